This is an optimization exercise on Yosys and OpenROAD, whose aim is small area, not a production implementation. Where RTL was checked, it was by simulation tests only, not by an equivalence proof against the original. The runs stand in the order in which they began. Some may have run side by side, so a run need not build on the results above it, and the first need not be the original design. Not every run is shown, and edits may drop behaviour that the tests do not exercise. For run 3, only the layout was checked, not whether the RTL still works. The clock port is modelled as an ideal driver; clocking choices that lean on that would not hold on a real chip. No activity file was given, so power comes from the tool's default toggle rates.

### design/flow/config.mk
export PLATFORM = sky130hd
export DESIGN_NAME = rets_dgim
export DESIGN_NICKNAME = rets_dgim
export VERILOG_FILES = /design/flow/design.v
export SDC_FILE = /design/flow/constraint.sdc
export NUM_CORES = 4
export LEC_CHECK = 0
export CAP_MARGIN = 20
export CORE_MARGIN = 2
export CORE_UTILIZATION = 30
export SLEW_MARGIN = 20
### design/flow/constraint.sdc
create_clock -name core_clock -period 20.0 [get_ports {clk}]
set_input_delay 4.0000 -clock core_clock [delete_from_list [all_inputs] [get_ports {clk}]]
set_output_delay 4.0000 -clock core_clock [all_outputs]
set_load 0.01 [all_outputs]
### design/flow/design.v
module rets_dgim (
    input  logic        clk,
    input  logic        rst,           
    input  logic        cmd_valid,
    input  logic [31:0] cmd,
    input  logic [31:0] cmd_data,
    input  logic        tick,
    input  logic [15:0] gpio_in,       
    output logic        rsp_valid,
    output logic [3:0]  rsp_status,
    output logic [63:0] rsp_value,
    output logic        cb_valid,
    output logic [7:0]  cb_id,
    output logic        cb_is_gpio,
    output logic [3:0]  cb_port,
    output logic [3:0]  cb_index,
    output logic [15:0] gpio_out,
    output logic [15:0] gpio_oe,
    output logic [15:0] gpio_pull_en
);
    localparam logic [15:0] DEBOUNCE = 16'd100;
    logic [15:0]          cnt_q;
    logic                 run_q;
    logic [31:0]          round_q;
    logic                 ovf_q;
    logic [7:0][15:0]     ccr_q;
    logic [7:0]           armed_q;        
    logic [7:0]           ccifg_q;
    logic [7:0][31:0]     tround_q;
    logic [7:0][7:0]      tcb_q;          
    logic                 cpend0_q, cpendv_q;
    logic [15:0]          tspur_q;
    logic [1:0][7:0]      out_q, dir_q, ren_q, ies_q, ie_q, ifg_q, ext_q;
    logic [1:0][7:0][7:0] pcb_q;
    logic [1:0][7:0]      deb_q;
    logic [1:0][7:0][15:0] last_q;
    logic [1:0]           pend_q;
    logic [1:0][15:0]     bounce_q, spur_q;
    logic                 ginit_q;
    logic                 gie_q, busy_q;
    logic                 fault_uninit_q, fault_ovf_q, flag_multi_q;
    logic [1:0]           cbp_q;          
    logic [2:0]           cbi_q;          
    logic [3:0] op;
    logic [3:0] f_reg;
    logic       illegal;
    assign op    = cmd[31:28];
    assign f_reg = cmd[23:20];
    always_comb begin
        case (op)
            4'h0, 4'h1, 4'h2, 4'h3, 4'h7, 4'hD:
                illegal = (cmd[27:0] != 28'd0);
            4'h4:
                illegal = 1'b0;
            4'h5, 4'h6:
                illegal = (cmd[23:0] != 24'd0);
            4'h8:
                illegal = (cmd[15:14] != 2'd0);
            4'h9:
                illegal = (cmd[15:0] != 16'd0);
            4'hA:
                illegal = (cmd[19:0] != 20'd0) || f_reg[3];
            4'hB:
                illegal = (cmd[19:8] != 12'd0) || (f_reg == 4'd0) || (f_reg >= 4'd7);
            4'hC:
                illegal = (cmd[27:1] != 27'd0);
            4'hE:
                illegal = (cmd[19:0] != 20'd0) || (f_reg > 4'd5) ||
                          ((f_reg[1:0] == 2'd0 || f_reg[1:0] == 2'd1 || f_reg[2]) &&
                           (cmd[27:24] != 4'd0));
            default:
                illegal = 1'b1;
        endcase
    end
    logic cv;
    assign cv = cmd_valid & ~illegal;
    logic c_tinit, c_tnow, c_tnowx, c_tset, c_tunset, c_tquery, c_ginit, c_gset;
    logic c_gquery, c_prd, c_pwr, c_intctl, c_cbdone, c_diag;
    assign c_tinit  = cv && op == 4'h1;
    assign c_tnow   = cv && op == 4'h2;
    assign c_tnowx  = cv && op == 4'h3;
    assign c_tset   = cv && op == 4'h4;
    assign c_tunset = cv && op == 4'h5;
    assign c_tquery = cv && op == 4'h6;
    assign c_ginit  = cv && op == 4'h7;
    assign c_gset   = cv && op == 4'h8;
    assign c_gquery = cv && op == 4'h9;
    assign c_prd    = cv && op == 4'hA;
    assign c_pwr    = cv && op == 4'hB;
    assign c_intctl = cv && op == 4'hC;
    assign c_cbdone = cv && op == 4'hD;
    assign c_diag   = cv && op == 4'hE;
    logic [2:0] ch;
    logic       ch_ok, port_ok, pi;
    logic [7:0] mask, flags, vbyte;
    assign ch      = cmd[26:24];
    assign ch_ok   = ~cmd[27];
    assign port_ok = (cmd[27:26] == 2'b00) && (cmd[25] ^ cmd[24]);
    assign pi      = cmd[25];
    assign mask    = cmd[23:16];
    assign flags   = cmd[15:8];
    assign vbyte   = cmd[7:0];
    function automatic logic [7:0] lowbit(input logic [7:0] m);
        lowbit = m & (~m + 8'd1);
    endfunction
    function automatic logic [2:0] enc8(input logic [7:0] oh);
        enc8 = {oh[4] | oh[5] | oh[6] | oh[7],
                oh[2] | oh[3] | oh[6] | oh[7],
                oh[1] | oh[3] | oh[5] | oh[7]};
    endfunction
    logic svc, s_ovf, s_c0, s_cv, s_port;
    assign svc    = gie_q & ~busy_q & (ovf_q | cpend0_q | cpendv_q | (|pend_q));
    assign s_ovf  = svc & ovf_q;
    assign s_c0   = svc & ~ovf_q & cpend0_q;
    assign s_cv   = svc & ~ovf_q & ~cpend0_q & cpendv_q;
    assign s_port = svc & ~ovf_q & ~cpend0_q & ~cpendv_q;
    logic [7:0]  ccact;
    logic [7:0]  voh;           
    logic        found, many;
    logic [2:0]  xc;
    logic [31:0] tr_x, dlt, rinc;
    logic [7:0]  tcb_x;
    logic        ovf_poll, do_exp, fire, t_emit;
    assign ccact = ccifg_q & armed_q;
    assign voh   = lowbit({ccact[7:1], 1'b0});
    assign found = |ccact[7:1];
    assign many  = |({ccact[7:1], 1'b0} & ~voh);
    assign xc    = (ovf_q | cpend0_q) ? 3'd0 : enc8(voh);
    assign tr_x  = tround_q[xc];
    assign tcb_x = tcb_q[xc];
    assign dlt   = tr_x - round_q;
    assign rinc  = round_q + 32'd1;
    assign ovf_poll = armed_q[0] && (dlt == 32'd1) && (cnt_q >= ccr_q[0]);
    assign do_exp   = (s_ovf & ovf_poll) | (s_c0 & ccact[0]) | (s_cv & found);
    assign fire     = do_exp & (ovf_q | dlt[31] | (dlt == 32'd0));
    assign t_emit   = fire & (tcb_x != 8'd0);
    logic [7:0] xoh;
    assign xoh = 8'd1 << xc;
    logic        sp;
    logic [7:0]  pv, pin_oh;
    logic [2:0]  pin;
    logic        pin_ie, dbn, bnc, acc, g_emit, finish, emit;
    logic [15:0] lst, elapsed;
    logic [7:0]  pcbv;
    assign sp      = ~pend_q[0];
    assign pv      = ifg_q[sp];
    assign pin_oh  = lowbit(pv);
    assign pin     = enc8(pin_oh);
    assign pin_ie  = |(pin_oh & ie_q[sp]);
    assign lst     = last_q[sp][pin];
    assign dbn     = deb_q[sp][pin];
    assign pcbv    = pcb_q[sp][pin];
    assign elapsed = cnt_q - lst;
    assign bnc     = dbn & (elapsed <= DEBOUNCE);
    assign acc     = s_port & pin_ie & ~bnc;
    assign g_emit  = acc & (pcbv != 8'd0);
    assign finish  = s_port & ~g_emit;
    assign emit    = t_emit | g_emit;
    logic       busy_1, gpio_1;
    logic [1:0] port_1;
    logic [2:0] idx_1;
    logic [7:0] ecb_1;
    assign busy_1 = busy_q | emit;
    assign gpio_1 = emit ? g_emit : cb_is_gpio;
    assign port_1 = emit ? (g_emit ? {sp, ~sp} : 2'd0) : cbp_q;
    assign idx_1  = emit ? (g_emit ? pin : xc) : cbi_q;
    assign ecb_1  = emit ? (g_emit ? pcbv : tcb_x) : cb_id;
    logic [7:0] armed_1, ccifg_1;
    logic [31:0] round_1;
    logic ovf_1, cpend0_1, cpendv_1;
    logic [1:0] pend_1;
    logic [15:0] tspur_1;
    logic [1:0][15:0] bounce_1, spur_1;
    logic [1:0][7:0] ifg_1;
    assign armed_1  = armed_q & ~(fire ? xoh : 8'd0);
    assign ccifg_1  = ccifg_q & ~(do_exp ? xoh : 8'd0);
    assign round_1  = s_ovf ? rinc : round_q;
    assign ovf_1    = ovf_q & ~s_ovf;
    assign cpend0_1 = cpend0_q & ~s_c0;
    assign cpendv_1 = s_cv ? many : cpendv_q;
    assign pend_1   = pend_q & ~(s_port ? {sp, ~sp} : 2'b00);
    assign tspur_1  = tspur_q + {15'd0, (s_c0 & ~ccact[0]) | (s_cv & ~found)};
    always_comb begin
        for (int p = 0; p < 2; p++) begin
            bounce_1[p] = bounce_q[p] + {15'd0, s_port & (sp == p[0]) & pin_ie & bnc};
            spur_1[p]   = spur_q[p] + {15'd0, s_port & (sp == p[0]) & ~pin_ie};
            ifg_1[p]    = ifg_q[p];
            if (s_port && sp == p[0])
                ifg_1[p] = finish ? 8'd0 : (pv & ~pin_oh);
        end
    end
    logic tset_ok, tunset_ok, gset_ok, gen, gdis, cbdone_g;
    logic [7:0] chd;               
    assign chd       = 8'd1 << ch;
    assign tset_ok   = c_tset & run_q & ch_ok;
    assign tunset_ok = c_tunset & ch_ok;
    assign gset_ok   = c_gset & ginit_q & port_ok & (mask != 8'd0);
    assign gen       = gset_ok & ~flags[2];
    assign gdis      = gset_ok & flags[2];
    assign cbdone_g  = c_cbdone & busy_1 & gpio_1;
    logic [7:0] hoh;
    always_comb begin
        hoh = 8'd0;
        for (int k = 0; k < 8; k++)
            if (mask[k]) hoh = 8'(1 << k);
    end
    logic pu, pd, pwr_ok;
    assign pu     = flags[3];
    assign pd     = flags[4] & ~flags[3];
    assign pwr_ok = c_pwr & port_ok;
    logic [1:0][7:0] out_d, dir_d, ren_d, ies_d, ie_d, ifg_d;
    logic [1:0]      pend_d;
    logic [1:0][7:0] ie_eff_d;
    logic            busy_d;
    logic [1:0]      busyp_d;
    assign busy_d = busy_1 & ~c_cbdone;
    assign busyp_d = (busy_d & gpio_1) ? port_1 : 2'b00;
    always_comb begin
        for (int p = 0; p < 2; p++) begin
            logic sel, g, d, w;
            logic [7:0] lvl0, lvl2, ecmd, eenv, clr;
            sel = port_ok & (pi == p[0]);
            g   = gen & sel;
            d   = gdis & sel;
            w   = pwr_ok & sel;
            out_d[p] = out_q[p];
            if (g && pu) out_d[p] = out_q[p] | mask;
            if (g && pd) out_d[p] = out_q[p] & ~mask;
            if (w && f_reg[2:0] == 3'd1) out_d[p] = vbyte;
            dir_d[p] = dir_q[p];
            if (g) dir_d[p] = dir_q[p] & ~mask;
            if (w && f_reg[2:0] == 3'd2) dir_d[p] = vbyte;
            ren_d[p] = ren_q[p];
            if (g) ren_d[p] = (pu | pd) ? (ren_q[p] | mask) : (ren_q[p] & ~mask);
            if (w && f_reg[2:0] == 3'd3) ren_d[p] = vbyte;
            ies_d[p] = ies_q[p];
            if (g) ies_d[p] = flags[1] ? (ies_q[p] | mask) : (ies_q[p] & ~mask);
            if (w && f_reg[2:0] == 3'd4) ies_d[p] = vbyte;
            ie_d[p] = ie_q[p];
            if (g) ie_d[p] = ie_q[p] | mask;
            if (d) ie_d[p] = ie_q[p] & ~mask;
            if (w && f_reg[2:0] == 3'd5) ie_d[p] = vbyte;
            lvl0 = (dir_q[p] & out_q[p]) | (~dir_q[p] & ext_q[p]);
            lvl2 = (dir_d[p] & out_d[p]) | (~dir_d[p] & ext_q[p]);
            ecmd = (~lvl0 & lvl2 & ~ies_d[p]) | (lvl0 & ~lvl2 & ies_d[p]);
            clr  = (g ? hoh : 8'd0) |
                   ((c_prd && sel && f_reg[2:0] == 3'd7) ? lowbit(ifg_1[p]) : 8'd0);
            ifg_d[p] = (ifg_1[p] | ecmd) & ~clr;
            if (cbdone_g && port_1 == 2'(p + 1)) ifg_d[p] = 8'd0;
            if (w && f_reg[2:0] == 3'd6) ifg_d[p] = vbyte;
            eenv = ~dir_d[p] & ((~ext_q[p] & gpio_in[p*8 +: 8] & ~ies_d[p]) |
                                (ext_q[p] & ~gpio_in[p*8 +: 8] & ies_d[p]));
            ifg_d[p] = ifg_d[p] | eenv;
            ie_eff_d[p] = busyp_d[p] ? 8'd0 : ie_d[p];
            pend_d[p]   = pend_1[p] | (|(ifg_d[p] & ie_eff_d[p]));
        end
    end
    logic        ticked, wrap, ovf_2;
    logic [15:0] cnt_2, cnt_n;
    logic [7:0]  tsetc, armed_d, ccifg_d;
    logic [7:0][15:0] ccr_2;
    assign tsetc  = tset_ok ? chd : 8'd0;
    assign ticked = tick & (run_q | c_tinit);
    assign cnt_2  = c_tinit ? 16'd0 : cnt_q;
    assign cnt_n  = cnt_2 + 16'd1;
    assign wrap   = ticked & (cnt_2 == 16'hFFFF);
    assign ovf_2  = ovf_1 & ~c_tinit;
    always_comb begin
        for (int c = 0; c < 8; c++) begin
            ccr_2[c] = tsetc[c] ? cmd[15:0] : ccr_q[c];
        end
        armed_d = (armed_1 | tsetc) & ~(tunset_ok ? chd : 8'd0) & {8{~c_tinit}};
        ccifg_d = ccifg_1 & ~(((tset_ok | tunset_ok) ? chd : 8'd0)) & {8{~c_tinit}};
        if (ticked)
            for (int c = 0; c < 8; c++)
                if (cnt_n == ccr_2[c]) ccifg_d[c] = 1'b1;
    end
    logic [3:0]  st_d;
    logic [63:0] val_d;
    always_comb begin
        st_d = 4'd0;
        if (cmd_valid && illegal) st_d = 4'd4;
        if (c_tset && !run_q) st_d = 4'd6;
        else if ((c_tset || c_tunset || c_tquery) && !ch_ok) st_d = 4'd1;
        if (c_gset && !ginit_q) st_d = 4'd6;
        else if ((c_gset || c_gquery || c_prd || c_pwr ||
                  (c_diag && f_reg[2:1] == 2'b01)) && !port_ok) st_d = 4'd2;
        else if (c_gset && mask == 8'd0) st_d = 4'd3;
        else if (c_gquery && cmd[23:19] != 5'd0) st_d = 4'd3;
        if (c_cbdone && !busy_1) st_d = 4'd5;
    end
    always_comb begin
        logic [7:0] ifgp, lv;
        logic [2:0] pn;
        logic [15:0] lastv;
        val_d = 64'd0;
        lv   = (dir_q[pi] & out_q[pi]) | (~dir_q[pi] & ext_q[pi]);
        ifgp = ifg_1[pi];
        pn   = cmd[18:16];
        lastv = last_q[pi][pn];
        if (c_tnow) val_d[15:0] = cnt_q;
        if (c_tnowx) val_d[47:0] = {ovf_q ? rinc : round_q, cnt_q};
        if (c_tquery && ch_ok)
            val_d = {armed_1[ch] ? tcb_q[ch] : 8'd0, 5'd0, ccifg_1[ch], armed_1[ch],
                     armed_1[ch], ccr_q[ch], tround_q[ch]};
        if (c_gquery && port_ok && cmd[23:19] == 5'd0) begin
            if (s_port && acc && dbn && sp == pi && pin == pn) lastv = cnt_q;
            val_d[31:0] = {pcb_q[pi][pn], 7'd0, deb_q[pi][pn], lastv};
        end
        if (c_prd && port_ok) begin
            case (f_reg[2:0])
                3'd0: val_d[7:0] = lv;
                3'd1: val_d[7:0] = out_q[pi];
                3'd2: val_d[7:0] = dir_q[pi];
                3'd3: val_d[7:0] = ren_q[pi];
                3'd4: val_d[7:0] = ies_q[pi];
                3'd5: val_d[7:0] = ie_q[pi];
                3'd6: val_d[7:0] = ifgp;
                3'd7: if (ifgp != 8'd0)
                          val_d[7:0] = {3'd0, enc8(lowbit(ifgp)) + 4'd1, 1'b0};
            endcase
        end
        if (c_diag) begin
            case (f_reg[2:0])
                3'd0: val_d[31:0] = {13'd0, pend_1, 1'b0, 5'd0, flag_multi_q,
                                     fault_ovf_q, fault_uninit_q, 1'b0,
                                     cpendv_1, cpend0_1, ovf_1, busy_1,
                                     ginit_q, run_q, gie_q};
                3'd1: if (busy_1) begin
                    if (gpio_1) val_d[31:0] = {8'd0, ecb_1, 5'd0, idx_1, 2'd0, port_1, 4'b0011};
                    else        val_d[31:0] = {8'd0, ecb_1, 8'd0, 1'b0, idx_1, 4'b0001};
                end
                3'd2: if (port_ok) val_d[15:0] = bounce_1[pi];
                3'd3: if (port_ok) val_d[15:0] = spur_1[pi];
                3'd4: val_d[15:0] = tspur_1;
                3'd5: val_d[31:0] = round_1;
                default: ;
            endcase
        end
    end
    logic clr_t;                   
    logic clr_g;                   
    assign clr_t = rst | c_tinit;
    assign clr_g = rst | c_ginit;
    logic [15:0] ccr_wd, last_wd;
    logic [31:0] tr_wd;
    logic [7:0]  pcb_wd;
    logic        deb_wd;
    assign ccr_wd  = cmd[15:0] & {16{~rst}};
    assign tr_wd   = cmd_data & {32{~rst}};
    assign last_wd = cnt_q & {16{~clr_g}};
    assign pcb_wd  = cmd[7:0] & {8{~clr_g}};
    assign deb_wd  = flags[5] & ~clr_g;
    always_ff @(posedge clk) begin
        for (int c = 0; c < 8; c++) begin
            if (rst | tsetc[c]) begin
                ccr_q[c]    <= ccr_wd;
                tround_q[c] <= tr_wd;
            end
            if (tsetc[c]) tcb_q[c] <= cmd[23:16];
        end
        for (int p = 0; p < 2; p++) begin
            for (int i = 0; i < 8; i++) begin
                if (clr_g | (gen & port_ok & (pi == p[0]) & hoh[i])) begin
                    pcb_q[p][i] <= pcb_wd;
                    deb_q[p][i] <= deb_wd;
                end
                if (clr_g | (s_port & acc & dbn & (sp == p[0]) & (pin == 3'(i))))
                    last_q[p][i] <= last_wd;
            end
        end
        ext_q <= gpio_in;
        rsp_status <= st_d;
        rsp_value  <= val_d;
        if (emit) begin
            cb_id      <= ecb_1;
            cb_is_gpio <= g_emit;
            cbp_q      <= port_1;
            cbi_q      <= idx_1;
        end
    end
    always_ff @(posedge clk) begin
        if (rst) begin
            cnt_q <= '0;  run_q <= 1'b0;  round_q <= '0;  ovf_q <= 1'b0;
            armed_q <= '0;  ccifg_q <= '0;
            cpend0_q <= 1'b0;  cpendv_q <= 1'b0;  tspur_q <= '0;
            out_q <= '0;  dir_q <= '0;  ren_q <= '0;  ies_q <= '0;
            ie_q <= '0;  ifg_q <= '0;  pend_q <= '0;
            bounce_q <= '0;  spur_q <= '0;  ginit_q <= 1'b0;
            gie_q <= 1'b0;  busy_q <= 1'b0;
            fault_uninit_q <= 1'b0;  fault_ovf_q <= 1'b0;  flag_multi_q <= 1'b0;
            rsp_valid <= 1'b0;  cb_valid <= 1'b0;
        end else begin
            cnt_q   <= ticked ? cnt_n : cnt_2;
            run_q   <= run_q | c_tinit;
            round_q <= c_tinit ? 32'd0 : round_1;
            ovf_q   <= ovf_2 | wrap;
            armed_q <= armed_d;
            ccifg_q <= ccifg_d;
            cpend0_q <= cpend0_1 | (ccifg_d[0] & armed_d[0]);
            cpendv_q <= cpendv_1 | (|(ccifg_d[7:1] & armed_d[7:1]));
            tspur_q <= tspur_1;
            out_q <= out_d;  dir_q <= dir_d;  ren_q <= ren_d;  ies_q <= ies_d;
            ie_q <= ie_d;  ifg_q <= ifg_d;  pend_q <= pend_d;
            bounce_q <= bounce_1;  spur_q <= spur_1;
            ginit_q <= ginit_q | c_ginit;
            gie_q <= c_intctl ? cmd[0] : gie_q;
            busy_q <= busy_d;
            fault_uninit_q <= fault_uninit_q | (c_tset & ~run_q) | (c_gset & ~ginit_q);
            fault_ovf_q <= fault_ovf_q | (wrap & ovf_2);
            flag_multi_q <= flag_multi_q | (gen & (|(mask & ~hoh)));
            rsp_valid <= cmd_valid;
            cb_valid <= emit;
        end
    end
    assign cb_port  = {2'b00, cbp_q};
    assign cb_index = {1'b0, cbi_q};
    assign gpio_out     = out_q;
    assign gpio_oe      = dir_q;
    assign gpio_pull_en = ren_q;
endmodule
### design/flow/run.sh
#!/bin/bash
# synth_recipe.tcl (not shown) runs the flow's synth.tcl, then flattens the netlist and writes it again
# the make line also repeats each setting of config.mk as NAME=value (left out here)
make -C /OpenROAD-flow-scripts/flow DESIGN_CONFIG=/design/flow/config.mk WORK_HOME=/design/flow/orfs CLKGATE_MAP_FILE= SYNTH_SCRIPT=/design/flow/synth_recipe.tcl finish
==> impl_results.md, run 1 <==
* Critical path launch point type: primary input
* Root Driver: clkbuf_16
* Ys Warns at 1
* Final Max Slew Viols at 0
* Commonest non-fill, non-tap cell in the layout: edfxtp_1
* Main synth FF type: edfxtp_1
* CTS hold repair buffers at 0
* Die height at 473 um
* Mapped Cells at 6273
* Leakage at 27.0 nW
* Std cell rows at 172
* Total Wirelength at 302000 um
* Max-cap violations at 0
* Distinct cells, synth at 122
* #FFs+latches synth at 1193
* Final setup fails at 0
* RSZ-0062 raised after global routing: false
* CTS buffer count at 134
* PwrDens at 81.6 nW/um^2
* Initial antenna violation count at 42
* Number of global-route vias before repair at 53.9k
* Status: timing/DRC/antenna clean
* Final Non-Filler Cells at 9385
* Clock Sink Count at 1193
* Initial Utilization at 0.301
* Area of the mapped netlist at 66100 um^2
* Routed vias at 57.1k
* DRT Pass-1 Iters at 6
* Post-synth EDFFs at 861
* Maximum VDD drop at 0.0837 mV
* Core Box Area at 219000 um^2
* Worst-Margin Slew at 1.24 ns
* Shortest period the worst path allows at 10.67 ns
* Final critical-path share of the clock period at 0.533
* Post-CTS sizing at 0
* GP Congestion at 1.01
* Critical path endpoint category: flop
* Post-CTS Setup Bufs at 0
* Port bufs at 209
* Total GRT Usage at 0.260
* HP Class: flop to flop
* CTS tree: done
* Synth async-reset ratio at 0
* Setup TNS at 0 ns
* Layout cell share with drive strength beyond 1 at 0.111
* CP required at 20.72 ns
* Arrival @ worst endpoint at 11.39 ns
* Hold_sp: fault_ovf_q
* # nets final at 6536
* Worst Setup SP: cmd[20]
* CTS clk-pin slew, worst paths at 0.06 ns
* Largest net degree at the start of global routing at 111
* Final antenna-violating net count at 0
* I/O pin count at 219
* Post-DP Area at 71800 um^2
* Clock Path Buffers at 3
* Relative slew slack at 0.167
* Final Hold Viols at 0
* Congestion Overflow GR at 0
* Clk Latency, worst-skew pair at 0.86 ns
* Layout Skew at 0.0720 ns
* Register area share after synthesis at 0.492
* Worst Setup Path Type: primary input to flop
* Largest fanout on the critical path at 29
* Width of the die at 473 um
* Area growth, synth to finish at 15.6%
* Vias/cell at 6.09
* Hold WS at 0.484 ns
* Max Freq at 0.0937 GHz
* Post-route DRC at 0
* WL per Instance at 32.2 um
* # H-tree levels at 4
* Post-Place Cells at 9107
* First-pass GRT wire length at 417000 um
* HPWL after detailed placement at 212000 um
* Post-Layout Inst Area at 76400 um^2
* Die footprint at 224000 um^2
* Leading cell types in the layout, fill and taps excluded: edfxtp_1, nand2_1, nor2_1
* Reg-to-Reg Start: pend_q[0]
* Initial DRC count at 8960
* Post-Syn Area per Cell at 10.5 um^2
* Total power at 6.24 mW
layout make-up:
| type | count | area [um^2] |
|---|---|---|
| timing repair buffer | 387 | 3500 |
| antenna | 31 | 77.6 |
| sequential | 1193 | 32500 |
| clock buffer | 177 | 3670 |
| clock inverter | 70 | 876 |
| tap | 2871 | 3590 |
| inverter | 128 | 482 |
| multi-input combinational | 4528 | 31700 |
| fill | 21500 | 143000 |
kinds of logic after synthesis:
family | synth area share
AOI/OAI and AO/OA | 0.153
xor gates and xnor gates | 0.0405
adders and majority gates | 0.0156
buffers and inverters | 0.0348
DFF | 0.492
muxes | 0.113
other | 0.0000567
and+or+nand+nor | 0.152
synthesized netlist by cell type (21+ instances only):
cell type	number	area share
edfxtp_1	861	0.39
nand2_1	670	0.038
nor2_1	573	0.033
mux2i_1	340	0.051
dfxtp_1	332	0.10
a21oi_1	319	0.024
clkbuf_1	312	0.018
o21ai_0	288	0.022
xnor2_1	194	0.026
o22ai_1	182	0.017
nand3_1	169	0.013
mux4_2	168	0.057
inv_1	120	0.0068
xor2_1	109	0.014
and2_1	97	0.0092
nor3_1	91	0.0069
nor2b_1	86	0.0081
a31oi_1	81	0.0077
ha_1	79	0.015
a211oi_1	77	0.0087
and3_1	76	0.0072
buf_1	65	0.0037
nand4_1	61	0.0058
o221ai_1	58	0.0077
a22oi_1	53	0.0060
nand2b_1	53	0.0050
nor4_1	45	0.0043
or3_1	45	0.0043
a311oi_1	39	0.0052
a32oi_1	39	0.0052
nor3b_1	30	0.0034
a21o_1	29	0.0033
buf_2	29	0.0022
o211ai_1	27	0.0031
o32ai_1	24	0.0032
a221oi_1	23	0.0030
o31ai_1	22	0.0025
a221o_1	21	0.0032
nand3b_1	21	0.0024
flip-flops by register name, indices dropped and copies added, names as in the netlist, 32 cells and up, named ones only:
register and cells:
ccr_q 128, bounce_q 32, tround_q 256, pcb_q 128, round_q 32, tcb_q 64, rsp_value 58, last_q 256
spur_q 32
per-stage QoR:
stage / util / setup WS (ns)
CTS: 0.348 / 9.50
global route: 0.348 / 8.94
finish: 0.348 / 9.33
detailed placement: 0.327 / 8.64
floorplan: - / 9.44
global placement: 0.327 / 8.82
worst max-delay path, cell delays in order:
cell and delay [ns]:
buf_4 0.36, or3_1 0.90, o32ai_1 0.38, and2_1 0.30
nand2_1 0.62, or3_1 0.45, nand2_1 0.32, inv_1 0.25
ha_1 0.25, nand3_1 0.20, nor4_1 0.59, nand3_1 0.23
nor2_1 0.18, xnor2_1 0.09, nor2_1 0.79, xnor2_1 0.16
nor3_1 0.22, nand3_1 0.13, nor4_1 0.34, a41oi_1 0.12
o2111a_1 0.29, a41oi_1 0.18
report_power, final:
group	leakage, nW	internal (mW)	switching (mW)
logic	13.8	0.274	0.561
registers	11.0	2.78	0.0750
clock network	2.18	1.40	1.14
total	27.0	4.46	1.78
routing by layer:
layer  vias to the layer above  wire length (um)  GRT usage
met5                         -               149          0
met4                        22             22300      0.169
met3                       804             32200     0.0591
met2                      3737            129000      0.384
met1                     28600            119000      0.342
li1                      24000                 -          -
path summary, 6_finish.rpt:
| kind | end | slack [ns] | depth (start not counted) |
|---|---|---|---|
| worst max-delay path | cpendv_q | 9.33 | 22 |
| worst min-delay path | fault_ovf_q | 0.48 | 2 |
| worst max register to register | rsp_value[3] | 9.67 | 31 |
| worst min register to register | fault_ovf_q | 0.48 | 2 |
==> inputs of run 2 (changes only) <==
--- a/design/flow/design.v
+++ b/design/flow/design.v
@@ -128,4 +128,12 @@
     assign xc    = (ovf_q | cpend0_q) ? 3'd0 : enc8(voh);
-    assign tr_x  = tround_q[xc];
-    assign tcb_x = tcb_q[xc];
+    logic [7:0] xsel;              
+    assign xsel = (ovf_q | cpend0_q) ? 8'd1 : voh;
+    always_comb begin
+        tr_x  = 32'd0;
+        tcb_x = 8'd0;
+        for (int c = 0; c < 8; c++) begin
+            tr_x  = tr_x  | (tround_q[c] & {32{xsel[c]}});
+            tcb_x = tcb_x | (tcb_q[c] & {8{xsel[c]}});
+        end
+    end
     assign dlt   = tr_x - round_q;
@@ -149,5 +157,16 @@
     assign pin_ie  = |(pin_oh & ie_q[sp]);
-    assign lst     = last_q[sp][pin];
-    assign dbn     = deb_q[sp][pin];
-    assign pcbv    = pcb_q[sp][pin];
+    logic [1:0][7:0] psel;         
+    assign psel[0] = pend_q[0] ? lowbit(ifg_q[0]) : 8'd0;
+    assign psel[1] = pend_q[0] ? 8'd0 : lowbit(ifg_q[1]);
+    always_comb begin
+        lst  = 16'd0;
+        dbn  = 1'b0;
+        pcbv = 8'd0;
+        for (int p = 0; p < 2; p++)
+            for (int i = 0; i < 8; i++) begin
+                lst  = lst  | (last_q[p][i] & {16{psel[p][i]}});
+                dbn  = dbn  | (deb_q[p][i] & psel[p][i]);
+                pcbv = pcbv | (pcb_q[p][i] & {8{psel[p][i]}});
+            end
+    end
     assign elapsed = cnt_q - lst;
@@ -260,3 +279,3 @@
     logic [7:0]  tsetc, armed_d, ccifg_d;
-    logic [7:0][15:0] ccr_2;
+    logic        wr_hit;
     assign tsetc  = tset_ok ? chd : 8'd0;
@@ -267,6 +286,4 @@
     assign ovf_2  = ovf_1 & ~c_tinit;
+    assign wr_hit = (cmd[15:0] == cnt_n);    
     always_comb begin
-        for (int c = 0; c < 8; c++) begin
-            ccr_2[c] = tsetc[c] ? cmd[15:0] : ccr_q[c];
-        end
         armed_d = (armed_1 | tsetc) & ~(tunset_ok ? chd : 8'd0) & {8{~c_tinit}};
@@ -275,6 +292,5 @@
             for (int c = 0; c < 8; c++)
-                if (cnt_n == ccr_2[c]) ccifg_d[c] = 1'b1;
+                if (tsetc[c] ? wr_hit : (cnt_n == ccr_q[c])) ccifg_d[c] = 1'b1;
     end
     logic [3:0]  st_d;
-    logic [63:0] val_d;
     always_comb begin
@@ -291,31 +307,43 @@
     end
+    localparam logic [3:0] R_ZERO   = 4'd0;
+    localparam logic [3:0] R_TNOW   = 4'd1;
+    localparam logic [3:0] R_TNOWX  = 4'd2;
+    localparam logic [3:0] R_TQUERY = 4'd3;
+    localparam logic [3:0] R_GQUERY = 4'd4;
+    localparam logic [3:0] R_PREG   = 4'd5;    
+    localparam logic [3:0] R_SNAP8  = 4'd6;    
+    localparam logic [3:0] R_STATUS = 4'd7;
+    localparam logic [3:0] R_CBINFO = 4'd8;
+    localparam logic [3:0] R_BOUNCE = 4'd9;
+    localparam logic [3:0] R_SPUR   = 4'd10;
+    localparam logic [3:0] R_TSPUR  = 4'd11;
+    localparam logic [3:0] R_ROUND  = 4'd12;
+    logic [3:0]  rk_d, rk_q;
+    logic [7:0]  tq_sel;           
+    logic [1:0][7:0] gq_sel;       
+    logic [2:0]  rsub_q;           
+    logic        rpi_q;            
+    logic        rbit_d, rbit_q;   
+    logic [7:0]  snap_d;
+    logic [15:0] snap_q;
     always_comb begin
         logic [7:0] ifgp, lv;
-        logic [2:0] pn;
-        logic [15:0] lastv;
-        val_d = 64'd0;
-        lv   = (dir_q[pi] & out_q[pi]) | (~dir_q[pi] & ext_q[pi]);
-        ifgp = ifg_1[pi];
-        pn   = cmd[18:16];
-        lastv = last_q[pi][pn];
-        if (c_tnow) val_d[15:0] = cnt_q;
-        if (c_tnowx) val_d[47:0] = {ovf_q ? rinc : round_q, cnt_q};
-        if (c_tquery && ch_ok)
-            val_d = {armed_1[ch] ? tcb_q[ch] : 8'd0, 5'd0, ccifg_1[ch], armed_1[ch],
-                     armed_1[ch], ccr_q[ch], tround_q[ch]};
-        if (c_gquery && port_ok && cmd[23:19] == 5'd0) begin
-            if (s_port && acc && dbn && sp == pi && pin == pn) lastv = cnt_q;
-            val_d[31:0] = {pcb_q[pi][pn], 7'd0, deb_q[pi][pn], lastv};
-        end
+        ifgp   = ifg_1[pi];
+        lv     = (dir_q[pi] & out_q[pi]) | (~dir_q[pi] & ext_q[pi]);
+        rk_d   = R_ZERO;
+        rbit_d = c_tnowx ? ovf_q : ccifg_1[ch];
+        snap_d = cnt_q[7:0];
+        if (c_tnow)  rk_d = R_TNOW;
+        if (c_tnowx) rk_d = R_TNOWX;
+        if (c_tquery && ch_ok) rk_d = R_TQUERY;
+        if (c_gquery && port_ok && cmd[23:19] == 5'd0) rk_d = R_GQUERY;
         if (c_prd && port_ok) begin
             case (f_reg[2:0])
-                3'd0: val_d[7:0] = lv;
-                3'd1: val_d[7:0] = out_q[pi];
-                3'd2: val_d[7:0] = dir_q[pi];
-                3'd3: val_d[7:0] = ren_q[pi];
-                3'd4: val_d[7:0] = ies_q[pi];
-                3'd5: val_d[7:0] = ie_q[pi];
-                3'd6: val_d[7:0] = ifgp;
-                3'd7: if (ifgp != 8'd0)
-                          val_d[7:0] = {3'd0, enc8(lowbit(ifgp)) + 4'd1, 1'b0};
+                3'd0: begin rk_d = R_SNAP8; snap_d = lv; end
+                3'd6: begin rk_d = R_SNAP8; snap_d = ifgp; end
+                3'd7: begin
+                    rk_d = R_SNAP8;
+                    snap_d = (ifgp != 8'd0) ? {3'd0, enc8(lowbit(ifgp)) + 4'd1, 1'b0} : 8'd0;
+                end
+                default: rk_d = R_PREG;
             endcase
@@ -324,15 +352,11 @@
             case (f_reg[2:0])
-                3'd0: val_d[31:0] = {13'd0, pend_1, 1'b0, 5'd0, flag_multi_q,
-                                     fault_ovf_q, fault_uninit_q, 1'b0,
-                                     cpendv_1, cpend0_1, ovf_1, busy_1,
-                                     ginit_q, run_q, gie_q};
-                3'd1: if (busy_1) begin
-                    if (gpio_1) val_d[31:0] = {8'd0, ecb_1, 5'd0, idx_1, 2'd0, port_1, 4'b0011};
-                    else        val_d[31:0] = {8'd0, ecb_1, 8'd0, 1'b0, idx_1, 4'b0001};
+                3'd0: begin
+                    rk_d = R_STATUS;
+                    snap_d = {2'b00, pend_1, fault_ovf_q, cpendv_1, cpend0_1, ovf_1};
                 end
-                3'd2: if (port_ok) val_d[15:0] = bounce_1[pi];
-                3'd3: if (port_ok) val_d[15:0] = spur_1[pi];
-                3'd4: val_d[15:0] = tspur_1;
-                3'd5: val_d[31:0] = round_1;
-                default: ;
+                3'd1: rk_d = R_CBINFO;
+                3'd2: if (port_ok) rk_d = R_BOUNCE;
+                3'd3: if (port_ok) rk_d = R_SPUR;
+                3'd4: rk_d = R_TSPUR;
+                default: rk_d = R_ROUND;
             endcase
@@ -340,2 +364,44 @@
     end
+    always_comb begin
+        logic [2:0] k;
+        logic       p;
+        k = rsub_q;
+        p = rpi_q;
+        rsp_value = 64'd0;
+        case (rk_q)
+            R_TNOW:   rsp_value[15:0] = snap_q;
+            R_TNOWX:  rsp_value[47:0] = {rbit_q ? rinc : round_q, snap_q};
+            R_PREG: begin
+                case (k)
+                    3'd1:    rsp_value[7:0] = out_q[p];
+                    3'd2:    rsp_value[7:0] = dir_q[p];
+                    3'd3:    rsp_value[7:0] = ren_q[p];
+                    3'd4:    rsp_value[7:0] = ies_q[p];
+                    default: rsp_value[7:0] = ie_q[p];
+                endcase
+            end
+            R_SNAP8:  rsp_value[7:0] = snap_q[7:0];
+            R_STATUS: rsp_value[31:0] = {13'd0, snap_q[5:4], 1'b0, 5'd0, flag_multi_q,
+                                         snap_q[3], fault_uninit_q, 1'b0,
+                                         snap_q[2:0], busy_q, ginit_q, run_q, gie_q};
+            R_CBINFO: if (busy_q) begin
+                if (cb_is_gpio) rsp_value[31:0] = {8'd0, cb_id, 5'd0, cbi_q, 2'd0, cbp_q, 4'b0011};
+                else            rsp_value[31:0] = {8'd0, cb_id, 8'd0, 1'b0, cbi_q, 4'b0001};
+            end
+            R_BOUNCE: rsp_value[15:0] = bounce_q[p];
+            R_SPUR:   rsp_value[15:0] = spur_q[p];
+            R_TSPUR:  rsp_value[15:0] = tspur_q;
+            R_ROUND:  rsp_value[31:0] = round_q;
+            default: ;
+        endcase
+        for (int c = 0; c < 8; c++)
+            if (tq_sel[c])
+                rsp_value = rsp_value | {armed_q[c] ? tcb_q[c] : 8'd0, 5'd0, rbit_q, armed_q[c],
+                                         armed_q[c], ccr_q[c], tround_q[c]};
+        for (int q = 0; q < 2; q++)
+            for (int i = 0; i < 8; i++)
+                if (gq_sel[q][i])
+                    rsp_value[31:0] = rsp_value[31:0] |
+                                      {pcb_q[q][i], 7'd0, deb_q[q][i], last_q[q][i]};
+    end
     logic clr_t;                   
@@ -373,3 +439,10 @@
         rsp_status <= st_d;
-        rsp_value  <= val_d;
+        rk_q       <= rk_d;
+        tq_sel     <= (c_tquery & ch_ok) ? chd : 8'd0;
+        gq_sel[0]  <= (rk_d == R_GQUERY && !pi) ? 8'(1 << cmd[18:16]) : 8'd0;
+        gq_sel[1]  <= (rk_d == R_GQUERY && pi) ? 8'(1 << cmd[18:16]) : 8'd0;
+        rsub_q     <= (c_gquery ? cmd[18:16] : (c_tquery ? ch : f_reg[2:0]));
+        rpi_q      <= pi;
+        rbit_q     <= rbit_d;
+        snap_q     <= {cnt_q[15:8], snap_d};
         if (emit) begin
==> design/flow/flow/run.sh (new file) <==
#!/bin/bash
# Layout flow: the standard layout, with three changes in how it is made:
#   - synthesis maps the logic with an area-oriented ABC script (flow/abc_area.script);
#     everything else in synthesis, including the register mapping, is the standard one;
#   - ports are buffered with sky130_fd_sc_hd__buf_1;
#   - clock tree synthesis inserts no dummy loads.
set -euo pipefail
W=$(pwd)
rm -rf "$W/scripts_area"
mkdir -p "$W/scripts_area"
cp -r "$FLOW_HOME/scripts/." "$W/scripts_area/"
cp "$W/flow/abc_area.script" "$W/scripts_area/abc_area.script"
bash "$W/standard.sh" SCRIPTS_DIR="$W/scripts_area" ABC_AREA=1 synth > "$W/run_synth.log" 2>&1
bash "$W/standard.sh" \
  "BUFFER_PORTS_ARGS=-buffer_cell sky130_fd_sc_hd__buf_1" \
  "CTS_ARGS=-sink_clustering_enable -repair_clock_nets -dont_use_dummy_load" \
  finish > "$W/run_layout.log" 2>&1
==> design/flow/flow/abc_area.script (new file) <==
strash
&get -n
&st
&dch -f
&nf -R 1000 -F 8 -A 4 -p
&put
topo
==> design/flow/standard.sh (new file) <==
#!/bin/bash
# synth_recipe.tcl (not shown) runs the flow's synth.tcl, then flattens the netlist and writes it again
# the make line also repeats each setting of config.mk as NAME=value (left out here)
make -C /OpenROAD-flow-scripts/flow DESIGN_CONFIG=/design/flow/config.mk WORK_HOME=/design/flow/orfs CLKGATE_MAP_FILE= SYNTH_SCRIPT=/design/flow/synth_recipe.tcl "${@:-finish}"
removed: design/flow/run.sh
==> impl_results.md, run 2 <==
* Status: timing/DRC/antenna clean
* Largest fanout on the critical path at 39
* Top flop regs: last_q (256), tround_q (256)
* Met1 wire length at 94100 um
* CP required at 20.57 ns
* Synth top cells by count: edfxtp_1, nand2_1, nor2_1
* First-pass GRT wire length at 349000 um
* Leakage at 22.4 nW
* Initial Utilization at 0.303
* Post-CTS Setup Bufs at 0
* Main synth FF type: edfxtp_1
* Post-Syn Area per Cell at 11.3 um^2
* Die height at 437 um
* Width of the die at 437 um
* Vias/cell at 6.24
* Fill count at 18.4k
* Hold depth at 1
* Routed wl met3 at 32100 um
* Max-cap violations at 0
* Largest area contributor in the netlist: edfxtp_1
* Critical path endpoint category: flop
* Maximum VDD drop at 0.0925 mV
* Final Hold Viols at 0
* Congestion Overflow GR at 0
* HPWL after detailed placement at 170000 um
* # H-tree levels at 4
* RSZ-0062 raised after global routing: false
* Worst-Margin Slew at 1.18 ns
* Number of global-route vias before repair at 46.8k
* Slowest CP cell: nor4_1
* Arrival @ worst endpoint at 12.58 ns
* Commonest non-fill, non-tap cell in the layout: edfxtp_1
* # nets final at 5637
* Slowest stage delay, CP at 0.78 ns
* Final Non-Filler Cells at 7968
* Clock Path Buffers at 3
* Die footprint at 191000 um^2
* WL per Instance at 31.6 um
* Initial antenna violation count at 23
* I/O pin count at 219
* Port bufs at 209
* Top-area cell type share of the netlist area at 0.460
* Post-route DRC at 0
* Largest cells by area after synthesis: edfxtp_1, dfxtp_1, a222oi_1
* Relative slew slack at 0.192
* Post-Place Cells at 7816
* Worst Setup Path Type: flop to flop
* Largest net degree at the start of global routing at 155
* Area growth, synth to finish at 15.7%
* Metal2 WL at 107000 um
* HP Class: flop to flop
* Post-CTS sizing at 0
* Std cell rows at 158
* Root Driver: clkbuf_16
* Top layer in use: met5
* CTS tree: done
* Leading cell types in the layout, fill and taps excluded: edfxtp_1, nand2_1, nor2_1
* Final critical-path share of the clock period at 0.601
* Total GRT Usage at 0.253
* Final antenna-violating net count at 0
* Initial DRC count at 9646
* Synth async-reset ratio at 0
* Routed vias at 49.8k
* Reg2reg path depth at 40
* Clock Sink Count at 1184
* Total power at 5.26 mW
* Final Max Slew Viols at 0
* Setup TNS at 0 ns
* Core Box Area at 186000 um^2
* Area of the multi-input gates at 23800 um^2
* DRT Pass-1 Iters at 11
* CTS buffer count at 133
* Sequential Area at 32300 um^2
* Layout cell share with drive strength beyond 1 at 0.0713
* Layout Skew at 0.0815 ns
* Critical path launch point type: flop
* Final setup fails at 0
* Ys Warns at 1
* Register area share after synthesis at 0.576
* Post-synth EDFFs at 861
* Area of the mapped netlist at 56200 um^2
* Clk Latency, worst-skew pair at 0.78 ns
* CTS hold repair buffers at 0
* GP Congestion at 0.999
* Shortest period the worst path allows at 12.02 ns
* PwrDens at 81.0 nW/um^2
* Final core utilization at 0.350
* Hold WS at 0.456 ns
* CTS clk-pin slew, worst paths at 0.06 ns
* #FFs+latches synth at 1184
* Top-count cell post-synth: edfxtp_1
* Distinct cells, synth at 65
* Total Wirelength at 252000 um
* Mapped Cells at 4965
* Max Freq at 0.0832 GHz
-- run 2: cell count changes after synthesis, moves of 120 or more --
cell / change
nor2_1: -166
mux2i_1: -246
a222oi_1: +287
inv_1: -120
o22ai_1: -149
clkbuf_1: -312
mux4_2: -167
a22oi_1: +121
-- run 2: worst paths after layout --
path	start	to	slack [ns]
hold / removal	spur_q[15]	spur_q[15]	0.46
hold reg to reg	spur_q[15]	spur_q[15]	0.46
setup / recovery	ovf_q	pend_q[0]	7.98
setup reg to reg	ovf_q	pend_q[0]	7.98
-- run 2: power breakdown --
part	switching, mW	leakage, nW	internal [mW]
clock	0.915	1.64	1.16
sequential	0.0840	11.0	2.76
combinational	0.254	9.73	0.0833
-- run 2: cells by family after synthesis --
family / synth area share
mux: 0.0192
simple gates: 0.150
buf+inv: 0.00709
other cells: 0.0000668
xor+xnor: 0.0329
fa+ha+maj: 0.0180
compound gates: 0.197
flops: 0.576
-- run 2: cell type report --
cell class              count  area share
diodes                     17    0.000655
clock buffers             133      0.0512
inverters                  86     0.00497
multi-input cells        3693       0.366
flip-flops and latches   1184       0.498
well taps                2480      0.0477
repair buffers            375      0.0316
-- run 2: layer usage --
layer / vias to the layer above / global-route usage
met3: 660 / 0.0669
met5: - / 0
met4: 6 / 0.163
met1: 24200 / 0.326
met2: 3787 / 0.373
li1: 21100 / -
-- run 2: metrics by stage --
stage	setup WS, ns	cell area, um^2
3_5_place_dp	7.47	61600
6_report	7.98	65000
5_1_grt	7.29	65000
4_1_cts	8.26	64900
3_3_place_gp	7.65	61600
2_1_floorplan	9.04	56200
-- run 2: worst max-delay path, delay by kind of cell, from the launching register on --
family          cells  cell delay, ns
buf+inv             5            1.70
flops               1            0.53
compound gates     19            4.48
xor+xnor            1            0.11
simple gates       14            4.61
fa+ha+maj           1            0.35
==> inputs of run 3 (changes only) <==
--- a/design/flow/design.v
+++ b/design/flow/design.v
@@ -101,3 +101,3 @@
     assign flags   = cmd[15:8];
-    assign vbyte   = cmd[7:0];
+    assign vbyte   = cmd[7:0] & {8{~rst}};
     function automatic logic [7:0] lowbit(input logic [7:0] m);
@@ -240,6 +240,6 @@
             logic [7:0] lvl0, lvl2, ecmd, eenv, clr;
-            sel = port_ok & (pi == p[0]);
+            sel = port_ok & (pi == p[0]) & ~rst;
             g   = gen & sel;
             d   = gdis & sel;
-            w   = pwr_ok & sel;
+            w   = (pwr_ok & sel) | rst;      
             out_d[p] = out_q[p];
@@ -247,12 +247,12 @@
             if (g && pd) out_d[p] = out_q[p] & ~mask;
-            if (w && f_reg[2:0] == 3'd1) out_d[p] = vbyte;
+            if (w && (rst || f_reg[2:0] == 3'd1)) out_d[p] = vbyte;
             dir_d[p] = dir_q[p];
             if (g) dir_d[p] = dir_q[p] & ~mask;
-            if (w && f_reg[2:0] == 3'd2) dir_d[p] = vbyte;
+            if (w && (rst || f_reg[2:0] == 3'd2)) dir_d[p] = vbyte;
             ren_d[p] = ren_q[p];
             if (g) ren_d[p] = (pu | pd) ? (ren_q[p] | mask) : (ren_q[p] & ~mask);
-            if (w && f_reg[2:0] == 3'd3) ren_d[p] = vbyte;
+            if (w && (rst || f_reg[2:0] == 3'd3)) ren_d[p] = vbyte;
             ies_d[p] = ies_q[p];
             if (g) ies_d[p] = flags[1] ? (ies_q[p] | mask) : (ies_q[p] & ~mask);
-            if (w && f_reg[2:0] == 3'd4) ies_d[p] = vbyte;
+            if (w && (rst || f_reg[2:0] == 3'd4)) ies_d[p] = vbyte;
             ie_d[p] = ie_q[p];
@@ -260,3 +260,3 @@
             if (d) ie_d[p] = ie_q[p] & ~mask;
-            if (w && f_reg[2:0] == 3'd5) ie_d[p] = vbyte;
+            if (w && (rst || f_reg[2:0] == 3'd5)) ie_d[p] = vbyte;
             lvl0 = (dir_q[p] & out_q[p]) | (~dir_q[p] & ext_q[p]);
@@ -281,11 +281,11 @@
     assign tsetc  = tset_ok ? chd : 8'd0;
-    assign ticked = tick & (run_q | c_tinit);
-    assign cnt_2  = c_tinit ? 16'd0 : cnt_q;
+    assign ticked = tick & ~rst & (run_q | c_tinit);
+    assign cnt_2  = (rst | c_tinit) ? 16'd0 : cnt_q;
     assign cnt_n  = cnt_2 + 16'd1;
     assign wrap   = ticked & (cnt_2 == 16'hFFFF);
-    assign ovf_2  = ovf_1 & ~c_tinit;
+    assign ovf_2  = ovf_1 & ~(rst | c_tinit);
     assign wr_hit = (cmd[15:0] == cnt_n);    
     always_comb begin
-        armed_d = (armed_1 | tsetc) & ~(tunset_ok ? chd : 8'd0) & {8{~c_tinit}};
-        ccifg_d = ccifg_1 & ~(((tset_ok | tunset_ok) ? chd : 8'd0)) & {8{~c_tinit}};
+        armed_d = (armed_1 | tsetc) & ~(tunset_ok ? chd : 8'd0) & {8{~(rst | c_tinit)}};
+        ccifg_d = ccifg_1 & ~(((tset_ok | tunset_ok) ? chd : 8'd0)) & {8{~(rst | c_tinit)}};
         if (ticked)
@@ -438,2 +438,8 @@
         ext_q <= gpio_in;
+        cnt_q   <= ticked ? cnt_n : cnt_2;
+        round_q <= (rst | c_tinit) ? 32'd0 : round_1;
+        ovf_q   <= ovf_2 | wrap;
+        armed_q <= armed_d;
+        ccifg_q <= ccifg_d;
+        out_q <= out_d;  dir_q <= dir_d;  ren_q <= ren_d;  ies_q <= ies_d;  ie_q <= ie_d;
         rsp_status <= st_d;
@@ -456,7 +462,5 @@
         if (rst) begin
-            cnt_q <= '0;  run_q <= 1'b0;  round_q <= '0;  ovf_q <= 1'b0;
-            armed_q <= '0;  ccifg_q <= '0;
+            run_q <= 1'b0;
             cpend0_q <= 1'b0;  cpendv_q <= 1'b0;  tspur_q <= '0;
-            out_q <= '0;  dir_q <= '0;  ren_q <= '0;  ies_q <= '0;
-            ie_q <= '0;  ifg_q <= '0;  pend_q <= '0;
+            ifg_q <= '0;  pend_q <= '0;
             bounce_q <= '0;  spur_q <= '0;  ginit_q <= 1'b0;
@@ -466,8 +470,3 @@
         end else begin
-            cnt_q   <= ticked ? cnt_n : cnt_2;
             run_q   <= run_q | c_tinit;
-            round_q <= c_tinit ? 32'd0 : round_1;
-            ovf_q   <= ovf_2 | wrap;
-            armed_q <= armed_d;
-            ccifg_q <= ccifg_d;
             cpend0_q <= cpend0_1 | (ccifg_d[0] & armed_d[0]);
@@ -475,4 +474,3 @@
             tspur_q <= tspur_1;
-            out_q <= out_d;  dir_q <= dir_d;  ren_q <= ren_d;  ies_q <= ies_d;
-            ie_q <= ie_d;  ifg_q <= ifg_d;  pend_q <= pend_d;
+            ifg_q <= ifg_d;  pend_q <= pend_d;
             bounce_q <= bounce_1;  spur_q <= spur_1;
==> design/flow/flow/run.sh (replaced) <==
#!/bin/bash
# Layout flow: the standard layout (standard.sh), with these changes in how it is made:
#   - synthesis maps the logic with an area-oriented ABC script (flow/abc_area.script);
#     everything else in synthesis, including the register mapping, is the standard one;
#   - ports are buffered with sky130_fd_sc_hd__buf_1;
#   - clock tree synthesis builds the tree from small clock buffers with small sink clusters
#     and no dummy loads; if the clock-pin slew of that tree (estimated from placement) is
#     high, it is built again with smaller clusters, and at last with the standard settings.
# Each step's output goes to a run_*.log file here; ORFS's own logs are under orfs/logs.
set -euo pipefail
W=$(pwd)
R="$W/orfs/results/sky130hd/rets_dgim/base"
rm -rf "$W/scripts_area"
mkdir -p "$W/scripts_area"
cp -r "$FLOW_HOME/scripts/." "$W/scripts_area/"
cp "$W/flow/abc_area.script" "$W/scripts_area/abc_area.script"
bash "$W/standard.sh" SCRIPTS_DIR="$W/scripts_area" ABC_AREA=1 synth > "$W/run_synth.log" 2>&1

PB="BUFFER_PORTS_ARGS=-buffer_cell sky130_fd_sc_hd__buf_1"
bash "$W/standard.sh" "$PB" place > "$W/run_place.log" 2>&1

C4=sky130_fd_sc_hd__clkbuf_4
BASE="-sink_clustering_enable -repair_clock_nets"
TRIES=(
  "$BASE -dont_use_dummy_load -buf_list $C4 -sink_clustering_size 9 -sink_clustering_max_diameter 35"
  "$BASE -dont_use_dummy_load -buf_list $C4 -sink_clustering_size 8 -sink_clustering_max_diameter 30"
  "$BASE -dont_use_dummy_load"
)
CHOSEN=""
i=0
for args in "${TRIES[@]}"; do
  i=$((i + 1))
  rm -f "$R"/4_*
  bash "$W/standard.sh" "$PB" "CTS_ARGS=$args" cts > "$W/run_cts_$i.log" 2>&1
  RES="$R" openroad -no_init -exit "$W/flow/slew.tcl" > "$W/run_slew_$i.log" 2>&1 || true
  s=$(sed -n 's/^MAXSLEW //p' "$W/run_slew_$i.log" | tail -1)
  CHOSEN="$args"
  if [[ -n "$s" ]] && awk -v s="$s" 'BEGIN { exit !(s < 0.110) }'; then
    break
  fi
done
echo "clock tree: $CHOSEN" > "$W/run_cts_chosen.log"
bash "$W/standard.sh" "$PB" "CTS_ARGS=$CHOSEN" finish > "$W/run_layout.log" 2>&1
==> design/flow/flow/slew.tcl (new file) <==
# Largest slew at a flip-flop clock pin of the clock-tree result, with placement parasitics.
set P $::env(FLOW_HOME)/platforms/sky130hd
set R $::env(RES)
read_lef $P/lef/sky130_fd_sc_hd.tlef
read_lef $P/lef/sky130_fd_sc_hd_merged.lef
read_liberty $P/lib/sky130_fd_sc_hd__tt_025C_1v80.lib
read_db $R/4_cts.odb
read_sdc $R/4_cts.sdc
source $P/setRC.tcl
set_propagated_clock [all_clocks]
estimate_parasitics -placement
set mx 0
foreach p [get_pins -hierarchical */CLK] {
  set s [get_property $p slew_max]
  if {$s > $mx} { set mx $s }
}
puts "MAXSLEW $mx"
--- a/design/flow/config.mk
+++ b/design/flow/config.mk
@@ -7,5 +7,5 @@
 export LEC_CHECK = 0
-export CAP_MARGIN = 20
+export CAP_MARGIN = 10
 export CORE_MARGIN = 2
-export CORE_UTILIZATION = 30
-export SLEW_MARGIN = 20
+export CORE_UTILIZATION = 50
+export SLEW_MARGIN = 10
==> impl_results.md, run 3 <==
* Status: timing/DRC/antenna clean
* Width of the die at 337 um
* GP Congestion at 0.992
* Die footprint at 114000 um^2
* Number of global-route vias before repair at 46.0k
* Slowest CP cell: buf_4
* Largest fanout on the critical path at 36
* Max Freq at 0.0898 GHz
* Largest area contributor in the netlist: edfxtp_1
* Congestion Overflow GR at 0
* Reg-to-Reg Start: ovf_q
* Top-count cell post-synth: edfxtp_1
* WL per Instance at 33.3 um
* Total Wirelength at 232000 um
* Clock Sink Count at 1184
* Root Driver: clkbuf_4
* CP required at 21.04 ns
* Std cell rows at 122
* Place WS at 8.33 ns
* Largest cells by area after synthesis: edfxtp_1, dfxtp_1, a222oi_1
* Largest net degree at the start of global routing at 89
* Post-CTS sizing at 0
* Core Box Area at 111000 um^2
* RSZ-0062 raised after global routing: false
* Critical path launch point type: flop
* Vias/cell at 7.02
* Top flop regs: last_q (256), tround_q (256)
* Clk Latency, worst-skew pair at 1.23 ns
* Post-synth EDFFs at 877
* Clock Path Buffers at 3
* Worst Setup SP: ovf_q
* Leading cell types in the layout, fill and taps excluded: edfxtp_1, nand2_1, nor2_1
* Final Max Slew Viols at 0
* CTS hold repair buffers at 0
* Port bufs at 209
* CTS buffer count at 211
* Post-route DRC at 0
* Slowest stage delay, CP at 0.72 ns
* Final Hold Viols at 0
* Synth top cells by count: edfxtp_1, nand2_1, nor2_1
* Mapped Cells at 4878
* Top-area cell type share of the netlist area at 0.474
* Initial DRC count at 9149
* Register area share after synthesis at 0.584
* Shortest period the worst path allows at 11.13 ns
* Final setup fails at 0
* Layout cell share with drive strength beyond 1 at 0.0867
* #FFs+latches synth at 1184
* Area of the mapped netlist at 55600 um^2
* CTS tree: done
* Total GRT Usage at 0.401
* Final critical-path share of the clock period at 0.557
* Critical path endpoint category: flop
* Crit path top cell by count: a21oi_1
* Max-cap violations at 0
* First-pass GRT wire length at 326000 um
* Worst Setup Path Type: flop to flop
* Synth async-reset ratio at 0
* Post-Syn Area per Cell at 11.4 um^2
* Relative slew slack at 0.176
* DRT Pass-1 Iters at 14
* # nets final at 5646
* Commonest non-fill, non-tap cell in the layout: edfxtp_1
* Setup ws final at 8.87 ns
* Final antenna-violating net count at 0
* HPWL after detailed placement at 154000 um
* Main synth FF type: edfxtp_1
* Ys Warns at 1
* Layout Skew at 0.120 ns
* Leakage at 21.2 nW
* Worst-Margin Slew at 1.24 ns
* Routed vias at 49.0k
* Post-CTS Setup Bufs at 0
* # H-tree levels at 4
* Area growth, synth to finish at 10.6%
* Fill count at 9781
* Distinct cells, synth at 62
* Hold_sp: spur_q[15]
* Initial Utilization at 0.503
* Initial antenna violation count at 10
* Arrival @ worst endpoint at 12.17 ns
* PwrDens at 77.9 nW/um^2
* Maximum VDD drop at 0.0505 mV
* Setup TNS at 0 ns
* I/O pin count at 219
* CTS clk-pin slew, worst paths at 0.09 ns
* Die height at 337 um
* HP Class: flop to flop
## run 3: report_power, final
group,switching [mW],internal (mW)
Combinational,0.419,0.171
Clock,0.829,0.477
Sequential,0.105,2.79
Total,1.35,3.44
## run 3: cell type report
class,instances,area [um^2],area share
sequential,1184,32500,0.528
inverter,110,413,0.00671
timing repair buffer,393,2170,0.0354
clock buffer,211,1580,0.0258
tap,1488,1860,0.0303
antenna,7,17.5,0.000285
multi-input combinational,3582,22900,0.373
## run 3: path summary, 6_finish.rpt
| kind | depth (start not counted) | endpoint | slack [ns] |
|---|---|---|---|
| hold / removal | 1 | spur_q[15] | 0.48 |
| setup / recovery | 41 | pend_q[1] | 8.87 |
| hold reg to reg | 1 | spur_q[15] | 0.48 |
| setup reg to reg | 41 | pend_q[1] | 8.87 |
## run 3: routing by layer
metal  GRT usage  share of wire  up-vias  routed length [um]
met4       0.210          0.061        8               14200
met2       0.568           0.41     3772               95000
met3       0.108           0.14      674               32600
met5           0        0.00022        -                  50
met1       0.561           0.39    23600               90500
li1            -              -    20900                   -
## run 3: critical path: cells and delay by family, from the launching register on
family | cells | cell delay, ns
simple gates | 19 | 4.69
flops | 1 | 0.51
compound gates | 13 | 2.99
xor+xnor | 1 | 0.11
buf+inv | 6 | 1.91
fa+ha+maj | 2 | 0.72
## run 3: kinds of logic after synthesis
group,count (synthesis),synth area share
simple gates,1630,0.138
other cells,1,0.0000675
xor+xnor,209,0.0329
mux,86,0.0161
buf+inv,120,0.00878
flops,1184,0.584
fa+ha+maj,80,0.0181
compound gates,1568,0.201
## run 3: per-stage QoR
stage	power [mW]	cells	hold WS (ns)	util	cell area (um^2)
after global routing	4.94	6971	0.491	0.556	61500
final	4.79	6975	0.479	0.556	61500
after floorplan	3.23	4886	0.380	-	55600
after CTS	4.78	6968	0.488	0.556	61500
after global placement	3.51	6757	0.453	0.542	59900
after detailed placement	3.51	6757	0.469	0.542	59900
==> inputs of run 4 (changes only) <==
--- a/design/flow/design.v
+++ b/design/flow/design.v
@@ -229,3 +229,4 @@
     assign pwr_ok = c_pwr & port_ok;
-    logic [1:0][7:0] out_d, dir_d, ren_d, ies_d, ie_d, ifg_d;
+    logic [1:0][7:0] out_d, dir_d, ies_d, ie_d, ifg_d;
+    logic [1:0][7:0] ren_we, ren_wd;   
     logic [1:0]      pend_d;
@@ -251,5 +252,8 @@
             if (w && (rst || f_reg[2:0] == 3'd2)) dir_d[p] = vbyte;
-            ren_d[p] = ren_q[p];
-            if (g) ren_d[p] = (pu | pd) ? (ren_q[p] | mask) : (ren_q[p] & ~mask);
-            if (w && (rst || f_reg[2:0] == 3'd3)) ren_d[p] = vbyte;
+            ren_we[p] = g ? mask : 8'd0;
+            ren_wd[p] = {8{pu | pd}};
+            if (w && (rst || f_reg[2:0] == 3'd3)) begin
+                ren_we[p] = 8'hFF;
+                ren_wd[p] = vbyte;
+            end
             ies_d[p] = ies_q[p];
@@ -322,3 +326,5 @@
     logic [7:0]  tq_sel;           
-    logic [1:0][7:0] gq_sel;       
+    assign tq_sel = (rk_q == R_TQUERY) ? 8'(1 << rsub_q) : 8'd0;
+    logic [7:0]  gq_sel;           
+    assign gq_sel = (rk_q == R_GQUERY) ? 8'(1 << rsub_q) : 8'd0;
     logic [2:0]  rsub_q;           
@@ -333,3 +339,3 @@
         rk_d   = R_ZERO;
-        rbit_d = c_tnowx ? ovf_q : ccifg_1[ch];
+        rbit_d = c_tnowx ? ovf_1 : ccifg_1[ch];
         snap_d = cnt_q[7:0];
@@ -402,3 +408,3 @@
             for (int i = 0; i < 8; i++)
-                if (gq_sel[q][i])
+                if (gq_sel[i] && rpi_q == q[0])
                     rsp_value[31:0] = rsp_value[31:0] |
@@ -443,8 +449,8 @@
         ccifg_q <= ccifg_d;
-        out_q <= out_d;  dir_q <= dir_d;  ren_q <= ren_d;  ies_q <= ies_d;  ie_q <= ie_d;
+        out_q <= out_d;  dir_q <= dir_d;  ies_q <= ies_d;  ie_q <= ie_d;
+        for (int p = 0; p < 2; p++)
+            for (int i = 0; i < 8; i++)
+                if (ren_we[p][i]) ren_q[p][i] <= ren_wd[p][i];
         rsp_status <= st_d;
         rk_q       <= rk_d;
-        tq_sel     <= (c_tquery & ch_ok) ? chd : 8'd0;
-        gq_sel[0]  <= (rk_d == R_GQUERY && !pi) ? 8'(1 << cmd[18:16]) : 8'd0;
-        gq_sel[1]  <= (rk_d == R_GQUERY && pi) ? 8'(1 << cmd[18:16]) : 8'd0;
         rsub_q     <= (c_gquery ? cmd[18:16] : (c_tquery ? ch : f_reg[2:0]));
--- a/design/flow/flow/run.sh
+++ b/design/flow/flow/run.sh
@@ -24,2 +24,3 @@
 TRIES=(
+  "$BASE -dont_use_dummy_load -buf_list $C4 -sink_clustering_size 10 -sink_clustering_max_diameter 40"
   "$BASE -dont_use_dummy_load -buf_list $C4 -sink_clustering_size 9 -sink_clustering_max_diameter 35"
@@ -37,3 +38,3 @@
   CHOSEN="$args"
-  if [[ -n "$s" ]] && awk -v s="$s" 'BEGIN { exit !(s < 0.110) }'; then
+  if [[ -n "$s" ]] && awk -v s="$s" 'BEGIN { exit !(s < 0.116) }'; then
     break
==> design/flow/flow/abc_area.script (replaced) <==
strash
&get -n
&st
&dc2
&dch -f
&nf -R 1000 -F 8 -A 4 -p -E 10
&put
topo
==> impl_results.md, run 4 <==
* Ys Warns at 1
* Die height at 335 um
* Hold depth at 2
* Register area share after synthesis at 0.584
* Largest net degree at the start of global routing at 120
* R2R Setup Slk at 8.55 ns
* Root Driver: clkbuf_4
* Final setup fails at 0
* Max-cap violations at 0
* Post-DP Area at 59100 um^2
* Slowest CP cell: o311ai_0
* Setup ws final at 8.55 ns
* I/O pin count at 219
* Post-CTS sizing at 0
* Final core utilization at 0.555
* Top-area cell type share of the netlist area at 0.480
* Worst Setup Path Type: flop to flop
* Area growth, synth to finish at 10.2%
* HP Class: flop to flop
* Number of global-route vias before repair at 46.6k
* Post-CTS Setup Bufs at 0
* Shortest period the worst path allows at 11.45 ns
* Routed vias at 49.5k
* Total GRT Usage at 0.425
* CTS clk-pin slew, worst paths at 0.12 ns
* RSZ-0062 raised after global routing: false
* CTS tree: done
* Hold WS at 0.454 ns
* Worst-Margin Slew at 1.35 ns
* Max Freq at 0.0874 GHz
* Largest cells by area after synthesis: edfxtp_1, dfxtp_1, a222oi_1
* #FFs+latches synth at 1160
* CTS hold repair buffers at 0
* Reg2reg end: pend_q[1]
* Mapped Cells at 4781
* Final critical-path share of the clock period at 0.572
* Arrival @ worst endpoint at 12.51 ns
* GP Congestion at 0.989
* Clock Sink Count at 1160
* Top-count cell post-synth: edfxtp_1
* Distinct cells, synth at 68
* Top flop regs: last_q (256), tround_q (256)
* Hold_sp: fault_uninit_q
* Commonest non-fill, non-tap cell in the layout: edfxtp_1
* # nets final at 5502
* CTS buffer count at 176
* Final Hold Viols at 0
* Post-Place Cells at 6573
* Hold worst-path end: fault_uninit_q
* Synth async-reset ratio at 0
* Layout Skew at 0.126 ns
* Status: timing/DRC/antenna clean
* Vias/cell at 7.32
* Maximum VDD drop at 0.0545 mV
* Final Max Slew Viols at 0
* DRT Pass-1 Iters at 13
* Total power at 4.66 mW
* Initial DRC count at 11.2k
* First-pass GRT wire length at 339000 um
* Port bufs at 209
* Clk Latency, worst-skew pair at 1.22 ns
* Post-Syn Area per Cell at 11.5 um^2
* Setup TNS at 0 ns
* Width of the die at 335 um
* Initial antenna violation count at 12
* Post-route DRC at 0
* Place WS at 7.96 ns
* # H-tree levels at 4
* Largest area contributor in the netlist: edfxtp_1
* Relative slew slack at 0.0970
* Reg2reg path depth at 39
* Synth top cells by count: edfxtp_1, nand2_1, a222oi_1
* Final antenna-violating net count at 0
* Post-synth EDFFs at 877
* Slowest stage delay, CP at 0.99 ns
* Area of the mapped netlist at 54800 um^2
* Std cell rows at 121
* Initial Utilization at 0.504
* Critical path endpoint category: flop
* Main synth FF type: edfxtp_1
* Largest fanout on the critical path at 15
* WL per Instance at 36.1 um
* Core Box Area at 109000 um^2
* CP required at 21.07 ns
* Die footprint at 112000 um^2
* Leakage at 21.0 nW
* Leading cell types in the layout, fill and taps excluded: edfxtp_1, nand2_1, a222oi_1
* Layout cell share with drive strength beyond 1 at 0.0815
* PwrDens at 77.1 nW/um^2
* HPWL after detailed placement at 160000 um
* Post-Layout Inst Area at 60400 um^2
* Fill count at 9550
* Final Non-Filler Cells at 6762
* Critical path launch point type: flop
* Reg-to-Reg Start: ccifg_q[1]
* Congestion Overflow GR at 0
* Total Wirelength at 244000 um
* Clock Path Buffers at 3
==> run 4: worst max path at each step <==
stage,start,end,cells past startpoint
after detailed placement,cmd[10],cpendv_q,30
after global routing,ccifg_q[1],pend_q[1],43
final,ccifg_q[1],pend_q[1],39
after CTS,ccifg_q[1],pend_q[1],39
after floorplan,cmd[25],cpendv_q,28
after global placement,cmd[10],cpendv_q,27
==> run 4: power by group <==
| group | switching, mW | internal [mW] |
|---|---|---|
| logic | 0.433 | 0.168 |
| registers | 0.109 | 2.74 |
| clock network | 0.804 | 0.401 |
==> run 4: per-layer routing <==
metal  part of all wire  GRT usage  routed length [um]  vias up
met3               0.15      0.141               37600      903
met2               0.40      0.592               98600     4317
met1               0.36      0.562               88400    23600
li1                   -          -                   -    20600
met4              0.078      0.284               19000        6
met5            0.00092    0.00347                 225        -
==> run 4: cells by family after synthesis <==
| kind of cell | after synthesis | share of synthesized area |
|---|---|---|
| other | 1 | 0.0000684 |
| AO/OA/AOI/OAI | 1481 | 0.200 |
| AND/OR/NAND/NOR | 1654 | 0.145 |
| multiplexers | 61 | 0.0113 |
| buffers and inverters | 153 | 0.0112 |
| XOR/XNOR | 191 | 0.0305 |
| adder cells (fa/ha/maj) | 80 | 0.0184 |
| flip-flops | 1160 | 0.584 |
==> run 4: final cells by class <==
class / instances / area, um^2 / area share
Antenna cell: 12 / 30.0 / 0.000497
Multi-Input combinational cell: 3476 / 22700 / 0.375
Clock buffer: 176 / 1320 / 0.0219
Timing Repair Buffer: 381 / 2090 / 0.0346
Tap cell: 1414 / 1770 / 0.0293
Inverter: 143 / 537 / 0.00889
Sequential cell: 1160 / 32000 / 0.530
==> run 4: worst max-delay path: cells and delay by family (launching register included) <==
family | cells | cell delay (ns)
compound gates | 19 | 5.84
simple gates | 17 | 3.96
buf+inv | 1 | 0.39
xor+xnor | 1 | 0.38
flops | 1 | 0.36
fa+ha+maj | 1 | 0.35
==> inputs of run 5 (changes only) <==
--- a/design/flow/config.mk
+++ b/design/flow/config.mk
@@ -9,3 +9,4 @@
 export CORE_MARGIN = 2
-export CORE_UTILIZATION = 50
+export CORE_UTILIZATION = 60
+export PLACE_DENSITY = 0.7
 export SLEW_MARGIN = 10
==> impl_results.md, run 5 <==
* Status: timing/DRC/antenna clean
* Reg power frac at 0.618
* Hold_sp: fault_ovf_q
* Mapped Cells at 4781
* Largest area contributor in the netlist: edfxtp_1
* First-pass GRT wire length at 325000 um
* CTS tree: done
* Area of the mapped netlist at 54800 um^2
* Leakage at 20.9 nW
* Setup TNS at 0 ns
* Final critical-path share of the clock period at 0.581
* Arrival @ worst endpoint at 12.63 ns
* Top-area cell type share of the netlist area at 0.480
* Worst Setup SP: ovf_q
* Largest cells by area after synthesis: edfxtp_1, dfxtp_1, a222oi_1
* Clock Sink Count at 1160
* Post-route DRC at 0
* Number of global-route vias before repair at 46.5k
* Layout Skew at 0.104 ns
* Layout cell share with drive strength beyond 1 at 0.0782
* CTS clk-pin slew, worst paths at 0.10 ns
* Port bufs at 209
* Worst Setup Path Type: flop to flop
* Total GRT Usage at 0.483
* Initial DRC count at 11.8k
* Total net switching power at 1.32 mW
* Post-synth EDFFs at 877
* Slowest CP cell: o311ai_0
* Clock Path Buffers at 3
* Distinct cells, synth at 68
* #FFs+latches synth at 1160
* Largest fanout on the critical path at 37
* Core Box Area at 90300 um^2
* Die footprint at 93800 um^2
* # nets final at 5483
* DRT Pass-1 Iters at 14
* Std cell rows at 110
* Initial antenna violation count at 21
* Register area share after synthesis at 0.584
* Post-Syn Area per Cell at 11.5 um^2
* HPWL after detailed placement at 151000 um
* Ys Warns at 1
* Die height at 306 um
* Comb pwr share at 0.129
* CTS hold repair buffers at 0
* CTS buffer count at 165
* WL per Instance at 35.5 um
* Clk Latency, worst-skew pair at 1.22 ns
* Post-DP Area at 58700 um^2
* Int Power at 3.29 mW
* Critical path launch point type: flop
* Switch share at 0.287
* Reg-to-Reg Start: ovf_q
* HP Class: flop to flop
* Max Freq at 0.0860 GHz
* Final setup fails at 0
* GP Congestion at 1.03
* Setup ws final at 8.38 ns
* Width of the die at 306 um
* Congestion Overflow GR at 0
* Shortest period the worst path allows at 11.62 ns
* Relative slew slack at 0.168
* Root Driver: clkbuf_4
* Initial Utilization at 0.607
* Main synth FF type: edfxtp_1
* Leading cell types in the layout, fill and taps excluded: edfxtp_1, nand2_1, a222oi_1
* Total Wirelength at 232000 um
* Top flop regs: last_q (256), tround_q (256)
* # H-tree levels at 4
* Slowest stage delay, CP at 1.02 ns
* Commonest non-fill, non-tap cell in the layout: edfxtp_1
* Post-CTS Setup Bufs at 0
* Crit path top cell by count: nor2_1
* Synth top cells by count: edfxtp_1, nand2_1, a222oi_1
* Hold WS at 0.490 ns
* Total power at 4.61 mW
* Post-CTS sizing at 0
* Area growth, synth to finish at 9.46%
* I/O pin count at 219
* Maximum VDD drop at 0.0587 mV
* Routed vias at 50.3k
* Synth async-reset ratio at 0
* Critical path endpoint category: flop
* Place WS at 8.06 ns
* RSZ-0062 raised after global routing: false
* Top-count cell post-synth: edfxtp_1
* Largest net degree at the start of global routing at 119
* Worst-Margin Slew at 1.24 ns
* PwrDens at 76.8 nW/um^2
* Final Hold Viols at 0
* Final antenna-violating net count at 0
* CP required at 21.00 ns
* Max-cap violations at 0
* Clock power share at 0.253
* Post-Layout Inst Area at 60000 um^2
* Vias/cell at 7.71
* Final Max Slew Viols at 0
[run 5: changes by cell type in the layout (fill, tap and decap cells not counted), moves of 2 or more]
cell	delta
and3_2	+3
o21ai_4	-2
and3_1	-3
clkbuf_4	-11
buf_4	-8
diode_2	+14
o21ai_0	+2
[run 5: power by group through the flow]
stage / Sequential, mW / Combinational, mW / Clock, mW
6_report: 2.85 / 0.594 / 1.17
5_1_grt: 2.86 / 0.611 / 1.24
2_1_floorplan: 2.87 / 0.309 / 0
3_5_place_dp: 2.90 / 0.556 / 0
3_3_place_gp: 2.89 / 0.548 / 0
4_1_cts: 2.84 / 0.558 / 1.15
[run 5: path summary, 6_finish.rpt]
check / end / slack (ns) / cells after the start
min reg2reg: fault_ovf_q / 0.49 / 2
max reg2reg: pend_q[1] / 8.38 / 38
max: pend_q[1] / 8.38 / 38
min: fault_ovf_q / 0.49 / 2
[run 5: routing by layer]
metal	share of wire	global-route usage	wire, um	up-vias
li1	-	-	-	20600
met2	0.40	0.674	93400	5005
met3	0.17	0.183	40400	1127
met4	0.082	0.324	19000	14
met1	0.34	0.626	78700	23500
met5	0.00076	0	176	-
[run 5: cells by family (layout without fill, tap and decap cells)]
group / after synthesis / after routing / synth area share
other: 1 / 35 / 0.0000684
flip-flops: 1160 / 1160 / 0.584
AO/OA/AOI/OAI: 1481 / 1481 / 0.200
XOR/XNOR: 191 / 191 / 0.0305
buffers and inverters: 153 / 681 / 0.0112
AND/OR/NAND/NOR: 1654 / 1654 / 0.145
multiplexers: 61 / 61 / 0.0113
adder cells (fa/ha/maj): 80 / 80 / 0.0184
[run 5: final cells by class]
cell class	instances	area, um^2
clock buffer	165	1240
sequential	1160	32000
tap	1176	1470
antenna	26	65.1
fill	7151	30300
timing repair buffer	373	2040
inverter	143	537
multi-input combinational	3476	22700
[run 5: worst max-delay path: cells and delay by family (launching register included)]
| kind | cells | cell delay, ns |
|---|---|---|
| AO/OA/AOI/OAI | 17 | 5.16 |
| AND/OR/NAND/NOR | 16 | 3.61 |
| buffers and inverters | 3 | 1.51 |
| flip-flops | 1 | 0.41 |
| adder cells (fa/ha/maj) | 1 | 0.40 |
| XOR/XNOR | 1 | 0.31 |
[run 5: through the flow]
stage | instances | util
after detailed placement | 6326 | 0.650
after global routing | 6503 | 0.664
final | 6519 | 0.665
after floorplan | 4789 | -
after global placement | 6326 | 0.650
after CTS | 6491 | 0.664
==> inputs of run 6 (changes only) <==
--- a/design/flow/flow/run.sh
+++ b/design/flow/flow/run.sh
@@ -5,2 +5,3 @@
 #   - ports are buffered with sky130_fd_sc_hd__buf_1;
+#   - after global routing, gates on paths with positive slack are downsized (RECOVER_POWER);
 #   - clock tree synthesis builds the tree from small clock buffers with small sink clusters
@@ -38,3 +39,3 @@
   CHOSEN="$args"
-  if [[ -n "$s" ]] && awk -v s="$s" 'BEGIN { exit !(s < 0.116) }'; then
+  if [[ -n "$s" ]] && awk -v s="$s" 'BEGIN { exit !(s < 0.114) }'; then
     break
@@ -43,2 +44,2 @@
 echo "clock tree: $CHOSEN" > "$W/run_cts_chosen.log"
-bash "$W/standard.sh" "$PB" "CTS_ARGS=$CHOSEN" finish > "$W/run_layout.log" 2>&1
+bash "$W/standard.sh" "$PB" "CTS_ARGS=$CHOSEN" RECOVER_POWER=100 finish > "$W/run_layout.log" 2>&1
--- a/design/flow/config.mk
+++ b/design/flow/config.mk
@@ -9,4 +9,3 @@
 export CORE_MARGIN = 2
-export CORE_UTILIZATION = 60
-export PLACE_DENSITY = 0.7
+export CORE_UTILIZATION = 50
 export SLEW_MARGIN = 10
==> impl_results.md, run 6 <==
* Clock Sink Count at 1160
* Top-area cell type share of the netlist area at 0.480
* Largest fanout on the critical path at 119
* Total Wirelength at 244000 um
* HPWL after detailed placement at 160000 um
* Main synth FF type: edfxtp_1
* Met1 wire length at 88500 um
* Number of global-route vias before repair at 46.6k
* Total GRT Usage at 0.425
* Max Freq at 0.0669 GHz
* Layout cell share with drive strength beyond 1 at 0.0632
* Metal2 WL at 98300 um
* Largest cells by area after synthesis: edfxtp_1, dfxtp_1, a222oi_1
* # nets final at 5502
* Critical path endpoint category: flop
* CP required at 20.83 ns
* CTS tree: done
* Simple-gate share of the synthesized area at 0.145
* Hold worst-path end: fault_uninit_q
* Top flop regs: last_q (256), tround_q (256)
* Initial DRC count at 10.9k
* Clock Path Buffers at 3
* Layout Skew at 0.134 ns
* DRT Pass-1 Iters at 15
* Post-synth EDFFs at 877
* Clk Latency, worst-skew pair at 1.21 ns
* Adder-Cell Fraction of Synth Area at 0.0184
* Status: finished with violations
* Routed vias at 49.6k
* Post-CTS sizing at 0
* Port bufs at 209
* Final setup fails at 0
* Initial Utilization at 0.504
* Vias/cell at 7.33
* Setup TNS at 0 ns
* Fill count at 9636
* Root Driver: clkbuf_4
* Sequential Area at 32000 um^2
* Commonest non-fill, non-tap cell in the layout: edfxtp_1
* Synth async-reset ratio at 0
* Reg-to-Reg Start: pend_q[0]
* WL per Instance at 36.0 um
* Xor/xnor cell area share of the yosys netlist at 0.0305
* Arrival @ worst endpoint at 15.77 ns
* Congestion Overflow GR at 0
* Leakage at 20.7 nW
* Ys Warns at 1
* Die footprint at 112000 um^2
* Hold_sp: fault_uninit_q
* Largest family of logic cells by synthesized area: compound AO/OA/AOI/OAI gates
* Shortest period the worst path allows at 14.95 ns
* Largest area contributor in the netlist: edfxtp_1
* Final critical-path share of the clock period at 0.747
* Top-count cell post-synth: edfxtp_1
* PwrDens at 77.7 nW/um^2
* R2R Setup Slk at 6.67 ns
* Initial antenna violation count at 12
* Synth top cells by count: edfxtp_1, nand2_1, a222oi_1
* Final Max Slew Viols at 1291
* Final Hold Viols at 0
* GP Congestion at 0.989
* Compound-gate portion of the synthesized area at 0.200
* # H-tree levels at 4
* Reg2reg path depth at 41
* Distinct cells, synth at 68
* Area of the multi-input gates at 22500 um^2
* Post-CTS Setup Bufs at 0
* Leading cell types in the layout, fill and taps excluded: edfxtp_1, nand2_1, a222oi_1
* Max-cap violations at 44
* Post-route DRC at 0
* I/O pin count at 219
* Mapped Cells at 4781
* Hold depth at 2
* Post-Syn Area per Cell at 11.5 um^2
* Worst Setup Path Type: primary input to flop
* Top layer in use: met5
* First-pass GRT wire length at 339000 um
* Die height at 335 um
* CTS buffer count at 176
* RSZ-0062 raised after global routing: false
* Width of the die at 335 um
* Routed wl met3 at 37700 um
* Final antenna-violating net count at 0
* HP Class: flop to flop
* Area of the mapped netlist at 54800 um^2
* Relative slew slack at -2.97
* Std cell rows at 121
* CTS hold repair buffers at 0
* Register area share after synthesis at 0.584
* CTS clk-pin slew, worst paths at 0.11 ns
* Post-synthesis mux area share at 0.0113
* Core Box Area at 109000 um^2
* Post-Place Cells at 6573
* Final Non-Filler Cells at 6765
* Maximum VDD drop at 0.0534 mV
* Area growth, synth to finish at 9.39%
* Critical path launch point type: primary input
* #FFs+latches synth at 1160
* Largest net degree at the start of global routing at 120
* SO Faults: capacitance limit, slew limit
* Worst-Margin Slew at 5.96 ns
* Reg2reg end: pend_q[1]
## run 6: cell types whose count changed in the layout (fill, tap and decap cells not counted), sizes merged
cell    before  now
diode       26   15
buf        372  312
clkbuf     166  245
## run 6: how the worst max path moves through the flow
stage                from   endpoint  slack [ns]  depth (start not counted)
6_report              rst  pend_q[0]        5.05                         19
5_1_grt               rst  pend_q[0]        4.58                         19
4_1_cts        ccifg_q[1]  pend_q[1]        8.96                         39
3_5_place_dp      cmd[10]   cpendv_q        7.96                         30
3_3_place_gp      cmd[10]   cpendv_q        8.19                         27
2_1_floorplan     cmd[25]   cpendv_q        9.05                         28
## run 6: logic make-up after synthesis
logic type,Yosys count
and+or+nand+nor,1654
AOI/OAI and AO/OA,1481
DFF,1160
xor gates and xnor gates,191
buffers and inverters,153
adders and majority gates,80
muxes,61
other,1
## run 6: metrics by stage
| step | util | cell area [um^2] | hold slack (ns) | power (mW) | worst slack (ns) |
|---|---|---|---|---|---|
| after CTS | 0.555 | 60400 | 0.451 | 4.62 | 8.96 |
| after floorplan | - | 54900 | 0.399 | 3.18 | 9.05 |
| after global placement | 0.542 | 59100 | 0.429 | 3.46 | 8.19 |
| after global routing | 0.551 | 59900 | 0.495 | 4.78 | 4.58 |
| after detailed placement | 0.542 | 59100 | 0.434 | 3.47 | 7.96 |
| final | 0.551 | 60000 | 0.453 | 4.66 | 5.05 |
## run 6: final cells by class
cell class | instances | area share
sequential | 1160 | 0.534
clock buffer | 176 | 0.0220
multi-input combinational | 3476 | 0.375
tap | 1414 | 0.0295
antenna | 15 | 0.000626
inverter | 143 | 0.00895
timing repair buffer | 381 | 0.0304
## run 6: worst max-delay path, cell delays in order
cell      delay (ns)
clkbuf_1        1.72
clkbuf_1        1.60
clkbuf_1        4.08
nor3_1          0.24
a31o_1          0.56
o21ai_0         0.12
clkbuf_1        0.64
nand3_1         0.13
o21ai_0         0.20
mux2i_1         0.30
or3_1           0.13
nand3_1         0.07
o311ai_0        0.14
a41oi_1         0.11
a222oi_1        0.58
clkinv_1        0.16
a222oi_1        0.49
a22o_1          0.20
a21oi_1         0.07
## run 6: where the power goes
| part | total (mW) | switching, mW | internal, mW |
|---|---|---|---|
| sequential | 2.86 | 0.109 | 2.75 |
| clock | 1.21 | 0.806 | 0.401 |
| combinational | 0.592 | 0.429 | 0.163 |
## run 6: per-layer routing
layer / up-vias / GRT usage
met5: - / 0.00347
met4: 6 / 0.284
met3: 915 / 0.141
met2: 4465 / 0.592
met1: 23500 / 0.562
li1: 20700 / -
==> inputs of run 7 (changes only) <==
--- a/design/flow/flow/run.sh
+++ b/design/flow/flow/run.sh
@@ -2,6 +2,7 @@
 # Layout flow: the standard layout (standard.sh), with these changes in how it is made:
-#   - synthesis maps the logic with an area-oriented ABC script (flow/abc_area.script);
-#     everything else in synthesis, including the register mapping, is the standard one;
+#   - synthesis maps the logic with an area-oriented ABC script (flow/abc_area.script),
+#     leaves adders and carry chains to ABC (no full/half-adder cells, no Kogge-Stone
+#     carry map); everything else in synthesis, including the register mapping, is the
+#     standard one;
 #   - ports are buffered with sky130_fd_sc_hd__buf_1;
-#   - after global routing, gates on paths with positive slack are downsized (RECOVER_POWER);
 #   - clock tree synthesis builds the tree from small clock buffers with small sink clusters
@@ -17,3 +18,4 @@
 cp "$W/flow/abc_area.script" "$W/scripts_area/abc_area.script"
-bash "$W/standard.sh" SCRIPTS_DIR="$W/scripts_area" ABC_AREA=1 synth > "$W/run_synth.log" 2>&1
+bash "$W/standard.sh" SCRIPTS_DIR="$W/scripts_area" ABC_AREA=1 ADDER_MAP_FILE= \
+  "SYNTH_OPERATIONS_ARGS=-nofsm" synth > "$W/run_synth.log" 2>&1
 
@@ -44,2 +46,2 @@
 echo "clock tree: $CHOSEN" > "$W/run_cts_chosen.log"
-bash "$W/standard.sh" "$PB" "CTS_ARGS=$CHOSEN" RECOVER_POWER=100 finish > "$W/run_layout.log" 2>&1
+bash "$W/standard.sh" "$PB" "CTS_ARGS=$CHOSEN" finish > "$W/run_layout.log" 2>&1
--- a/design/flow/config.mk
+++ b/design/flow/config.mk
@@ -9,3 +9,4 @@
 export CORE_MARGIN = 2
-export CORE_UTILIZATION = 50
+export CORE_UTILIZATION = 60
+export PLACE_DENSITY = 0.7
 export SLEW_MARGIN = 10
==> impl_results.md, run 7 <==
* Vias/cell at 7.65
* HP Class: flop to flop
* Root Driver: clkbuf_4
* Synth async-reset ratio at 0
* #FFs+latches synth at 1160
* Worst Setup SP: ccifg_q[1]
* Layout cell share with drive strength beyond 1 at 0.0777
* Initial DRC count at 11.2k
* Top-count cell post-synth: edfxtp_1
* Largest cells by area after synthesis: edfxtp_1, dfxtp_1, a222oi_1
* Clk Latency, worst-skew pair at 1.18 ns
* # nets final at 5349
* Setup TNS at 0 ns
* Shortest period the worst path allows at 12.56 ns
* Final antenna-violating net count at 0
* Fill count at 7027
* Routed vias at 49.2k
* Total GRT Usage at 0.480
* Main synth FF type: edfxtp_1
* Max-cap violations at 0
* Crit path top cell by count: nand2_1
* RSZ-0062 raised after global routing: false
* Leakage at 20.4 nW
* Width of the die at 303 um
* # H-tree levels at 4
* Clock Path Buffers at 3
* Register area share after synthesis at 0.596
* PwrDens at 77.9 nW/um^2
* DRT Pass-1 Iters at 15
* Final critical-path share of the clock period at 0.628
* Worst-Margin Slew at 1.43 ns
* Layout Skew at 0.140 ns
* Post-CTS Setup Bufs at 0
* Largest fanout on the critical path at 32
* Arrival @ worst endpoint at 13.47 ns
* Slowest CP cell: buf_4
* CP required at 20.91 ns
* Mapped Cells at 4719
* First-pass GRT wire length at 314000 um
* CTS clk-pin slew, worst paths at 0.11 ns
* Largest net degree at the start of global routing at 81
* Die height at 303 um
* Congestion Overflow GR at 0
* Number of global-route vias before repair at 45.1k
* Distinct cells, synth at 68
* Core Box Area at 88500 um^2
* Commonest non-fill, non-tap cell in the layout: edfxtp_1
* Post-route DRC at 0
* Post-synth EDFFs at 877
* CTS buffer count at 166
* Status: timing/DRC/antenna clean
* Post-CTS sizing at 0
* Port bufs at 209
* CTS hold repair buffers at 0
* Post-Place Cells at 6261
* Final Non-Filler Cells at 6439
* Largest area contributor in the netlist: edfxtp_1
* Top-area cell type share of the netlist area at 0.490
* Critical path endpoint category: flop
* Final Hold Viols at 0
* Ys Warns at 1
* Post-Syn Area per Cell at 11.4 um^2
* Hold WS at 0.495 ns
* Area of the mapped netlist at 53700 um^2
* Hold depth at 1
* Final setup fails at 0
* Hold_sp: bounce_q[10]
* Clock Sink Count at 1160
* WL per Instance at 34.9 um
* Std cell rows at 109
* Leading cell types in the layout, fill and taps excluded: edfxtp_1, nand2_1, a21oi_1
* Initial antenna violation count at 17
* Synth top cells by count: edfxtp_1, nand2_1, a21oi_1
* Final Max Slew Viols at 0
* Slowest stage delay, CP at 0.53 ns
* Reg-to-Reg Start: ccifg_q[1]
* Worst Setup Path Type: flop to flop
* Total Wirelength at 225000 um
* Initial Utilization at 0.607
* Relative slew slack at 0.0454
* Maximum VDD drop at 0.0602 mV
* Top flop regs: last_q (256), tround_q (256)
* CTS tree: done
* Total power at 4.58 mW
* Die footprint at 92000 um^2
* HPWL after detailed placement at 148000 um
* Sequential Area at 32000 um^2
* Area growth, synth to finish at 9.40%
* Final core utilization at 0.664
* Max Freq at 0.0796 GHz
* I/O pin count at 219
* GP Congestion at 1.02
* Reg2reg path depth at 47
* Area of the multi-input gates at 21700 um^2
* Critical path launch point type: flop
-- run 7: changes by cell type after synthesis, moves of 26 or more --
cell,before,now
nor2_1,235,261
xnor2_1,122,83
nor3_1,144,108
ha_1,79,0
clkinv_1,143,85
nand4_1,108,79
and3_1,89,58
and2_0,33,64
a221oi_1,99,168
nand2_1,618,713
a21oi_1,287,321
a222oi_1,331,288
-- run 7: cell type report --
type / instances / area share
clock buffers: 166 / 0.0212
well taps: 1165 / 0.0248
multi-input cells: 3472 / 0.368
diodes: 11 / 0.000468
repair buffers: 380 / 0.0353
inverters: 85 / 0.00543
flip-flops and latches: 1160 / 0.544
-- run 7: logic make-up (layout without fill, tap and decap cells) --
logic type,count (synthesis),after routing,share of synthesized area
compound gates,1502,1502,0.204
xor+xnor,163,163,0.0266
fa+ha+maj,13,13,0.00242
buf+inv,95,631,0.00733
flops,1160,1160,0.596
mux,85,85,0.0162
other cells,1,20,0.0000698
simple gates,1700,1700,0.148
-- run 7: path summary, 6_finish.rpt --
kind	end	slack (ns)
max	pend_q[0]	7.44
min reg2reg	bounce_q[10]	0.50
max reg2reg	pend_q[0]	7.44
min	bounce_q[10]	0.50
-- run 7: critical path: cells and delay by family, from the launching register on --
family | cells | cell delay (ns)
xor gates and xnor gates | 1 | 0.15
buffers and inverters | 1 | 0.53
DFF | 1 | 0.35
adders and majority gates | 6 | 2.48
AOI/OAI and AO/OA | 19 | 4.85
and+or+nand+nor | 20 | 3.93
-- run 7: stage by stage --
step                      area, um^2  setup WS [ns]
after floorplan                53800           7.74
after global placement         57500           8.18
after detailed placement       57500           7.90
after CTS                      58700           7.78
after global routing           58800           6.73
final                          58800           7.44
-- run 7: per-layer routing --
layer	track usage	vias to the layer above	wire [um]
met5	0	-	162
met4	0.314	18	17900
met3	0.167	982	39000
met2	0.667	4874	90800
met1	0.637	23100	76800
li1	-	20200	-
-- run 7: where the power goes --
part | leakage (nW) | switching [mW] | internal [mW]
registers | 10.8 | 0.112 | 2.74
clock network | 0.764 | 0.783 | 0.379
logic | 8.83 | 0.397 | 0.167
==> inputs of run 8 (changes only) <==
--- a/design/flow/config.mk
+++ b/design/flow/config.mk
@@ -9,4 +9,3 @@
 export CORE_MARGIN = 2
-export CORE_UTILIZATION = 60
-export PLACE_DENSITY = 0.7
+export CORE_UTILIZATION = 50
 export SLEW_MARGIN = 10
==> impl_results.md, run 8 <==
* Sequential Area at 32000 um^2
* PwrDens at 78.2 nW/um^2
* Commonest non-fill, non-tap cell in the layout: edfxtp_1
* Area growth, synth to finish at 10.3%
* Initial Utilization at 0.503
* Initial antenna violation count at 12
* CTS clk-pin slew, worst paths at 0.10 ns
* WL per Instance at 35.2 um
* Post-CTS sizing at 0
* Worst-Margin Slew at 1.31 ns
* Layout cell share with drive strength beyond 1 at 0.0816
* Relative slew slack at 0.126
* Critical path launch point type: flop
* # nets final at 5370
* Leakage at 20.5 nW
* Reg-to-Reg Start: cpend0_q
* CP required at 21.02 ns
* Reg2reg path depth at 47
* Area of the multi-input gates at 21700 um^2
* #FFs+latches synth at 1160
* Congestion Overflow GR at 0
* Arrival @ worst endpoint at 14.17 ns
* Top-area cell type share of the netlist area at 0.490
* First-pass GRT wire length at 328000 um
* Routed vias at 48.5k
* Post-Syn Area per Cell at 11.4 um^2
* RSZ-0062 raised after global routing: false
* Die height at 332 um
* Top-count cell post-synth: edfxtp_1
* Slowest CP cell: nor3b_2
* Vias/cell at 7.25
* Synth async-reset ratio at 0
* CTS hold repair buffers at 0
* Root Driver: clkbuf_4
* Setup TNS at 0 ns
* Mapped Cells at 4719
* Hold_sp: bounce_q[10]
* Reg2reg end: pend_q[0]
* HP Class: flop to flop
* Maximum VDD drop at 0.0528 mV
* R2R Setup Slk at 6.85 ns
* Layout Skew at 0.125 ns
* Crit path top cell by count: nand2_1
* Number of global-route vias before repair at 45.1k
* Max Freq at 0.0761 GHz
* Worst Setup Path Type: flop to flop
* Shortest period the worst path allows at 13.15 ns
* Top flop regs: last_q (256), tround_q (256)
* Die footprint at 110000 um^2
* Final Max Slew Viols at 0
* Largest cells by area after synthesis: edfxtp_1, dfxtp_1, a222oi_1
* Hold worst-path end: bounce_q[10]
* Post-synth EDFFs at 877
* Std cell rows at 120
* Clock Path Buffers at 3
* Clock Sink Count at 1160
* GP Congestion at 0.966
* Critical path endpoint category: flop
* Slowest stage delay, CP at 0.92 ns
* Initial DRC count at 9665
* Post-route DRC at 0
* Synth top cells by count: edfxtp_1, nand2_1, a21oi_1
* DRT Pass-1 Iters at 13
* Final setup fails at 0
* Max-cap violations at 0
* Final critical-path share of the clock period at 0.657
* Worst Setup SP: cpend0_q
* Leading cell types in the layout, fill and taps excluded: edfxtp_1, nand2_1, a21oi_1
* I/O pin count at 219
* Main synth FF type: edfxtp_1
* Largest area contributor in the netlist: edfxtp_1
* Hold depth at 1
* Final antenna-violating net count at 0
* Post-DP Area at 57900 um^2
* Total power at 4.64 mW
* Clk Latency, worst-skew pair at 1.20 ns
* Area of the mapped netlist at 53700 um^2
* Largest fanout on the critical path at 32
* Post-CTS Setup Bufs at 0
* Largest net degree at the start of global routing at 96
* Fill count at 9418
* Register area share after synthesis at 0.596
* Ys Warns at 1
* HPWL after detailed placement at 153000 um
* Core Box Area at 107000 um^2
* Distinct cells, synth at 68
* CTS tree: done
* # H-tree levels at 4
* Total GRT Usage at 0.414
* Final Hold Viols at 0
* Post-Layout Inst Area at 59300 um^2
* Status: timing/DRC/antenna clean
* Total Wirelength at 236000 um
* Port bufs at 209
* CTS buffer count at 176
* Width of the die at 332 um
run 8: cell counts after synthesis:
No cell type changed its count.
run 8: logic make-up (layout without fill, tap and decap cells):
kind of cell / Yosys count / in the layout / synth area share
other: 1 / 20 / 0.0000698
AND/OR/NAND/NOR: 1700 / 1700 / 0.148
AO/OA/AOI/OAI: 1502 / 1502 / 0.204
multiplexers: 85 / 85 / 0.0162
XOR/XNOR: 163 / 163 / 0.0266
adder cells (fa/ha/maj): 13 / 13 / 0.00242
buffers and inverters: 95 / 652 / 0.00733
flip-flops: 1160 / 1160 / 0.596
run 8: final cells by class:
type                            count  share of cell area
Tap cell                         1403              0.0296
Timing Repair Buffer              391              0.0364
Multi-Input combinational cell   3472               0.366
Sequential cell                  1160               0.540
Inverter                           85             0.00538
Antenna cell                       11            0.000465
Clock buffer                      176              0.0223
run 8: metal layers:
metal | part of all wire | GRT usage | wire length [um]
met3 | 0.14 | 0.122 | 34100
met1 | 0.37 | 0.556 | 87000
met4 | 0.070 | 0.251 | 16500
met5 | 0.00053 | 0 | 124
met2 | 0.42 | 0.592 | 97900
run 8: how the worst max path moves through the flow:
stage | end | slack (ns)
floorplan | pend_q[0] | 7.74
global placement | pend_q[0] | 7.31
detailed placement | pend_q[0] | 7.17
CTS | pend_q[0] | 7.15
global route | pend_q[0] | 6.12
finish | pend_q[0] | 6.85
run 8: power breakdown:
part	switching [mW]	leakage (nW)	internal, mW
sequential	0.111	10.8	2.74
clock	0.812	0.810	0.401
combinational	0.404	8.89	0.167
total	1.33	20.5	3.31
run 8: worst max-delay path, delay by kind of cell, from the launching register on:
family	cells	cell delay [ns]
buf+inv	1	0.60
compound gates	20	4.61
flops	1	0.33
fa+ha+maj	6	2.48
xor+xnor	1	0.15
simple gates	19	4.78
run 8: metrics by stage:
stage                     hold slack (ns)  worst slack [ns]  utilization  std cells
final                               0.495              6.85        0.554       6698
after global routing                0.517              6.12        0.554       6693
after CTS                           0.495              7.15        0.554       6686
after detailed placement            0.471              7.17        0.542       6510
after global placement              0.464              7.31        0.542       6510
after floorplan                     0.376              7.74            -       4727

## what the ideal ports hide
No port has a modelled driver above. Below, the same layouts with a new extraction and two added sets of constraints. Step 1: set_driving_cell puts a clkbuf_16 on clk and a buf_2 on each other input, an assumption about the parent block. Step 2 also shifts input and output timing later by t, the mid clock arrival at the registers, as if the neighbouring blocks saw the same clock. Three values: ideal ports, drivers, drivers and shift; two values: the first two.
| run | t (ns) | slack for setup (ns) | worst setup path after step 2 | slew at the worst register clock pin (ns) | pins driven straight from the clock port |
|---|---|---|---|---|---|
| run 1 | 0.917 | 9.331 / 9.389 / 8.472 | input to register | 0.07 / 0.07 | 1 |
| run 2 | 0.823 | 7.983 / 7.983 / 7.504 | input to register | 0.06 / 0.06 | 1 |
| run 3 | 1.241 | 8.866 / 8.866 / 8.498 | input to register | 0.11 / 0.11 | 1 |
| run 4 | 1.237 | 8.552 / 8.552 / 7.743 | input to register | 0.12 / 0.12 | 1 |
| run 5 | 1.240 | 8.376 / 8.376 / 7.823 | input to register | 0.12 / 0.12 | 1 |
| run 6 | 1.224 | 5.053 / 5.021 / 3.798 | input to register | 0.12 / 0.12 | 1 |
| run 7 | 1.181 | 7.442 / 7.442 / 7.442 | register to register | 0.12 / 0.12 | 1 |
| run 8 | 1.215 | 6.852 / 6.852 / 6.852 | register to register | 0.11 / 0.11 | 1 |
For run 6, which loses most, drivers alone change the setup slack by -0.032 ns; drivers and shift together by -1.255 ns.
